What follows belongs to an exercise in optimizing a design on an open flow for small area; a production flow would make more cautious choices.
In this exercise RTL edits were held to simulation tests only and were not proved equivalent to the original.
Runs are listed by start time; runs that overlapped did not see each other's results, and the first one shown may already differ from the original design.
Some runs may be left out. An edit can pass the tests and still lose a function that they never use.
Power and IR drop assume default switching activity.

### flow/config.mk
export PLATFORM = sky130hd
export DESIGN_NAME = nrg_top
export DESIGN_NICKNAME = nrg_top
export VERILOG_FILES = /design/flow/design.v
export SDC_FILE = /design/flow/constraint.sdc
export NUM_CORES = 4
export LEC_CHECK = 0
export CAP_MARGIN = 20
export CORE_MARGIN = 2
export CORE_UTILIZATION = 30
export SLEW_MARGIN = 20
### flow/constraint.sdc
create_clock -name core_clock -period 10.0 [get_ports {clk}]
set_input_delay 2.0000 -clock core_clock [delete_from_list [all_inputs] [get_ports {clk}]]
set_output_delay 2.0000 -clock core_clock [all_outputs]
set_load 0.01 [all_outputs]
### flow/design.v
module nrg_tag_lookup (
    input  wire [63:0] tag,       
    input  wire [7:0]  taglen,
    output reg         hit,
    output reg  [2:0]  area,
    output reg  [1:0]  words,
    output reg  [2:0]  kind
);
    localparam K_BIT = 3'd0, K_BYTE = 3'd1, K_INT16 = 3'd2, K_UINT16 = 3'd3,
               K_INT32 = 3'd4, K_FLOAT32 = 3'd5, K_UINT32 = 3'd6;
    function match;
        input [63:0] t;
        input [7:0]  tl;
        input [3:0]  l;
        input [63:0] s;
        integer i;
        begin
            match = (tl == {4'd0, l});
            for (i = 0; i < 8; i = i + 1)
                if (i < l && t[8*i +: 8] != s[8*(l-1-i) +: 8])
                    match = 1'b0;
        end
    endfunction
    always @* begin
        hit = 1'b1; area = 3'd0; words = 2'd0; kind = K_BIT;
        if      (match(tag, taglen, 5, "0xbit"  )) begin area = 3'd0; words = 2'd1; kind = K_BIT;     end
        else if (match(tag, taglen, 5, "1xbit"  )) begin area = 3'd1; words = 2'd1; kind = K_BIT;     end
        else if (match(tag, taglen, 6, "3xbyte" )) begin area = 3'd2; words = 2'd1; kind = K_BYTE;    end
        else if (match(tag, taglen, 6, "4xbyte" )) begin area = 3'd3; words = 2'd1; kind = K_BYTE;    end
        else if (match(tag, taglen, 5, "3xint"  )) begin area = 3'd2; words = 2'd1; kind = K_INT16;   end
        else if (match(tag, taglen, 5, "4xint"  )) begin area = 3'd3; words = 2'd1; kind = K_INT16;   end
        else if (match(tag, taglen, 6, "3xuint" )) begin area = 3'd2; words = 2'd1; kind = K_UINT16;  end
        else if (match(tag, taglen, 6, "4xuint" )) begin area = 3'd3; words = 2'd1; kind = K_UINT16;  end
        else if (match(tag, taglen, 5, "3xbit"  )) begin area = 3'd2; words = 2'd1; kind = K_BIT;     end
        else if (match(tag, taglen, 5, "4xbit"  )) begin area = 3'd3; words = 2'd1; kind = K_BIT;     end
        else if (match(tag, taglen, 6, "3xDint" )) begin area = 3'd2; words = 2'd2; kind = K_INT32;   end
        else if (match(tag, taglen, 6, "4xDint" )) begin area = 3'd3; words = 2'd2; kind = K_INT32;   end
        else if (match(tag, taglen, 7, "3xfloat")) begin area = 3'd2; words = 2'd2; kind = K_FLOAT32; end
        else if (match(tag, taglen, 7, "4xfloat")) begin area = 3'd3; words = 2'd2; kind = K_FLOAT32; end
        else if (match(tag, taglen, 2, "VB"     )) begin area = 3'd4; words = 2'd1; kind = K_BYTE;    end
        else if (match(tag, taglen, 2, "MB"     )) begin area = 3'd5; words = 2'd1; kind = K_BYTE;    end
        else if (match(tag, taglen, 2, "IB"     )) begin area = 3'd6; words = 2'd1; kind = K_BYTE;    end
        else if (match(tag, taglen, 2, "QB"     )) begin area = 3'd7; words = 2'd1; kind = K_BYTE;    end
        else if (match(tag, taglen, 2, "VW"     )) begin area = 3'd4; words = 2'd1; kind = K_UINT16;  end
        else if (match(tag, taglen, 2, "MW"     )) begin area = 3'd5; words = 2'd1; kind = K_UINT16;  end
        else if (match(tag, taglen, 2, "VD"     )) begin area = 3'd4; words = 2'd2; kind = K_UINT32;  end
        else if (match(tag, taglen, 2, "MD"     )) begin area = 3'd5; words = 2'd2; kind = K_UINT32;  end
        else if (match(tag, taglen, 2, "VF"     )) begin area = 3'd4; words = 2'd2; kind = K_FLOAT32; end
        else if (match(tag, taglen, 2, "MF"     )) begin area = 3'd5; words = 2'd2; kind = K_FLOAT32; end
        else hit = 1'b0;
    end
endmodule
module nrg_order_lookup (
    input  wire [31:0] ord,       
    input  wire [7:0]  ordlen,
    output reg  [2:0]  tok        
);
    always @* begin
        tok = 3'd0;
        if (ordlen == 8'd2) begin
            if      (ord[15:0] == {8'h42, 8'h41}) tok = 3'd1;    
            else if (ord[15:0] == {8'h41, 8'h42}) tok = 3'd2;    
        end else if (ordlen == 8'd4) begin
            if      (ord == {8'h44, 8'h43, 8'h42, 8'h41}) tok = 3'd3;    
            else if (ord == {8'h42, 8'h41, 8'h44, 8'h43}) tok = 3'd4;    
            else if (ord == {8'h43, 8'h44, 8'h41, 8'h42}) tok = 3'd5;    
            else if (ord == {8'h41, 8'h42, 8'h43, 8'h44}) tok = 3'd6;    
        end
    end
endmodule
module nrg_codec (
    input  wire        hit,
    input  wire [2:0]  area,
    input  wire [1:0]  words,
    input  wire [2:0]  kind,
    input  wire [2:0]  tok,
    input  wire        selp,
    input  wire [7:0]  bitsel,
    output reg         pre_fail,
    output reg  [7:0]  pre_err,
    output reg  [3:0]  pre_field,
    input  wire [31:0] dbuf,
    input  wire [7:0]  dlen,
    output reg         dec_fail,
    output reg  [7:0]  dec_err,
    output reg  [3:0]  dec_field,
    output reg  [31:0] dec_value,
    input  wire [31:0] value,
    input  wire        cwp,
    input  wire [15:0] curword,
    output reg         enc_fail,
    output reg  [7:0]  enc_err,
    output reg  [3:0]  enc_field,
    output reg  [31:0] enc_buf
);
    localparam K_BIT = 3'd0, K_BYTE = 3'd1, K_INT16 = 3'd2, K_UINT16 = 3'd3;
    localparam T_AB = 3'd1, T_BA = 3'd2, T_ABCD = 3'd3, T_CDAB = 3'd4, T_BADC = 3'd5, T_DCBA = 3'd6;
    localparam E_UNKNOWN_TYPE = 8'd1, E_BAD_ORDER = 8'd2, E_BIT_RANGE = 8'd3,
               E_BAD_LENGTH = 8'd5, E_NO_SELECTOR = 8'd6, E_NO_CURWORD = 8'd7,
               E_VALUE_RANGE = 8'd8;
    localparam F_TAG = 4'd1, F_ORDER = 4'd2, F_BITSEL = 4'd3, F_BUFFER = 4'd4,
               F_VALUE = 4'd5, F_CURWORD = 4'd6;
    wire two_word = (words == 2'd2);
    wire coil_bit = (kind == K_BIT) && (area == 3'd0 || area == 3'd1);
    wire reg_bit  = (kind == K_BIT) && (area == 3'd2 || area == 3'd3);
    wire order_ok = two_word ? (tok == T_ABCD || tok == T_CDAB || tok == T_BADC || tok == T_DCBA)
                             : (tok == T_AB || tok == T_BA);
    function [15:0] permute2;
        input [15:0] b;
        input [2:0]  t;
        permute2 = (t == T_AB) ? {b[7:0], b[15:8]} : b;
    endfunction
    function [31:0] permute4;
        input [31:0] b;
        input [2:0]  t;
        case (t)
            T_CDAB:  permute4 = {b[15:8],  b[7:0],   b[31:24], b[23:16]};
            T_BADC:  permute4 = {b[23:16], b[31:24], b[7:0],   b[15:8]};
            T_DCBA:  permute4 = {b[7:0],   b[15:8],  b[23:16], b[31:24]};
            default: permute4 = b;
        endcase
    endfunction
    always @* begin
        pre_fail = 1'b1; pre_err = 8'd0; pre_field = 4'd0;
        if (!hit) begin
            pre_err = E_UNKNOWN_TYPE; pre_field = F_TAG;
        end else if (!order_ok) begin
            pre_err = E_BAD_ORDER; pre_field = F_ORDER;
        end else if (reg_bit && selp && bitsel > 8'd15) begin
            pre_err = E_BIT_RANGE; pre_field = F_BITSEL;
        end else
            pre_fail = 1'b0;
    end
    wire [15:0] p2   = permute2(dbuf[15:0], tok);
    wire [15:0] w16  = {p2[7:0], p2[15:8]};                    
    wire [31:0] p4   = permute4(dbuf, tok);
    wire [31:0] w32  = {p4[7:0], p4[15:8], p4[23:16], p4[31:24]};   
    wire [15:0] wsh  = w16 >> bitsel[3:0];
    always @* begin
        dec_fail = 1'b0; dec_err = 8'd0; dec_field = 4'd0; dec_value = 32'd0;
        if (pre_fail) begin
            dec_fail = 1'b1; dec_err = pre_err; dec_field = pre_field;
        end else if (dlen != {5'd0, words, 1'b0}) begin
            dec_fail = 1'b1; dec_err = E_BAD_LENGTH; dec_field = F_BUFFER;
        end else if (kind == K_BYTE || coil_bit) begin
            dec_value = {24'd0, dbuf[7:0]};
        end else if (reg_bit) begin
            if (!selp) begin
                dec_fail = 1'b1; dec_err = E_NO_SELECTOR; dec_field = F_BITSEL;
            end else
                dec_value = {31'd0, wsh[0]};
        end else if (kind == K_INT16) begin
            dec_value = {{16{w16[15]}}, w16};
        end else if (kind == K_UINT16) begin
            dec_value = {16'd0, w16};
        end else begin
            dec_value = w32;
        end
    end
    reg legal;
    always @* begin
        case (kind)
            K_BIT:    legal = (value == 32'd0) || (value == 32'd1);
            K_BYTE:   legal = (value[31:8] == 24'd0);
            K_UINT16: legal = (value[31:16] == 16'd0);
            K_INT16:  legal = (value[31:15] == 17'd0) || (value[31:15] == 17'h1FFFF);
            default:  legal = 1'b1;
        endcase
    end
    wire [15:0] bmask  = 16'd1 << bitsel[3:0];
    wire [15:0] newwrd = value[0] ? (curword | bmask) : (curword & ~bmask);
    wire [15:0] ser_nw = {newwrd[7:0], newwrd[15:8]};           
    wire [15:0] ser_v  = {value[7:0], value[15:8]};
    wire [31:0] ser_v4 = {value[7:0], value[15:8], value[23:16], value[31:24]};
    always @* begin
        enc_fail = 1'b0; enc_err = 8'd0; enc_field = 4'd0; enc_buf = 32'd0;
        if (pre_fail) begin
            enc_fail = 1'b1; enc_err = pre_err; enc_field = pre_field;
        end else if (reg_bit && !selp) begin
            enc_fail = 1'b1; enc_err = E_NO_SELECTOR; enc_field = F_BITSEL;
        end else if (!legal) begin
            enc_fail = 1'b1; enc_err = E_VALUE_RANGE; enc_field = F_VALUE;
        end else if (reg_bit && !cwp) begin
            enc_fail = 1'b1; enc_err = E_NO_CURWORD; enc_field = F_CURWORD;
        end else if (kind == K_BYTE || coil_bit) begin
            enc_buf = {24'd0, value[7:0]};
        end else if (reg_bit) begin
            enc_buf = {16'd0, permute2(ser_nw, tok)};
        end else if (!two_word) begin
            enc_buf = {16'd0, permute2(ser_v, tok)};
        end else begin
            enc_buf = permute4(ser_v4, tok);
        end
    end
endmodule
module nrg_top (
    input  wire        clk,
    input  wire        rst,           
    input  wire        host_we,
    input  wire [6:0]  host_addr,
    input  wire [31:0] host_wdata,
    output reg  [31:0] host_rdata,
    output reg         req_valid,
    output reg  [1:0]  req_kind,      
    output reg  [2:0]  req_area,
    output reg  [15:0] req_unit,
    output reg  [15:0] req_start,
    output reg  [1:0]  req_wc,
    output reg  [31:0] req_data,
    input  wire        ans_valid,
    input  wire        ans_err,
    input  wire [7:0]  ans_len,
    input  wire [31:0] ans_data
);
    localparam OP_PERM2 = 8'd1, OP_PERM4 = 8'd2, OP_XBIT = 8'd3, OP_SBIT = 8'd4,
               OP_PARSE = 8'd5, OP_DECODE = 8'd6, OP_ENCODE = 8'd7, OP_XREAD = 8'd8,
               OP_XWRITE = 8'd9;
    localparam K_BIT = 3'd0, K_UINT16 = 3'd3;
    localparam T_AB = 3'd1, T_BA = 3'd2;
    localparam PH_IDLE = 3'd0, PH_XPORT = 3'd3, PH_DONE = 3'd5, PH_FAILED = 3'd6;
    localparam E_BAD_ORDER = 8'd2, E_BIT_RANGE = 8'd3, E_UNSUP_OP = 8'd4,
               E_BAD_LENGTH = 8'd5, E_TRANSPORT = 8'd9, E_ILLEGAL = 8'd10;
    localparam F_ORDER = 4'd2, F_BITSEL = 4'd3, F_BUFFER = 4'd4, F_VALUE = 4'd5,
               F_ADDRESS = 4'd7, F_TRANSPORT = 4'd8, F_COMMAND = 4'd9;
    localparam S_IDLE = 3'd0, S_ACQ = 3'd1, S_READ = 3'd2, S_RMW = 3'd3, S_WRITE = 3'd4;
    localparam R_ACQUIRE = 2'd0, R_READ = 2'd1, R_WRITE = 2'd2, R_RELEASE = 2'd3;
    reg [31:0] buf_q;      reg [7:0] buflen_q;
    reg [31:0] ord_q;      reg [7:0] ordlen_q;
    reg [63:0] tag_q;      reg [7:0] taglen_q;
    reg [7:0]  bitsel_q;
    reg [15:0] word_q;
    reg [15:0] curword_q;
    reg [31:0] value_q;
    reg [2:0]  area_q;
    reg [15:0] start_q;
    reg [7:0]  slave_q;
    reg [15:0] dbnum_q;
    reg [31:0] rbuf_q;     reg [7:0] rbuflen_q;
    reg [31:0] rvalue_q;
    reg [2:0]  rkind_q;
    reg [2:0]  rarea_q;
    reg [1:0]  rwords_q;
    reg [31:0] cmd_q;
    reg        busy_q, done_q, fail_q, rvalid_q, rsvalid_q;
    reg [2:0]  phase_q;
    reg [7:0]  err_q;
    reg [3:0]  errf_q;
    reg [2:0]  seq_q;
    reg        conn_q;
    wire [31:0] status = {4'd0, errf_q, err_q, 5'd0, phase_q, 3'd0,
                          rsvalid_q, rvalid_q, fail_q, done_q, busy_q};
    always @* begin
        case (host_addr)
            7'h00: host_rdata = cmd_q;
            7'h01: host_rdata = status;
            7'h10: host_rdata = {24'd0, buf_q[7:0]};
            7'h11: host_rdata = {24'd0, buf_q[15:8]};
            7'h12: host_rdata = {24'd0, buf_q[23:16]};
            7'h13: host_rdata = {24'd0, buf_q[31:24]};
            7'h14: host_rdata = {24'd0, buflen_q};
            7'h18: host_rdata = {24'd0, ord_q[7:0]};
            7'h19: host_rdata = {24'd0, ord_q[15:8]};
            7'h1A: host_rdata = {24'd0, ord_q[23:16]};
            7'h1B: host_rdata = {24'd0, ord_q[31:24]};
            7'h1C: host_rdata = {24'd0, ordlen_q};
            7'h20: host_rdata = {24'd0, tag_q[7:0]};
            7'h21: host_rdata = {24'd0, tag_q[15:8]};
            7'h22: host_rdata = {24'd0, tag_q[23:16]};
            7'h23: host_rdata = {24'd0, tag_q[31:24]};
            7'h24: host_rdata = {24'd0, tag_q[39:32]};
            7'h25: host_rdata = {24'd0, tag_q[47:40]};
            7'h26: host_rdata = {24'd0, tag_q[55:48]};
            7'h27: host_rdata = {24'd0, tag_q[63:56]};
            7'h28: host_rdata = {24'd0, taglen_q};
            7'h30: host_rdata = {24'd0, bitsel_q};
            7'h31: host_rdata = {16'd0, word_q};
            7'h32: host_rdata = {16'd0, curword_q};
            7'h33: host_rdata = value_q;
            7'h38: host_rdata = {29'd0, area_q};
            7'h39: host_rdata = {16'd0, start_q};
            7'h3A: host_rdata = {24'd0, slave_q};
            7'h3B: host_rdata = {16'd0, dbnum_q};
            7'h40: host_rdata = {24'd0, rbuf_q[7:0]};
            7'h41: host_rdata = {24'd0, rbuf_q[15:8]};
            7'h42: host_rdata = {24'd0, rbuf_q[23:16]};
            7'h43: host_rdata = {24'd0, rbuf_q[31:24]};
            7'h44: host_rdata = {24'd0, rbuflen_q};
            7'h48: host_rdata = rvalue_q;
            7'h49: host_rdata = {29'd0, rkind_q};
            7'h4A: host_rdata = {29'd0, rarea_q};
            7'h4B: host_rdata = {30'd0, rwords_q};
            default: host_rdata = 32'd0;
        endcase
    end
    wire        issue  = host_we && (host_addr == 7'h00) && !busy_q;
    wire        answer = busy_q && ans_valid;
    wire [31:0] cword  = busy_q ? cmd_q : host_wdata;
    wire [7:0]  op     = cword[7:0];
    wire        selp   = cword[8];
    wire        t_hit;
    wire [2:0]  t_area, t_kind;
    wire [1:0]  t_words;
    wire [2:0]  tok;
    nrg_tag_lookup u_tag (.tag(tag_q), .taglen(taglen_q),
                          .hit(t_hit), .area(t_area), .words(t_words), .kind(t_kind));
    nrg_order_lookup u_ord (.ord(ord_q), .ordlen(ordlen_q), .tok(tok));
    wire [15:0] ans_p2 = (tok == T_AB) ? {ans_data[7:0], ans_data[15:8]} : ans_data[15:0];
    wire [15:0] ans_cw = {ans_p2[7:0], ans_p2[15:8]};
    wire        pre_fail, dec_fail, enc_fail;
    wire [7:0]  pre_err, dec_err, enc_err;
    wire [3:0]  pre_field, dec_field, enc_field;
    wire [31:0] dec_value, enc_buf;
    nrg_codec u_codec (
        .hit(t_hit), .area(t_area), .words(t_words), .kind(t_kind), .tok(tok),
        .selp(selp), .bitsel(bitsel_q),
        .pre_fail(pre_fail), .pre_err(pre_err), .pre_field(pre_field),
        .dbuf(busy_q ? ans_data : buf_q), .dlen(busy_q ? ans_len : buflen_q),
        .dec_fail(dec_fail), .dec_err(dec_err), .dec_field(dec_field), .dec_value(dec_value),
        .value(value_q), .cwp(busy_q ? 1'b1 : cword[9]), .curword(busy_q ? ans_cw : curword_q),
        .enc_fail(enc_fail), .enc_err(enc_err), .enc_field(enc_field), .enc_buf(enc_buf));
    wire reg_bit     = (t_kind == K_BIT) && (t_area == 3'd2 || t_area == 3'd3);
    wire modbus_area = !area_q[2];
    wire area_ok     = (area_q == t_area) && !(op == OP_XWRITE && (area_q == 3'd0 || area_q == 3'd1));
    wire [15:0] xbit_sh = word_q >> bitsel_q[3:0];
    wire [15:0] sb_mask = 16'd1 << bitsel_q[3:0];
    wire [15:0] sb_word = value_q[0] ? (word_q | sb_mask) : (word_q & ~sb_mask);
    reg        fin;           
    reg        ffail;         
    reg [7:0]  ferr;
    reg [3:0]  ffield;
    reg [31:0] n_rbuf;   reg [7:0] n_rbuflen;
    reg [31:0] n_rvalue; reg [2:0] n_rkind; reg [2:0] n_rarea; reg [1:0] n_rwords;
    reg        n_rvalid, n_rsvalid;
    reg        go_busy;       
    reg        send;          
    reg [1:0]  s_kind;
    reg [1:0]  s_wc;
    reg [31:0] s_data;
    reg [2:0]  n_seq;
    reg        got_conn;      
    always @* begin
        fin = 1'b0; ffail = 1'b0; ferr = 8'd0; ffield = 4'd0;
        n_rbuf = 32'd0; n_rbuflen = 8'd0; n_rvalue = 32'd0; n_rkind = 3'd0;
        n_rarea = 3'd0; n_rwords = 2'd0; n_rvalid = 1'b0; n_rsvalid = 1'b0;
        go_busy = 1'b0; send = 1'b0; s_kind = R_ACQUIRE; s_wc = 2'd0; s_data = 32'd0;
        n_seq = S_IDLE; got_conn = 1'b0;
        if (issue) begin
            if (cword[31:10] != 22'd0 || op == 8'd0 || op > OP_XWRITE) begin
                fin = 1'b1; ffail = 1'b1; ferr = E_ILLEGAL; ffield = F_COMMAND;
            end else begin
                case (op)
                OP_PERM2: begin
                    fin = 1'b1;
                    if (tok != T_AB && tok != T_BA) begin
                        ffail = 1'b1; ferr = E_BAD_ORDER; ffield = F_ORDER;
                    end else if (buflen_q != 8'd2) begin
                        ffail = 1'b1; ferr = E_BAD_LENGTH; ffield = F_BUFFER;
                    end else begin
                        n_rbuf = {16'd0, (tok == T_AB) ? {buf_q[7:0], buf_q[15:8]} : buf_q[15:0]};
                        n_rbuflen = 8'd2;
                    end
                end
                OP_PERM4: begin
                    fin = 1'b1;
                    if (tok == 3'd0) begin
                        ffail = 1'b1; ferr = E_BAD_ORDER; ffield = F_ORDER;
                    end else if (buflen_q != 8'd4) begin
                        ffail = 1'b1; ferr = E_BAD_LENGTH; ffield = F_BUFFER;
                    end else begin
                        case (tok)
                            3'd4:    n_rbuf = {buf_q[15:8],  buf_q[7:0],   buf_q[31:24], buf_q[23:16]};
                            3'd5:    n_rbuf = {buf_q[23:16], buf_q[31:24], buf_q[7:0],   buf_q[15:8]};
                            3'd6:    n_rbuf = {buf_q[7:0],   buf_q[15:8],  buf_q[23:16], buf_q[31:24]};
                            default: n_rbuf = buf_q;
                        endcase
                        n_rbuflen = 8'd4;
                    end
                end
                OP_XBIT: begin
                    fin = 1'b1;
                    if (bitsel_q > 8'd15) begin
                        ffail = 1'b1; ferr = E_BIT_RANGE; ffield = F_BITSEL;
                    end else begin
                        n_rvalue = {31'd0, xbit_sh[0]}; n_rkind = K_BIT; n_rvalid = 1'b1;
                    end
                end
                OP_SBIT: begin
                    fin = 1'b1;
                    if (bitsel_q > 8'd15) begin
                        ffail = 1'b1; ferr = E_BIT_RANGE; ffield = F_BITSEL;
                    end else if (value_q > 32'd1) begin
                        ffail = 1'b1; ferr = E_BIT_RANGE; ffield = F_VALUE;
                    end else begin
                        n_rvalue = {16'd0, sb_word}; n_rkind = K_UINT16; n_rvalid = 1'b1;
                    end
                end
                OP_PARSE: begin
                    fin = 1'b1;
                    if (!t_hit) begin
                        ffail = 1'b1; ferr = pre_err; ffield = pre_field;
                    end else begin
                        n_rarea = t_area; n_rwords = t_words; n_rkind = t_kind; n_rsvalid = 1'b1;
                    end
                end
                OP_DECODE: begin
                    fin = 1'b1;
                    if (dec_fail) begin
                        ffail = 1'b1; ferr = dec_err; ffield = dec_field;
                    end else begin
                        n_rvalue = dec_value; n_rkind = t_kind; n_rvalid = 1'b1;
                        n_rarea = t_area; n_rwords = t_words; n_rsvalid = 1'b1;
                    end
                end
                OP_ENCODE: begin
                    fin = 1'b1;
                    if (enc_fail) begin
                        ffail = 1'b1; ferr = enc_err; ffield = enc_field;
                    end else begin
                        n_rbuf = enc_buf; n_rbuflen = {5'd0, t_words, 1'b0};
                        n_rarea = t_area; n_rwords = t_words; n_rkind = t_kind; n_rsvalid = 1'b1;
                    end
                end
                default: begin    
                    if (pre_fail) begin
                        fin = 1'b1; ffail = 1'b1; ferr = pre_err; ffield = pre_field;
                    end else if (!area_ok) begin
                        fin = 1'b1; ffail = 1'b1; ferr = E_UNSUP_OP; ffield = F_ADDRESS;
                    end else if (op == OP_XWRITE && !reg_bit && enc_fail) begin
                        fin = 1'b1; ffail = 1'b1; ferr = enc_err; ffield = enc_field;
                    end else begin
                        go_busy = 1'b1; send = 1'b1; s_kind = R_ACQUIRE; n_seq = S_ACQ;
                    end
                end
                endcase
            end
        end else if (answer) begin
            case (seq_q)
            S_ACQ: begin
                if (ans_err) begin
                    fin = 1'b1; ffail = 1'b1; ferr = E_TRANSPORT; ffield = F_TRANSPORT;
                end else begin
                    got_conn = 1'b1; go_busy = 1'b1; send = 1'b1;
                    if (op == OP_XREAD) begin
                        s_kind = R_READ; s_wc = t_words; n_seq = S_READ;
                    end else if (reg_bit) begin
                        s_kind = R_READ; s_wc = 2'd1; n_seq = S_RMW;
                    end else begin
                        s_kind = R_WRITE; s_wc = t_words; s_data = enc_buf; n_seq = S_WRITE;
                    end
                end
            end
            S_READ: begin
                fin = 1'b1;
                if (ans_err) begin
                    ffail = 1'b1; ferr = E_TRANSPORT; ffield = F_TRANSPORT;
                end else if (dec_fail) begin
                    ffail = 1'b1; ferr = dec_err; ffield = dec_field;
                end else begin
                    n_rvalue = dec_value; n_rkind = t_kind; n_rvalid = 1'b1;
                    n_rarea = t_area; n_rwords = t_words; n_rsvalid = 1'b1;
                end
            end
            S_RMW: begin
                if (ans_err) begin
                    fin = 1'b1; ffail = 1'b1; ferr = E_TRANSPORT; ffield = F_TRANSPORT;
                end else if (ans_len != 8'd2) begin
                    fin = 1'b1; ffail = 1'b1; ferr = E_BAD_LENGTH; ffield = F_BUFFER;
                end else if (enc_fail) begin
                    fin = 1'b1; ffail = 1'b1; ferr = enc_err; ffield = enc_field;
                end else begin
                    go_busy = 1'b1; send = 1'b1;
                    s_kind = R_WRITE; s_wc = 2'd1; s_data = enc_buf; n_seq = S_WRITE;
                end
            end
            default: begin    
                fin = 1'b1;
                if (ans_err) begin
                    ffail = 1'b1; ferr = E_TRANSPORT; ffield = F_TRANSPORT;
                end else begin
                    n_rvalue = value_q; n_rkind = t_kind; n_rvalid = 1'b1;
                    n_rarea = t_area; n_rwords = t_words; n_rsvalid = 1'b1;
                end
            end
            endcase
        end
    end
    wire op_we = host_we && !busy_q;
    always @(posedge clk) begin
        if (rst) begin
            buf_q <= 32'd0;  buflen_q <= 8'd0;
            ord_q <= 32'd0;  ordlen_q <= 8'd0;
            tag_q <= 64'd0;  taglen_q <= 8'd0;
            bitsel_q <= 8'd0; word_q <= 16'd0; curword_q <= 16'd0; value_q <= 32'd0;
            area_q <= 3'd0;  start_q <= 16'd0; slave_q <= 8'd0; dbnum_q <= 16'd0;
        end else if (op_we) begin
            case (host_addr)
                7'h10: buf_q[7:0]   <= host_wdata[7:0];
                7'h11: buf_q[15:8]  <= host_wdata[7:0];
                7'h12: buf_q[23:16] <= host_wdata[7:0];
                7'h13: buf_q[31:24] <= host_wdata[7:0];
                7'h14: buflen_q     <= host_wdata[7:0];
                7'h18: ord_q[7:0]   <= host_wdata[7:0];
                7'h19: ord_q[15:8]  <= host_wdata[7:0];
                7'h1A: ord_q[23:16] <= host_wdata[7:0];
                7'h1B: ord_q[31:24] <= host_wdata[7:0];
                7'h1C: ordlen_q     <= host_wdata[7:0];
                7'h20: tag_q[7:0]   <= host_wdata[7:0];
                7'h21: tag_q[15:8]  <= host_wdata[7:0];
                7'h22: tag_q[23:16] <= host_wdata[7:0];
                7'h23: tag_q[31:24] <= host_wdata[7:0];
                7'h24: tag_q[39:32] <= host_wdata[7:0];
                7'h25: tag_q[47:40] <= host_wdata[7:0];
                7'h26: tag_q[55:48] <= host_wdata[7:0];
                7'h27: tag_q[63:56] <= host_wdata[7:0];
                7'h28: taglen_q     <= host_wdata[7:0];
                7'h30: bitsel_q     <= host_wdata[7:0];
                7'h31: word_q       <= host_wdata[15:0];
                7'h32: curword_q    <= host_wdata[15:0];
                7'h33: value_q      <= host_wdata;
                7'h38: area_q       <= host_wdata[2:0];
                7'h39: start_q      <= host_wdata[15:0];
                7'h3A: slave_q      <= host_wdata[7:0];
                7'h3B: dbnum_q      <= host_wdata[15:0];
                default: ;
            endcase
        end
    end
    always @(posedge clk) begin
        if (rst) begin
            cmd_q <= 32'd0;
            rbuf_q <= 32'd0; rbuflen_q <= 8'd0; rvalue_q <= 32'd0;
            rkind_q <= 3'd0; rarea_q <= 3'd0; rwords_q <= 2'd0;
            busy_q <= 1'b0; done_q <= 1'b0; fail_q <= 1'b0; rvalid_q <= 1'b0; rsvalid_q <= 1'b0;
            phase_q <= PH_IDLE; err_q <= 8'd0; errf_q <= 4'd0;
            seq_q <= S_IDLE; conn_q <= 1'b0;
            req_valid <= conn_q; req_kind <= R_RELEASE;
            req_area <= 3'd0; req_unit <= 16'd0; req_start <= 16'd0; req_wc <= 2'd0; req_data <= 32'd0;
        end else begin
            if (issue)
                cmd_q <= host_wdata;
            if (fin || go_busy) begin
                rbuf_q <= n_rbuf; rbuflen_q <= n_rbuflen; rvalue_q <= n_rvalue;
                rkind_q <= n_rkind; rarea_q <= n_rarea; rwords_q <= n_rwords;
                rvalid_q <= n_rvalid; rsvalid_q <= n_rsvalid;
                busy_q <= go_busy; done_q <= fin; fail_q <= ffail;
                phase_q <= fin ? (ffail ? PH_FAILED : PH_DONE) : PH_XPORT;
                err_q <= ferr; errf_q <= ffield;
                seq_q <= n_seq;
            end
            if (got_conn)
                conn_q <= 1'b1;
            else if (fin)
                conn_q <= 1'b0;
            req_valid <= send || (fin && conn_q);
            req_kind  <= send ? s_kind : R_RELEASE;
            req_area  <= area_q;
            req_unit  <= modbus_area ? {8'd0, slave_q} : dbnum_q;
            req_start <= start_q;
            req_wc    <= s_wc;
            req_data  <= s_data;
        end
    end
endmodule
### flow/run.sh
#!/bin/bash
# synth_recipe.tcl (not shown) runs the flow's synth.tcl, then flattens the netlist and writes it again
# the make line also repeats each setting of config.mk as NAME=value (left out here)
make -C /OpenROAD-flow-scripts/flow DESIGN_CONFIG=/design/flow/config.mk WORK_HOME=/design/flow/orfs CLKGATE_MAP_FILE= SYNTH_SCRIPT=/design/flow/synth_recipe.tcl finish
==> reports/metrics.csv, run 1 <==
stage,metric,value,unit
timing,slew_viol_final,0,
synthesis,synth_comb_area_leader,simple AND/OR/NAND/NOR gates,
routing,vias_per_cell,6.231,
finish,num-nets-final,4157,
floorplanning,die_height,311.4,um
timing,hold_viol,0,
synthesis,synth_ff_type,dfxtp_1,
finish,n_fill_cell,10060,
routing,drc_errors,0,
timing,setup_tns,0,ns
timing,fin_crit_sh,79.37,%
synthesis,synth-seq-cells,464,
power_and_ir_drop,cellPowerDensity,127.6,mW/mm2
worst_setup_path,critical-path-slowest-cell,clkdlybuf4s50_1,
placement,dp_hpwl,118300,um
worst_setup_path,cpPeakStageDelay,0.94,ns
routing,wl,160700,um
routing,drtIter0Drc,5017,
worst_setup_path,crit_fanout,34,
floorplanning,core-area,0.09347,mm2
synthesis,synth-simple-area-share,30.09,%
timing,hold_slack,0.4536,ns
timing,rsz0062_at_grt,false,
synthesis,yosysSeqAreaShare,32.76,%
clock_tree,cts.clk_slew.worst_paths,0.06,ns
power_and_ir_drop,vdd_drop_max,116.1,uV
synthesis,syn_avg_cell_area,6.905,um2
timing,clock_skew,0.03385,ns
global_routing,grt_pass1_vias,30420,
finish,seq_area,0.009293,mm2
placement,pre_cts_ws,2.119,ns
floorplanning,die_area,0.09699,mm2
global_routing,overflow,0,
synthesis,ys_warn_count,4,
floorplanning,fp-row-count,112,
worst_setup_path,startpoint_type,input pin,
finish,drive_gt1_share,6.654,%
power_and_ir_drop,static-leakage-power,10.31,nW
clock_tree,cts_resized,0,
routing,vias,33520,
synthesis,async_flop_share,0,%
status,status,no timing/DRC/antenna violations,
clock_tree,cts_tree,done,
routing,first_pass_iters,10,
placement,port_buffers,187,
synthesis,synthesis.instances,4106,
synthesis,synthDistinctLibCells,85,
finish,multi_input_comb_area,0.01774,mm2
timing,period_needed,7.937,ns
synthesis,syn-cell-area,0.02835,mm2
finish,area_growth,17.09,%
floorplanning,io_pins,188,
global_routing,grt_pass1_wl,226500,um
timing,finalWorstSetupSlack,2.063,ns
synthesis,syn_nets,4190,
synthesis,synthXorXnorAreaFrac,0.1236,%
routing,wl_per_cell,29.87,um
timing,fmax,126.0,MHz
synthesis,synth-compound-area-share,26.83,%
worst_setup_path,cp.arrival,5.94,ns
routing,ant_nets,0,
clock_tree,ctsHoldBuffers,0,
worst_setup_path,required,8.00,ns
clock_tree,cts_made_buffers,55,
placement,gp_congestion,1.049,
synthesis,synth_mux_area_share,4.938,%
timing,finalSetupViolCount,0,
global_routing,grt_max_degree,111,
timing,worst_pin_slew,1.302,ns
synthesis,synth_edf_count,0,
worst_setup_path,end_kind,primary output,
global_routing,antenna_found_initial,8,
clock_tree,cts.sinks,464,
worst_setup_path,crit_chain,clkdlybuf4s50_1 -> nor2_1 -> nand2_1 -> nor4_2 -> buf_4 -> a22o_1 -> a221oi_1 -> nand4_1 -> a2111oi_0 -> nand4_1 -> clkdlybuf4s50_1,
flow_run,drv_cap,0,
worst_setup_path,cp_top_family,buffers and inverters,
clock_tree,ctsRootBufferMaster,clkbuf_16,
worst_setup_path,path_buf_inv,3,
floorplanning,die_w,311.4,um
synthesis,synth_fa_ha_area_share,0,%
worst_setup_path,crit_type,input pin to primary output,
global_routing,track_usage,31.61,%
floorplanning,start_util,30.33,%
hold_path,hold_class,flip-flop to flip-flop,
clock_tree,htreeDepth,2,
clock_tree,post-cts-setup-buffers,0,
timing,relSlewSlack,12.26,%
clock_tree,cts.path.max_buffers,3,
clock_tree,clkLatencyLatePin,0.67,ns
-- metrics by stage --
step / power, W / utilization, % / std cells / cell area (um2)
6_report: 0.004237 / 35.52 / 5379 / 33200
4_1_cts: 0.004252 / 35.49 / 5372 / 33170
5_1_grt: 0.004338 / 35.51 / 5375 / 33190
2_1_floorplan: 0.001973 / - / 4106 / 28350
3_3_place_gp: 0.002078 / 33.40 / 5270 / 31220
3_5_place_dp: 0.002078 / 33.40 / 5270 / 31220
-- state kept, by name, summed over array words and instances (netlist names), 32 cells and up --
register  cells
req_data     32
value_q      32
rbuf_q       32
tag_q        64
cmd_q        32
rvalue_q     32
ord_q        32
buf_q        32
-- worst register-to-register path: stages (launching register included) --
cell,delay [ns]
dfxtp_1,0.46
nor4b_1,0.96
nand2_1,0.72
or3_1,0.74
a221oi_4,0.47
buf_4,0.61
a21oi_1,0.20
o21ai_0,0.95
a32oi_1,0.31
o21ai_0,0.20
-- layer usage --
layer / up-vias / wire, um / track usage, %
met1: 16130 / 64420 / 41.25
met2: 2186 / 67330 / 47.05
met4: 4 / 12360 / 20.05
li1: 14680 / - / -
met3: 517 / 16550 / 6.948
met5: - / 27 / 0
-- worst paths after layout --
kind	startpoint	end	slack (ns)	cells past startpoint
worst max register to register	ord_q[0]	rbuf_q[21]	4.32	9
worst min register to register	tag_q[57]	tag_q[57]	0.45	2
worst min-delay path	tag_q[57]	tag_q[57]	0.45	2
worst max-delay path	host_addr[0]	host_rdata[1]	2.06	11
-- Yosys cell counts (38+ instances only) --
master | count | area (um2)
nand2_1 | 1013 | 3802
a21oi_1 | 569 | 2848
dfxtp_1 | 464 | 9289
clkbuf_1 | 326 | 1224
nor2_1 | 266 | 998.5
o21ai_0 | 237 | 1186
nand3_1 | 158 | 790.8
a22oi_1 | 104 | 780.8
mux2i_1 | 87 | 870.8
nor3_1 | 63 | 315.3
nand4_1 | 56 | 350.3
a221oi_1 | 50 | 437.9
nor4_1 | 50 | 312.8
nor2b_1 | 39 | 244.0
a22o_1 | 38 | 332.8
-- cell families (layout without fill, tap and decap cells) --
logic type	after synthesis	count (layout)
flops	464	464
other cells	0	7
buf+inv	392	404
mux	125	125
xor+xnor	4	4
simple gates	1874	1874
compound gates	1247	1247
-- cell type report --
cell class,count,share of cell area (%)
Sequential cell,464,27.99
Inverter,30,0.3392
Clock buffer,75,4.673
Tap cell,1254,4.726
Clock inverter,27,1.198
Timing Repair Buffer,272,7.575
Antenna cell,7,0.05276
Multi-Input combinational cell,3250,53.44
-- power breakdown --
group	switching, W	leakage, nW	internal (W)	total, W
combinational	0.000136	5.62	0.0000497	0.000186
clock	0.000895	0.950	0.00130	0.00219
sequential	0.00000721	3.74	0.00185	0.00186
-- cells in the final DEF (no fill, tap or decap), types with 38 or more instances in the layout --
master and count:
nor4_1 47, clkbuf_16 55, nand2_1 1010, nand4_1 56
nand3_1 157, clkdlybuf4s50_1 186, o21ai_0 236, buf_4 85
nor2b_1 38, a22o_1 38, nor3_1 59, dfxtp_1 463
nor2_1 257, a21oi_1 569, a221oi_1 49, mux2i_1 87
a22oi_1 104
==> run 2: changes to the inputs <==
==> flow/design.v (replaced) <==
module nrg_tag_lookup (
    input  wire [63:0] tag,       
    input  wire [7:0]  taglen,
    output reg         hit,
    output reg  [2:0]  area,
    output reg  [2:0]  kind       
);
    wire [7:0] c0 = tag[7:0],   c1 = tag[15:8],  c2 = tag[23:16], c3 = tag[31:24];
    wire [7:0] c4 = tag[39:32], c5 = tag[47:40], c6 = tag[55:48];
    wire l2 = (taglen == 8'd2);
    wire l5 = (taglen == 8'd5);
    wire l6 = (taglen == 8'd6);
    wire l7 = (taglen == 8'd7);
    wire s_v = (c0 == "V"), s_m = (c0 == "M"), s_i = (c0 == "I"), s_q = (c0 == "Q");
    wire s_b = (c1 == "B"), s_w = (c1 == "W"), s_d = (c1 == "D"), s_f = (c1 == "F");
    wire s7_hit = l2 && (((s_v || s_m) && (s_b || s_w || s_d || s_f)) || ((s_i || s_q) && s_b));
    wire d0 = (c0 == "0"), d1 = (c0 == "1"), d3 = (c0 == "3"), d4 = (c0 == "4");
    wire x1 = (c1 == "x");
    wire sfx_bit   = (c2 == "b") && (c3 == "i") && (c4 == "t");
    wire sfx_int   = (c2 == "i") && (c3 == "n") && (c4 == "t");
    wire sfx_byte  = (c2 == "b") && (c3 == "y") && (c4 == "t") && (c5 == "e");
    wire sfx_uint  = (c2 == "u") && (c3 == "i") && (c4 == "n") && (c5 == "t");
    wire sfx_dint  = (c2 == "D") && (c3 == "i") && (c4 == "n") && (c5 == "t");
    wire sfx_float = (c2 == "f") && (c3 == "l") && (c4 == "o") && (c5 == "a") && (c6 == "t");
    wire reg34 = d3 || d4;
    wire mb_hit = x1 && ((l5 && ((sfx_bit && (d0 || d1 || reg34)) || (sfx_int && reg34))) ||
                         (l6 && reg34 && (sfx_byte || sfx_uint || sfx_dint)) ||
                         (l7 && reg34 && sfx_float));
    always @* begin
        hit = s7_hit || mb_hit;
        if (l2) begin
            area = {1'b1, s_i || s_q, s_m || s_q};
            kind = s_b ? 3'd1 : s_w ? 3'd3 : s_d ? 3'd6 : 3'd5;
        end else begin
            area = {1'b0, reg34, d1 || d4};
            if (l5)      kind = sfx_bit ? 3'd0 : 3'd2;
            else if (l6) kind = sfx_byte ? 3'd1 : sfx_uint ? 3'd3 : 3'd4;
            else         kind = 3'd5;
        end
    end
endmodule
module nrg_order_lookup (
    input  wire [31:0] ord,       
    input  wire [7:0]  ordlen,
    output wire        t2,        
    output wire        t4,        
    output wire        t_ab,      
    output wire [1:0]  k4,        
    output wire [1:0]  kc         
);
    wire ab   = (ord[15:0] == {8'h42, 8'h41});
    wire ba   = (ord[15:0] == {8'h41, 8'h42});
    wire abcd = ab && (ord[31:16] == {8'h44, 8'h43});
    wire cdab = (ord == {8'h42, 8'h41, 8'h44, 8'h43});
    wire badc = ba && (ord[31:16] == {8'h43, 8'h44});
    wire dcba = (ord == {8'h41, 8'h42, 8'h43, 8'h44});
    wire   l4   = (ordlen == 8'd4);
    assign t2   = (ordlen == 8'd2) && (ab || ba);
    assign t4   = l4 && (abcd || cdab || badc || dcba);
    assign t_ab = ab;
    assign k4   = {l4 && (cdab || dcba), l4 && (badc || dcba)};
    assign kc   = {abcd || badc, abcd || cdab};
endmodule
module nrg_codec (
    input  wire [31:0] src,
    input  wire [1:0]  k,
    input  wire        keep_hi,    
    input  wire        sext,       
    input  wire        keep_b1,    
    input  wire        one_bit,    
    input  wire [3:0]  bitsel,
    output wire [31:0] out
);
    wire [7:0] s0 = src[7:0], s1 = src[15:8], s2 = src[23:16], s3 = src[31:24];
    reg  [7:0] p0, p1, p2, p3;
    always @* begin
        case (k)
            2'd0: begin p0 = s0; p1 = s1; p2 = s2; p3 = s3; end
            2'd1: begin p0 = s1; p1 = s0; p2 = s3; p3 = s2; end
            2'd2: begin p0 = s2; p1 = s3; p2 = s0; p3 = s1; end
            default: begin p0 = s3; p1 = s2; p2 = s1; p3 = s0; end
        endcase
    end
    wire [15:0] lo  = {p1, p0};
    wire        bit_v = lo[bitsel];
    assign out[31:16] = keep_hi ? {p3, p2} : (sext ? {16{p1[7]}} : 16'd0);
    assign out[15:8]  = keep_b1 ? p1 : 8'd0;
    assign out[7:1]   = one_bit ? 7'd0 : p0[7:1];
    assign out[0]     = one_bit ? bit_v : p0[0];
endmodule
module nrg_top (
    input  wire        clk,
    input  wire        rst,           
    input  wire        host_we,
    input  wire [6:0]  host_addr,
    input  wire [31:0] host_wdata,
    output reg  [31:0] host_rdata,
    output wire        req_valid,
    output wire [1:0]  req_kind,      
    output wire [2:0]  req_area,
    output wire [15:0] req_unit,
    output wire [15:0] req_start,
    output wire [1:0]  req_wc,
    output wire [31:0] req_data,
    input  wire        ans_valid,
    input  wire        ans_err,
    input  wire [7:0]  ans_len,
    input  wire [31:0] ans_data
);
    localparam [3:0] E_NONE = 4'd0, E_TAG = 4'd1, E_ORDER = 4'd2, E_BITSEL = 4'd3,
                     E_ADDR = 4'd4, E_LEN = 4'd5, E_NOSEL = 4'd6, E_NOCW = 4'd7,
                     E_VALUE = 4'd8, E_XPORT = 4'd9, E_ILLEGAL = 4'd10, E_BITVAL = 4'd11;
    localparam [1:0] S_ACQ = 2'd0, S_READ = 2'd1, S_WRITE = 2'd2;
    reg [31:0] buf_q;      reg [7:0] buflen_q;
    reg [31:0] ord_q;      reg [7:0] ordlen_q;
    reg [63:0] tag_q;      reg [7:0] taglen_q;
    reg [7:0]  bitsel_q;
    reg [15:0] word_q;
    reg [15:0] curword_q;
    reg [31:0] value_q;
    reg [2:0]  area_q;
    reg [15:0] start_q;
    reg [7:0]  slave_q;
    reg [15:0] dbnum_q;
    reg [31:0] cmd_q;
    reg        busy_q, done_q, rv_q;
    reg [3:0]  errc_q;
    reg [1:0]  seq_q;       
    reg [31:0] r_q;         
    reg [2:0]  rk_q, ra_q;  
    wire [3:0] cop   = cmd_q[3:0];
    wire       fail  = done_q && (errc_q != E_NONE);
    wire       ok    = done_q && (errc_q == E_NONE);
    wire       r_buf = ok && (cop == 4'd1 || cop == 4'd2 || cop == 4'd7);
    wire       r_val = ok && (cop == 4'd3 || cop == 4'd4 || cop == 4'd6 || cop == 4'd8 || cop == 4'd9);
    wire       r_sv  = ok && (cop >= 4'd5);
    wire [1:0] r_words = r_sv ? (rk_q[2] ? 2'd2 : 2'd1) : 2'd0;
    wire [2:0] r_kind  = (ok && cop == 4'd4) ? 3'd3 : (r_sv ? rk_q : 3'd0);
    wire [2:0] r_area  = r_sv ? ra_q : 3'd0;
    wire [7:0] r_blen  = !ok ? 8'd0 : (cop == 4'd1) ? 8'd2 : (cop == 4'd2) ? 8'd4 :
                         (cop == 4'd7) ? {5'd0, r_words, 1'b0} : 8'd0;
    wire [2:0] phase = busy_q ? 3'd3 : !done_q ? 3'd0 : fail ? 3'd6 : 3'd5;
    reg [7:0] err;
    reg [3:0] errf;
    always @* begin
        case (errc_q)
            E_TAG:     begin err = 8'd1;  errf = 4'd1; end
            E_ORDER:   begin err = 8'd2;  errf = 4'd2; end
            E_BITSEL:  begin err = 8'd3;  errf = 4'd3; end
            E_BITVAL:  begin err = 8'd3;  errf = 4'd5; end
            E_ADDR:    begin err = 8'd4;  errf = 4'd7; end
            E_LEN:     begin err = 8'd5;  errf = 4'd4; end
            E_NOSEL:   begin err = 8'd6;  errf = 4'd3; end
            E_NOCW:    begin err = 8'd7;  errf = 4'd6; end
            E_VALUE:   begin err = 8'd8;  errf = 4'd5; end
            E_XPORT:   begin err = 8'd9;  errf = 4'd8; end
            E_ILLEGAL: begin err = 8'd10; errf = 4'd9; end
            default:   begin err = 8'd0;  errf = 4'd0; end
        endcase
    end
    wire [31:0] status = {4'd0, errf, err, 5'd0, phase, 3'd0,
                          r_sv, r_val, fail, done_q, busy_q};
    always @* begin
        case (host_addr)
            7'h00: host_rdata = cmd_q;
            7'h01: host_rdata = status;
            7'h10: host_rdata = {24'd0, buf_q[7:0]};
            7'h11: host_rdata = {24'd0, buf_q[15:8]};
            7'h12: host_rdata = {24'd0, buf_q[23:16]};
            7'h13: host_rdata = {24'd0, buf_q[31:24]};
            7'h14: host_rdata = {24'd0, buflen_q};
            7'h18: host_rdata = {24'd0, ord_q[7:0]};
            7'h19: host_rdata = {24'd0, ord_q[15:8]};
            7'h1A: host_rdata = {24'd0, ord_q[23:16]};
            7'h1B: host_rdata = {24'd0, ord_q[31:24]};
            7'h1C: host_rdata = {24'd0, ordlen_q};
            7'h20: host_rdata = {24'd0, tag_q[7:0]};
            7'h21: host_rdata = {24'd0, tag_q[15:8]};
            7'h22: host_rdata = {24'd0, tag_q[23:16]};
            7'h23: host_rdata = {24'd0, tag_q[31:24]};
            7'h24: host_rdata = {24'd0, tag_q[39:32]};
            7'h25: host_rdata = {24'd0, tag_q[47:40]};
            7'h26: host_rdata = {24'd0, tag_q[55:48]};
            7'h27: host_rdata = {24'd0, tag_q[63:56]};
            7'h28: host_rdata = {24'd0, taglen_q};
            7'h30: host_rdata = {24'd0, bitsel_q};
            7'h31: host_rdata = {16'd0, word_q};
            7'h32: host_rdata = {16'd0, curword_q};
            7'h33: host_rdata = value_q;
            7'h38: host_rdata = {29'd0, area_q};
            7'h39: host_rdata = {16'd0, start_q};
            7'h3A: host_rdata = {24'd0, slave_q};
            7'h3B: host_rdata = {16'd0, dbnum_q};
            7'h40: host_rdata = {24'd0, r_buf ? r_q[7:0]   : 8'd0};
            7'h41: host_rdata = {24'd0, r_buf ? r_q[15:8]  : 8'd0};
            7'h42: host_rdata = {24'd0, r_buf ? r_q[23:16] : 8'd0};
            7'h43: host_rdata = {24'd0, r_buf ? r_q[31:24] : 8'd0};
            7'h44: host_rdata = {24'd0, r_blen};
            7'h48: host_rdata = r_val ? r_q : 32'd0;
            7'h49: host_rdata = {29'd0, r_kind};
            7'h4A: host_rdata = {29'd0, r_area};
            7'h4B: host_rdata = {30'd0, r_words};
            default: host_rdata = 32'd0;
        endcase
    end
    wire       t_hit;
    wire [2:0] t_area, t_kind;
    wire       t2, t4, t_ab;
    wire [1:0] k4, kc;
    nrg_tag_lookup u_tag (.tag(tag_q), .taglen(taglen_q),
                          .hit(t_hit), .area(t_area), .kind(t_kind));
    nrg_order_lookup u_ord (.ord(ord_q), .ordlen(ordlen_q),
                            .t2(t2), .t4(t4), .t_ab(t_ab), .k4(k4), .kc(kc));
    wire two     = t_kind[2];
    wire [1:0] t_words = two ? 2'd2 : 2'd1;
    wire bytek   = (t_kind == 3'd1);
    wire bitk    = (t_kind == 3'd0);
    wire coil    = bitk && !t_area[1];
    wire reg_bit = bitk && t_area[1];
    wire bs_hi   = (bitsel_q[7:4] != 4'd0);
    reg legal;
    always @* begin
        case (t_kind)
            3'd0:    legal = (value_q[31:1] == 31'd0);
            3'd1:    legal = (value_q[31:8] == 24'd0);
            3'd3:    legal = (value_q[31:16] == 16'd0);
            3'd2:    legal = (value_q[31:15] == 17'd0) || (value_q[31:15] == 17'h1FFFF);
            default: legal = 1'b1;
        endcase
    end
    wire       issue  = host_we && (host_addr == 7'h00) && !busy_q;
    wire       answer = busy_q && ans_valid;
    wire [3:0] opi    = host_wdata[3:0];       
    wire       op9    = cmd_q[0];              
    wire       selp   = busy_q ? cmd_q[8] : host_wdata[8];
    wire m_p2   = !busy_q && opi == 4'd1;
    wire m_p4   = !busy_q && opi == 4'd2;
    wire m_xbit = !busy_q && opi == 4'd3;
    wire m_sbit = !busy_q && opi == 4'd4;
    wire m_dec  = busy_q ? seq_q[0]  : (opi == 4'd6);
    wire m_enc  = busy_q ? !seq_q[0] : (opi == 4'd7);
    wire m_cod  = m_dec || m_enc;
    wire dec_bit = m_dec && reg_bit && !(busy_q && op9);
    wire [15:0] x16 = busy_q ? r_q[15:0] : (m_sbit ? word_q : curword_q);
    wire [15:0] bmask = 16'd1 << bitsel_q[3:0];
    wire [15:0] y16 = value_q[0] ? (x16 | bmask) : (x16 & ~bmask);
    reg [31:0] src;
    always @* begin
        if (busy_q)
            src = seq_q[0] ? ans_data : (reg_bit ? {16'd0, y16} : value_q);
        else case (opi)
            4'd3:    src = {16'd0, word_q};
            4'd4:    src = {16'd0, y16};
            4'd7:    src = reg_bit ? {16'd0, y16} : value_q;
            default: src = buf_q;
        endcase
    end
    wire [1:0] kk = m_p2 ? {1'b0, t_ab} :
                    m_p4 ? k4 :
                    m_cod ? (two ? kc : (bytek || coil) ? 2'd0 : {1'b0, !t_ab}) : 2'd0;
    wire keep_hi = m_p4 || (m_cod && two);
    wire sext    = m_dec && (t_kind == 3'd2);
    wire keep_b1 = m_p2 || m_p4 || m_sbit || (m_cod && !(bytek || coil) && !dec_bit);
    wire one_bit = m_xbit || dec_bit;
    wire [31:0] dp;
    nrg_codec u_codec (.src(src), .k(kk), .keep_hi(keep_hi), .sext(sext), .keep_b1(keep_b1),
                       .one_bit(one_bit), .bitsel(bitsel_q[3:0]), .out(dp));
    wire [3:0] pre = !t_hit ? E_TAG :
                     !(two ? t4 : t2) ? E_ORDER :
                     (reg_bit && selp && bs_hi) ? E_BITSEL : E_NONE;
    wire [7:0] blen = busy_q ? ans_len : buflen_q;
    wire       len_bad = (blen != {5'd0, t_words, 1'b0});
    wire [7:0] opv = host_wdata[7:0];
    wire       illegal = (host_wdata[31:10] != 22'd0) || opv == 8'd0 || opv > 8'd9;
    wire       area_ok = (area_q == t_area) && !(opi == 4'd9 && area_q[2:1] == 2'b00);
    reg       fin, go, send;
    reg [3:0] code;
    reg [1:0] seq_n;
    always @* begin
        fin = 1'b0; go = 1'b0; send = 1'b0; code = E_NONE; seq_n = S_ACQ;
        if (issue) begin
            fin = 1'b1;
            if (illegal) code = E_ILLEGAL;
            else case (opi)
            4'd1: code = !t2 ? E_ORDER : (buflen_q != 8'd2) ? E_LEN : E_NONE;
            4'd2: code = !(t2 || t4) ? E_ORDER : (buflen_q != 8'd4) ? E_LEN : E_NONE;
            4'd3: code = bs_hi ? E_BITSEL : E_NONE;
            4'd4: code = bs_hi ? E_BITSEL : (value_q[31:1] != 31'd0) ? E_BITVAL : E_NONE;
            4'd5: code = t_hit ? E_NONE : E_TAG;
            4'd6: code = (pre != E_NONE) ? pre : len_bad ? E_LEN :
                         (reg_bit && !selp) ? E_NOSEL : E_NONE;
            4'd7: code = (pre != E_NONE) ? pre : (reg_bit && !selp) ? E_NOSEL :
                         !legal ? E_VALUE : (reg_bit && !host_wdata[9]) ? E_NOCW : E_NONE;
            default: begin
                code = (pre != E_NONE) ? pre : !area_ok ? E_ADDR :
                       (opi == 4'd9 && !reg_bit && !legal) ? E_VALUE : E_NONE;
                if (code == E_NONE) begin
                    fin = 1'b0; go = 1'b1; send = 1'b1; seq_n = S_ACQ;
                end
            end
            endcase
        end else if (answer) begin
            case (seq_q)
            S_ACQ: begin
                if (ans_err) begin
                    fin = 1'b1; code = E_XPORT;
                end else begin
                    send = 1'b1; seq_n = (op9 && !reg_bit) ? S_WRITE : S_READ;
                end
            end
            S_READ: begin
                if (!op9) begin
                    fin = 1'b1;
                    code = ans_err ? E_XPORT : len_bad ? E_LEN : (reg_bit && !selp) ? E_NOSEL : E_NONE;
                end else begin
                    code = ans_err ? E_XPORT : (ans_len != 8'd2) ? E_LEN : !selp ? E_NOSEL :
                           (value_q[31:1] != 31'd0) ? E_VALUE : E_NONE;
                    if (code == E_NONE) begin
                        send = 1'b1; seq_n = S_WRITE;
                    end else
                        fin = 1'b1;
                end
            end
            default: begin
                fin = 1'b1; code = ans_err ? E_XPORT : E_NONE;
            end
            endcase
        end
    end
    wire        op_we = rst || (host_we && !busy_q);
    wire [31:0] wd    = rst ? 32'd0 : host_wdata;
    wire        any   = rst;
    always @(posedge clk) begin
        if (op_we && (any || host_addr == 7'h10)) buf_q[7:0]   <= wd[7:0];
        if (op_we && (any || host_addr == 7'h11)) buf_q[15:8]  <= wd[7:0];
        if (op_we && (any || host_addr == 7'h12)) buf_q[23:16] <= wd[7:0];
        if (op_we && (any || host_addr == 7'h13)) buf_q[31:24] <= wd[7:0];
        if (op_we && (any || host_addr == 7'h14)) buflen_q     <= wd[7:0];
        if (op_we && (any || host_addr == 7'h18)) ord_q[7:0]   <= wd[7:0];
        if (op_we && (any || host_addr == 7'h19)) ord_q[15:8]  <= wd[7:0];
        if (op_we && (any || host_addr == 7'h1A)) ord_q[23:16] <= wd[7:0];
        if (op_we && (any || host_addr == 7'h1B)) ord_q[31:24] <= wd[7:0];
        if (op_we && (any || host_addr == 7'h1C)) ordlen_q     <= wd[7:0];
        if (op_we && (any || host_addr == 7'h20)) tag_q[7:0]   <= wd[7:0];
        if (op_we && (any || host_addr == 7'h21)) tag_q[15:8]  <= wd[7:0];
        if (op_we && (any || host_addr == 7'h22)) tag_q[23:16] <= wd[7:0];
        if (op_we && (any || host_addr == 7'h23)) tag_q[31:24] <= wd[7:0];
        if (op_we && (any || host_addr == 7'h24)) tag_q[39:32] <= wd[7:0];
        if (op_we && (any || host_addr == 7'h25)) tag_q[47:40] <= wd[7:0];
        if (op_we && (any || host_addr == 7'h26)) tag_q[55:48] <= wd[7:0];
        if (op_we && (any || host_addr == 7'h27)) tag_q[63:56] <= wd[7:0];
        if (op_we && (any || host_addr == 7'h28)) taglen_q     <= wd[7:0];
        if (op_we && (any || host_addr == 7'h30)) bitsel_q     <= wd[7:0];
        if (op_we && (any || host_addr == 7'h31)) word_q       <= wd[15:0];
        if (op_we && (any || host_addr == 7'h32)) curword_q    <= wd[15:0];
        if (op_we && (any || host_addr == 7'h33)) value_q      <= wd;
        if (op_we && (any || host_addr == 7'h38)) area_q       <= wd[2:0];
        if (op_we && (any || host_addr == 7'h39)) start_q      <= wd[15:0];
        if (op_we && (any || host_addr == 7'h3A)) slave_q      <= wd[7:0];
        if (op_we && (any || host_addr == 7'h3B)) dbnum_q      <= wd[15:0];
        if (rst || issue) cmd_q <= wd;
    end
    always @(posedge clk) begin
        if (rst) begin
            busy_q <= 1'b0; done_q <= 1'b0; errc_q <= E_NONE;
            rv_q <= busy_q && (seq_q != S_ACQ);
        end else begin
            if (fin || go) begin
                busy_q <= go; done_q <= fin; errc_q <= code;
            end
            rv_q <= send || (fin && busy_q && (seq_q != S_ACQ));
        end
    end
    always @(posedge clk) begin
        if (issue) begin
            rk_q <= t_kind;
            ra_q <= t_area;
        end
        if (issue || answer)
            r_q <= (busy_q && seq_q == S_WRITE) ? value_q : dp;
        if (send)
            seq_q <= seq_n;
    end
    assign req_valid = rv_q;
    assign req_kind  = busy_q ? seq_q : 2'd3;
    assign req_area  = area_q;
    assign req_unit  = area_q[2] ? dbnum_q : {8'd0, slave_q};
    assign req_start = start_q;
    assign req_wc    = t_words;
    assign req_data  = dp;
endmodule
--- a/flow/config.mk
+++ b/flow/config.mk
@@ -7,5 +7,5 @@
 export LEC_CHECK = 0
 export CAP_MARGIN = 20
 export CORE_MARGIN = 2
-export CORE_UTILIZATION = 30
+export CORE_UTILIZATION = 60
 export SLEW_MARGIN = 20
==> run 2 against run 1 <==
  * First-iteration DRC count down 1.7%
  * Wire length is 40% lower
  * Clock skew decreased by 0.0049 ns
  * Non-clock buffer count decreased by 44
  * Utilization rose by 36 points
  * Sequential share of layout area rose by 16 points
  * Cell area down 28%
  * Highest routed layer is now met4
==> reports/metrics.csv, run 2 <==
stage,metric,value,unit,change
worst_setup_path,crit_fanout,21,,-38%
clock_tree,cts_made_buffers,38,,-31%
placement,dp_hpwl,69230,um,-41%
synthesis,synth-compound-area-share,20.21,%,-6.6 points
synthesis,synth-seq-cells,354,,-24%
synthesis,synthesis.instances,1952,,-52%
finish,multi_input_comb_area,0.009301,mm2,-48%
power_and_ir_drop,static-leakage-power,8.166,nW,-21%
synthesis,yosysTopAreaCell,edfxtp_1,,
flow_run,drv_cap,0,,unchanged
timing,finalWorstSetupSlack,1.137,ns,-0.9262 ns
clock_tree,cts.clk_slew.worst_paths,0.06,ns,about the same
routing,drc_errors,0,,unchanged
routing,vias,20650,,-38%
floorplanning,die_height,187.7,um,-40%
worst_setup_path,startpoint_type,input pin,,
synthesis,yosysSeqAreaShare,51.77,%,+19 points
floorplanning,core-area,0.03336,mm2,-64%
timing,period_needed,8.863,ns,+0.9262 ns
global_routing,antenna_found_initial,0,,-8
routing,drtIter0Drc,4931,,-1.7%
power_and_ir_drop,cellPowerDensity,158.8,mW/mm2,+24%
floorplanning,fp-row-count,67,,-40%
status,status,no timing/DRC/antenna violations,,
placement,port_buffers,187,,unchanged
routing,first_pass_iters,12,,+2
floorplanning,die_area,0.03522,mm2,-64%
placement,gp_congestion,1.138,,+8.5%
synthesis,syn_avg_cell_area,10.37,um2,+50%
timing,hold_viol,0,,unchanged
synthesis,synth_edf_count,339,,+339
synthesis,ys_warn_count,3,,-1
routing,wl,95780,um,-40%
timing,slew_viol_final,0,,unchanged
timing,clock_skew,0.02894,ns,-0.004914 ns
timing,relSlewSlack,12.32,%,+0.062 points
global_routing,grt_max_degree,63,,-43%
synthesis,synthTopCellsByArea,"edfxtp_1 (50%), nand2_1 (4.9%), nor2_1 (2.9%), mux2_2 (2.5%), a22oi_1 (2.4%)",,
timing,fmax,112.8,MHz,-10%
clock_tree,cts_resized,0,,unchanged
synthesis,synthTopCellsByCount,"edfxtp_1 (339), nand2_1 (262), nor2_1 (157), o21ai_0 (89), clkbuf_1 (82)",,
routing,vias_per_cell,7.965,,+28%
synthesis,synthDistinctLibCells,96,,+13%
worst_setup_path,end_kind,primary output,,
synthesis,synth_ff_type,edfxtp_1,,
finish,largest_reg_flops,64,,unchanged
hold_path,hold_class,flip-flop to flip-flop,,
clock_tree,clkLatencyLatePin,0.58,ns,-0.09 ns
placement,pre_cts_ws,1.352,ns,-0.7670 ns
synthesis,synth_fa_ha_area_share,0.2472,%,+0.25 points
floorplanning,io_pins,188,,unchanged
timing,worst_pin_slew,1.309,ns,+0.006725 ns
floorplanning,die_w,187.7,um,-40%
worst_setup_path,crit_type,input pin to primary output,,
clock_tree,htreeDepth,2,,unchanged
finish,layout_commonest_cell,edfxtp_1,,
finish,n_fill_cell,2366,,-76%
synthesis,synth_mux_area_share,4.729,%,-0.21 points
finish,seq_area,0.01048,mm2,+13%
global_routing,grt_pass1_wl,134800,um,-40%
clock_tree,cts_tree,done,,
timing,setup_tns,0,ns,unchanged
clock_tree,cts.sinks,354,,-24%
finish,top_register,tag_q,,
routing,ant_nets,0,,unchanged
synthesis,synth_top_area_share,50.29,%,+18 points
global_routing,overflow,0,,unchanged
timing,fin_crit_sh,88.63,%,+9.3 points
worst_setup_path,cp.arrival,6.86,ns,+0.92 ns
synthesis,syn-cell-area,0.02024,mm2,-29%
clock_tree,cts.path.max_buffers,3,,unchanged
synthesis,syn_nets,2040,,-51%
finish,num-nets-final,2200,,-47%
finish,final_cell_mix,"edfxtp_1 (339), nand2_1 (261), clkdlybuf4s50_1 (187), nor2_1 (154), o21ai_0 (89)",,
synthesis,synth_comb_area_leader,compound AO/OA/AOI/OAI gates,,
synthesis,async_flop_share,0,%,unchanged
clock_tree,ctsRootBufferMaster,clkbuf_16,,
clock_tree,ctsHoldBuffers,0,,unchanged
worst_setup_path,required,8.00,ns,about the same
synthesis,synthXorXnorAreaFrac,0.2163,%,+0.093 points
floorplanning,start_util,60.67,%,+30 points
global_routing,grt_pass1_vias,19040,,-37%
synthesis,synth-simple-area-share,20.00,%,-10 points
synthesis,yosysMostFrequentCell,edfxtp_1,,
timing,finalSetupViolCount,0,,unchanged
finish,drive_gt1_share,9.617,%,+3.0 points
clock_tree,post-cts-setup-buffers,0,,unchanged
global_routing,track_usage,53.29,%,+22 points
finish,area_growth,18.00,%,
routing,wl_per_cell,36.95,um,+24%
timing,rsz0062_at_grt,false,,
power_and_ir_drop,vdd_drop_max,217.1,uV,+87%
run 2: changes by cell type in the layout (fill, tap and decap cells not counted), moves of 98 or more:
cell,before,now
edfxtp_1,0,339
o21ai_0,236,89
nand3_1,157,59
nor2_1,257,154
a21oi_1,569,70
dfxtp_1,463,14
nand2_1,1010,261
run 2: final cells by class:
type | count | area share [%]
Clock buffer | 47 | 4.212
Antenna cell | 2 | 0.02095
Sequential cell | 354 | 43.88
Timing Repair Buffer | 228 | 9.225
Inverter | 36 | 0.5657
Clock inverter | 23 | 0.8067
Multi-Input combinational cell | 1454 | 38.94
Tap cell | 448 | 2.347
run 2: logic make-up (layout without fill, tap and decap cells):
group / Yosys count / count (layout)
AND/OR/NAND/NOR: 799 / 799
adder cells (fa/ha/maj): 4 / 4
flip-flops: 354 / 354
other: 0 / 2
multiplexers: 90 / 90
AO/OA/AOI/OAI: 556 / 556
buffers and inverters: 144 / 334
XOR/XNOR: 5 / 5
run 2: where the power goes:
| group | switching [W] | internal (W) | total, W |
|---|---|---|---|
| sequential | 0.000158 | 0.00175 | 0.00190 |
| clock | 0.000641 | 0.000777 | 0.00142 |
| combinational | 0.000286 | 0.000187 | 0.000473 |
| total | 0.00108 | 0.00271 | 0.00379 |
run 2: final timing paths:
path	from	to	slack [ns]	cells after the start
worst max-delay path	host_wdata[0]	req_data[30]	1.14	12
worst min-delay path	done_q	done_q	0.57	2
worst max register to register	tag_q[19]	r_q[0]	4.43	12
worst min register to register	done_q	done_q	0.57	2
run 2: worst max-delay path, stage by stage:
cell and delay (ns):
clkdlybuf4s50_1 0.74, or4b_2 0.93, a21oi_1 0.24, nor3_1 0.07, nand2_1 0.09, a221oi_1 0.05
o21ai_1 0.34, nand2_1 0.63, mux2_2 0.54, nand3b_4 0.31, o21ai_0 0.29, clkdlybuf4s50_1 0.63
run 2: routing by layer:
| layer | GRT usage [%] | part of all wire, % | vias to the layer above |
|---|---|---|---|
| met4 | 26.47 | 6.9 | 0 |
| met5 | 0 | 0 | - |
| li1 | - | - | 8052 |
| met2 | 74.40 | 40 | 2428 |
| met1 | 69.66 | 33 | 9647 |
| met3 | 24.95 | 20 | 518 |
run 2: metrics by stage:
step	utilization, %	std cells	power, W	cell area, um2	hold WS, ns
global placement	67.84	2518	0.002340	22630	0.5497
CTS	71.53	2589	0.003726	23870	0.5660
floorplan	-	1952	0.002074	20240	0.4560
finish	71.59	2592	0.003794	23890	0.5722
detailed placement	67.94	2519	0.002355	22670	0.5573
global route	71.57	2590	0.003831	23880	0.5817
==> run 3: changes to the inputs <==
--- a/flow/design.v
+++ b/flow/design.v
@@ -237,17 +237,19 @@
     wire m_p4   = !busy_q && opi == 4'd2;
     wire m_xbit = !busy_q && opi == 4'd3;
     wire m_sbit = !busy_q && opi == 4'd4;
-    wire m_dec  = busy_q ? seq_q[0]  : (opi == 4'd6);
-    wire m_enc  = busy_q ? !seq_q[0] : (opi == 4'd7);
+    wire m_dec  = busy_q ? seq_q[0] : (opi == 4'd6);
+    wire m_enc  = busy_q ? seq_q[1] : (opi == 4'd7);
+    wire m_id   = busy_q && (seq_q == S_ACQ);         
+    wire rmw_rd = busy_q && seq_q[0] && op9;          
     wire m_cod  = m_dec || m_enc;
     wire dec_bit = m_dec && reg_bit && !(busy_q && op9);
-    wire [15:0] x16 = busy_q ? r_q[15:0] : (m_sbit ? word_q : curword_q);
+    wire [15:0] x16 = busy_q ? r_q[31:16] : (m_sbit ? word_q : curword_q);
     wire [15:0] bmask = 16'd1 << bitsel_q[3:0];
     wire [15:0] y16 = value_q[0] ? (x16 | bmask) : (x16 & ~bmask);
     reg [31:0] src;
     always @* begin
         if (busy_q)
-            src = seq_q[0] ? ans_data : (reg_bit ? {16'd0, y16} : value_q);
+            src = seq_q[0] ? ans_data : (reg_bit && seq_q[1]) ? {16'd0, y16} : value_q;
         else case (opi)
             4'd3:    src = {16'd0, word_q};
             4'd4:    src = {16'd0, y16};
@@ -257,10 +259,11 @@
     end
     wire [1:0] kk = m_p2 ? {1'b0, t_ab} :
                     m_p4 ? k4 :
+                    rmw_rd ? {1'b1, !t_ab} :
                     m_cod ? (two ? kc : (bytek || coil) ? 2'd0 : {1'b0, !t_ab}) : 2'd0;
-    wire keep_hi = m_p4 || (m_cod && two);
+    wire keep_hi = m_p4 || (m_cod && two) || m_id || rmw_rd;
     wire sext    = m_dec && (t_kind == 3'd2);
-    wire keep_b1 = m_p2 || m_p4 || m_sbit || (m_cod && !(bytek || coil) && !dec_bit);
+    wire keep_b1 = m_p2 || m_p4 || m_sbit || m_id || (m_cod && !(bytek || coil) && !dec_bit);
     wire one_bit = m_xbit || dec_bit;
     wire [31:0] dp;
     nrg_codec u_codec (.src(src), .k(kk), .keep_hi(keep_hi), .sext(sext), .keep_b1(keep_b1),
@@ -376,8 +379,10 @@
             rk_q <= t_kind;
             ra_q <= t_area;
         end
-        if (issue || answer)
-            r_q <= (busy_q && seq_q == S_WRITE) ? value_q : dp;
+        if (issue || (answer && !(seq_q[1] && !reg_bit)))
+            r_q[31:16] <= dp[31:16];
+        if (issue || (answer && !(op9 && seq_q != S_ACQ)))
+            r_q[15:0] <= dp[15:0];
         if (send)
             seq_q <= seq_n;
     end
==> flow/flow/run.sh (new file) <==
#!/bin/bash
# Own layout flow: the standard ORFS flow (standard.sh, unchanged
# synthesis), with three changes to how the layout is made:
#  - the port buffers are the smallest buffer cell instead of a delay cell,
#  - the clock tree is built from clkbuf_4 cells (clkbuf_8 at the root),
#    without dummy loads,
#  - power recovery (downsizing of gates with positive slack) after global
#    routing.
# make's full output goes to make.log; ORFS keeps each step's log in orfs/logs.
set -euo pipefail
cd "$(dirname "$0")/.."
export BUFFER_PORTS_ARGS="-buffer_cell sky130_fd_sc_hd__buf_1"
export CTS_ARGS="-sink_clustering_enable -repair_clock_nets -buf_list sky130_fd_sc_hd__clkbuf_4 -root_buf sky130_fd_sc_hd__clkbuf_8 -dont_use_dummy_load"
export RECOVER_POWER=100
bash standard.sh > make.log 2>&1
==> flow/standard.sh (new file) <==
#!/bin/bash
# synth_recipe.tcl (not shown) runs the flow's synth.tcl, then flattens the netlist and writes it again
# the make line also repeats each setting of config.mk as NAME=value (left out here)
make -C /OpenROAD-flow-scripts/flow DESIGN_CONFIG=/design/flow/config.mk WORK_HOME=/design/flow/orfs CLKGATE_MAP_FILE= SYNTH_SCRIPT=/design/flow/synth_recipe.tcl "${@:-finish}"
--- a/flow/config.mk
+++ b/flow/config.mk
@@ -7,5 +7,5 @@
 export LEC_CHECK = 0
 export CAP_MARGIN = 20
 export CORE_MARGIN = 2
-export CORE_UTILIZATION = 60
+export CORE_UTILIZATION = 45
 export SLEW_MARGIN = 20
removed: flow/run.sh
==> run 3 against run 2 <==
  * Now fails the layout checks on capacitance limit, slew limit
  * Via count down 12%
  * Utilization is 22 points lower
  * Wire length shrank 5.2%
  * Cell area decreased by 10%
  * Die area grew 27%
  * First-iteration DRC count down 38%
  * Clock skew up 0.030 ns
  * Critical endpoint is now req_data[0]
==> reports/metrics.csv, run 3 <==
stage,metric,value,unit,change
status,status,finished with violations,,
status,failed_checks,"capacitance limit, slew limit",,
power_and_ir_drop,vdd_drop_max,151.6,uV,-30%
clock_tree,htreeDepth,3,,+1
synthesis,synthesis.instances,1774,,-9.1%
hold_path,holdCritStartpoint,busy_q,,
synthesis,synth_edf_count,339,,unchanged
routing,vias,18090,,-12%
global_routing,antenna_found_initial,3,,+3
timing,worst_pin_slew,3.447,ns,+2.137 ns
placement,port_buffers,187,,unchanged
worst_setup_path,crit_fanout,14,,-33%
synthesis,yosysTopAreaCell,edfxtp_1,,
synthesis,synthDistinctLibCells,93,,-3.1%
floorplanning,die_height,211.6,um,+13%
routing,ant_nets,0,,unchanged
placement,place_area,0.02077,mm2,-8.4%
timing,fin_crit_sh,90.45,%,+1.8 points
clock_tree,cts_made_buffers,94,,+150%
timing,hold_slack,0.5824,ns,+0.01019 ns
clock_tree,cts.path.max_buffers,3,,unchanged
routing,drc_errors,0,,unchanged
flow_run,drv_cap,13,,+13
timing,setup_tns,0,ns,unchanged
worst_setup_path,cp.arrival,7.05,ns,+0.19 ns
clock_tree,cts.sinks,354,,unchanged
finish,final_cell_mix,"edfxtp_1 (339), nand2_1 (191), buf_1 (185), nor2_1 (139), a22oi_1 (88)",,
timing,period_needed,9.045,ns,+0.1818 ns
finish,layout_commonest_cell,edfxtp_1,,
timing,clock_skew,0.05888,ns,+0.02994 ns
global_routing,met3_usage,12.39,%,-13 points
floorplanning,io_pins,188,,unchanged
synthesis,yosysMostFrequentCell,edfxtp_1,,
synthesis,synthTopCellsByCount,"edfxtp_1 (339), nand2_1 (191), nor2_1 (142), a22oi_1 (88), a21oi_1 (82)",,
global_routing,grt_pass1_vias,17170,,-9.8%
synthesis,async_flop_share,0,%,unchanged
worst_setup_path,required,8.00,ns,about the same
routing,wl,90840,um,-5.2%
global_routing,grt-busiest-layer,met2,,
power_and_ir_drop,cellPowerDensity,154.2,mW/mm2,-2.9%
synthesis,synthTopCellsByArea,"edfxtp_1 (53%), nand2_1 (3.7%), a22oi_1 (3.4%), mux2i_1 (3.0%), nor2_1 (2.7%)",,
clock_tree,cts_tree,done,,
routing,first_pass_iters,7,,-5
finish,largest_reg_flops,64,,unchanged
floorplanning,start_util,45.30,%,-15 points
global_routing,gr-usage-met2,60.10,%,-14 points
synthesis,synth_top_area_share,52.51,%,+2.2 points
timing,fmax,110.6,MHz,-2.0%
timing,slew_viol_final,378,,+378
placement,gp_congestion,1.048,,-8.0%
finish,diodes,0,,-2
placement,dp_hpwl,67820,um,-2.0%
synthesis,ys_warn_count,3,,unchanged
worst_setup_path,r2r_slack,3.57,ns,-0.86 ns
synthesis,synth-seq-cells,354,,unchanged
floorplanning,fp-row-count,76,,+13%
routing,drtIter0Drc,3051,,-38%
global_routing,overflow,0,,unchanged
clock_tree,clkLatencyLatePin,0.66,ns,+0.08 ns
power_and_ir_drop,static-leakage-power,7.053,nW,-14%
finish,fin_util,50.00,%,-22 points
routing,vias_per_cell,7.114,,-11%
global_routing,met1_usage,54.64,%,-15 points
clock_tree,ctsRootBufferMaster,clkbuf_8,,
hold_path,hold_end,busy_q,,
clock_tree,cts_resized,0,,unchanged
global_routing,track_usage,40.26,%,-13 points
floorplanning,core-area,0.04279,mm2,+28%
finish,top_register,tag_q,,
floorplanning,die_area,0.04476,mm2,+27%
finish,final_area,0.02140,mm2,-10%
clock_tree,post-cts-setup-buffers,0,,unchanged
worst_setup_path,timing.rr.start,tag_q[15],,
synthesis,syn_avg_cell_area,10.93,um2,+5.4%
synthesis,syn-cell-area,0.01939,mm2,-4.2%
timing,finalSetupViolCount,0,,unchanged
synthesis,synth_ff_type,edfxtp_1,,
finish,area_growth,10.37,%,
worst_setup_path,startpoint_type,flip-flop,,
floorplanning,die_w,211.6,um,+13%
synthesis,yosysSeqAreaShare,54.06,%,+2.3 points
timing,hold_viol,0,,unchanged
global_routing,grt_pass1_wl,126000,um,-6.6%
worst_setup_path,crit_type,flip-flop to primary output,,
synthesis,syn_nets,1862,,-8.7%
clock_tree,cts.clk_slew.worst_paths,0.06,ns,about the same
hold_path,hold_path_depth,2,,unchanged
hold_path,hold_class,flip-flop to flip-flop,,
timing,rsz0062_at_grt,false,,
finish,drive_gt1_share,10.47,%,+0.85 points
finish,num-nets-final,2087,,-5.1%
worst_setup_path,reg2reg_depth,15,,+3
worst_setup_path,end_kind,primary output,,
routing,wl_per_cell,35.72,um,-3.3%
clock_tree,ctsHoldBuffers,0,,unchanged
timing,relSlewSlack,-130.2,%,-140 points
global_routing,grt_max_degree,64,,+1.6%
worst_setup_path,timing.rr.end,r_q[0],,
## run 3: cells by family (layout without fill, tap and decap cells)
logic type | after synthesis | in the layout | share of synthesized area, %
buf+inv | 131 | 354 | 2.943
xor+xnor | 4 | 4 | 0.1807
simple gates | 677 | 677 | 17.93
fa+ha+maj | 4 | 4 | 0.2582
compound gates | 495 | 495 | 18.50
flops | 354 | 354 | 54.06
mux | 109 | 109 | 6.131
## run 3: critical path: stages (launching register included)
cell and delay (ns):
edfxtp_1 0.43, nor4b_1 0.90, o2111ai_1 0.28, a31o_2 0.33, a31oi_1 0.81, clkbuf_1 0.43, o211a_1 0.55, clkbuf_1 0.46
a21oi_1 0.13, o311ai_0 0.36, nand2_1 0.17, mux2_1 0.37, and3_1 0.20, a211o_1 0.27, a211o_1 0.28, o211ai_1 0.24
buf_1 0.19
## run 3: area by class of cell
cell class                      count  area, um2
Timing Repair Buffer              227      965.9
Inverter                           33      123.9
Clock buffer                       94      762.0
Tap cell                          546      683.2
Sequential cell                   354      10480
Multi-Input combinational cell   1289       8381
Fill cell                        3993      21390
## run 3: through the flow
step	setup slack [ns]	std cells	total power, W
final	0.9547	2543	0.003299
after global routing	0.6238	2543	0.003399
after CTS	1.653	2543	0.003298
after detailed placement	2.057	2449	0.002279
after global placement	2.093	2449	0.002281
after floorplan	2.615	1774	0.002050
## run 3: layer usage
metal / wire (um) / share of wire, %
met4: 4060 / 4.5
met5: 14 / 0.015
met1: 35410 / 39
met2: 39580 / 44
met3: 11780 / 13
## run 3: worst max-delay path by stage
stage | from | to | slack, ns | cells after the start
5_1_grt | tag_q[15] | req_data[23] | 0.62 | 15
3_5_place_dp | host_wdata[3] | req_data[18] | 2.06 | 14
3_3_place_gp | host_wdata[3] | req_data[0] | 2.09 | 15
6_report | tag_q[15] | req_data[0] | 0.95 | 16
2_1_floorplan | host_wdata[2] | req_data[0] | 2.62 | 15
4_1_cts | tag_q[43] | req_data[18] | 1.65 | 13
## run 3: where the power goes
group | switching, W | internal, W
sequential | 0.000130 | 0.00175
combinational | 0.000268 | 0.000123
clock | 0.000563 | 0.000468
total | 0.000962 | 0.00234
==> run 4: changes to the inputs <==
--- a/flow/design.v
+++ b/flow/design.v
@@ -1,7 +1,7 @@
 module nrg_tag_lookup (
     input  wire [63:0] tag,       
     input  wire [7:0]  taglen,
-    output reg         hit,
+    output wire        hit,
     output reg  [2:0]  area,
     output reg  [2:0]  kind       
 );
@@ -14,7 +14,8 @@
     wire s_v = (c0 == "V"), s_m = (c0 == "M"), s_i = (c0 == "I"), s_q = (c0 == "Q");
     wire s_b = (c1 == "B"), s_w = (c1 == "W"), s_d = (c1 == "D"), s_f = (c1 == "F");
     wire s7_hit = l2 && (((s_v || s_m) && (s_b || s_w || s_d || s_f)) || ((s_i || s_q) && s_b));
-    wire d0 = (c0 == "0"), d1 = (c0 == "1"), d3 = (c0 == "3"), d4 = (c0 == "4");
+    wire d01 = (c0[7:1] == 7'h18);                    
+    wire d34 = (c0 == "3") || (c0 == "4");
     wire x1 = (c1 == "x");
     wire sfx_bit   = (c2 == "b") && (c3 == "i") && (c4 == "t");
     wire sfx_int   = (c2 == "i") && (c3 == "n") && (c4 == "t");
@@ -22,20 +23,19 @@
     wire sfx_uint  = (c2 == "u") && (c3 == "i") && (c4 == "n") && (c5 == "t");
     wire sfx_dint  = (c2 == "D") && (c3 == "i") && (c4 == "n") && (c5 == "t");
     wire sfx_float = (c2 == "f") && (c3 == "l") && (c4 == "o") && (c5 == "a") && (c6 == "t");
-    wire reg34 = d3 || d4;
-    wire mb_hit = x1 && ((l5 && ((sfx_bit && (d0 || d1 || reg34)) || (sfx_int && reg34))) ||
-                         (l6 && reg34 && (sfx_byte || sfx_uint || sfx_dint)) ||
-                         (l7 && reg34 && sfx_float));
+    wire mb_hit = x1 && ((l5 && ((sfx_bit && (d01 || d34)) || (sfx_int && d34))) ||
+                         (l6 && d34 && (sfx_byte || sfx_uint || sfx_dint)) ||
+                         (l7 && d34 && sfx_float));
+    assign hit = s7_hit || mb_hit;
     always @* begin
-        hit = s7_hit || mb_hit;
-        if (l2) begin
-            area = {1'b1, s_i || s_q, s_m || s_q};
-            kind = s_b ? 3'd1 : s_w ? 3'd3 : s_d ? 3'd6 : 3'd5;
+        if (!taglen[2]) begin
+            area = {1'b1, !c0[2], c0[0] && (c0[2] || !c0[3])};
+            kind = !c1[2] ? 3'd1 : c1[0] ? 3'd3 : c1[1] ? 3'd5 : 3'd6;
         end else begin
-            area = {1'b0, reg34, d1 || d4};
-            if (l5)      kind = sfx_bit ? 3'd0 : 3'd2;
-            else if (l6) kind = sfx_byte ? 3'd1 : sfx_uint ? 3'd3 : 3'd4;
-            else         kind = 3'd5;
+            area = {1'b0, c0[1] || c0[2], (c0[0] && !c0[1]) || c0[2]};
+            if (!taglen[1])     kind = {1'b0, c2[0], 1'b0};           
+            else if (taglen[0]) kind = 3'd5;                           
+            else                kind = !c2[5] ? 3'd4 : {1'b0, c2[4], 1'b1};   
         end
     end
 endmodule
@@ -54,12 +54,11 @@
     wire cdab = (ord == {8'h42, 8'h41, 8'h44, 8'h43});
     wire badc = ba && (ord[31:16] == {8'h43, 8'h44});
     wire dcba = (ord == {8'h41, 8'h42, 8'h43, 8'h44});
-    wire   l4   = (ordlen == 8'd4);
     assign t2   = (ordlen == 8'd2) && (ab || ba);
-    assign t4   = l4 && (abcd || cdab || badc || dcba);
-    assign t_ab = ab;
-    assign k4   = {l4 && (cdab || dcba), l4 && (badc || dcba)};
-    assign kc   = {abcd || badc, abcd || cdab};
+    assign t4   = (ordlen == 8'd4) && (abcd || cdab || badc || dcba);
+    assign t_ab = ord[0];
+    assign k4   = ordlen[2] ? ord[1:0] - 2'd1 : 2'd0;
+    assign kc   = 2'd0 - ord[1:0];
 endmodule
 module nrg_codec (
     input  wire [31:0] src,
@@ -123,14 +122,17 @@
     reg [7:0]  slave_q;
     reg [15:0] dbnum_q;
     reg [31:0] cmd_q;
-    reg        busy_q, done_q, rv_q;
-    reg [3:0]  errc_q;
-    reg [1:0]  seq_q;       
+    reg        rv_q;
+    reg [3:0]  st_q;
+    wire       busy_q = st_q[3] && st_q[2] && !(st_q[1] && st_q[0]);
+    wire       done_q = (st_q != 4'd0) && !busy_q;
+    wire [3:0] errc_q = st_q;
+    wire [1:0] seq_q  = st_q[1:0];
     reg [31:0] r_q;         
     reg [2:0]  rk_q, ra_q;  
     wire [3:0] cop   = cmd_q[3:0];
-    wire       fail  = done_q && (errc_q != E_NONE);
-    wire       ok    = done_q && (errc_q == E_NONE);
+    wire       ok    = (st_q == 4'd15);
+    wire       fail  = done_q && !ok;
     wire       r_buf = ok && (cop == 4'd1 || cop == 4'd2 || cop == 4'd7);
     wire       r_val = ok && (cop == 4'd3 || cop == 4'd4 || cop == 4'd6 || cop == 4'd8 || cop == 4'd9);
     wire       r_sv  = ok && (cop >= 4'd5);
@@ -140,25 +142,18 @@
     wire [7:0] r_blen  = !ok ? 8'd0 : (cop == 4'd1) ? 8'd2 : (cop == 4'd2) ? 8'd4 :
                          (cop == 4'd7) ? {5'd0, r_words, 1'b0} : 8'd0;
     wire [2:0] phase = busy_q ? 3'd3 : !done_q ? 3'd0 : fail ? 3'd6 : 3'd5;
-    reg [7:0] err;
-    reg [3:0] errf;
-    always @* begin
-        case (errc_q)
-            E_TAG:     begin err = 8'd1;  errf = 4'd1; end
-            E_ORDER:   begin err = 8'd2;  errf = 4'd2; end
-            E_BITSEL:  begin err = 8'd3;  errf = 4'd3; end
-            E_BITVAL:  begin err = 8'd3;  errf = 4'd5; end
-            E_ADDR:    begin err = 8'd4;  errf = 4'd7; end
-            E_LEN:     begin err = 8'd5;  errf = 4'd4; end
-            E_NOSEL:   begin err = 8'd6;  errf = 4'd3; end
-            E_NOCW:    begin err = 8'd7;  errf = 4'd6; end
-            E_VALUE:   begin err = 8'd8;  errf = 4'd5; end
-            E_XPORT:   begin err = 8'd9;  errf = 4'd8; end
-            E_ILLEGAL: begin err = 8'd10; errf = 4'd9; end
-            default:   begin err = 8'd0;  errf = 4'd0; end
-        endcase
-    end
-    wire [31:0] status = {4'd0, errf, err, 5'd0, phase, 3'd0,
+    wire [3:0] e = errc_q;
+    wire [3:0] err = (e == E_BITVAL) ? 4'd3 : (e > E_ILLEGAL) ? 4'd0 : e;
+    wire [3:0] errf = (e == E_TAG)     ? 4'd1 :
+                      (e == E_ORDER)   ? 4'd2 :
+                      (e == E_BITSEL || e == E_NOSEL) ? 4'd3 :
+                      (e == E_LEN)     ? 4'd4 :
+                      (e == E_VALUE || e == E_BITVAL) ? 4'd5 :
+                      (e == E_NOCW)    ? 4'd6 :
+                      (e == E_ADDR)    ? 4'd7 :
+                      (e == E_XPORT)   ? 4'd8 :
+                      (e == E_ILLEGAL) ? 4'd9 : 4'd0;
+    wire [31:0] status = {4'd0, errf, 4'd0, err, 5'd0, phase, 3'd0,
                           r_sv, r_val, fail, done_q, busy_q};
     always @* begin
         case (host_addr)
@@ -243,20 +238,22 @@
     wire rmw_rd = busy_q && seq_q[0] && op9;          
     wire m_cod  = m_dec || m_enc;
     wire dec_bit = m_dec && reg_bit && !(busy_q && op9);
-    wire [15:0] x16 = busy_q ? r_q[31:16] : (m_sbit ? word_q : curword_q);
-    wire [15:0] bmask = 16'd1 << bitsel_q[3:0];
-    wire [15:0] y16 = value_q[0] ? (x16 | bmask) : (x16 & ~bmask);
-    reg [31:0] src;
+    wire        sb_en = busy_q ? (seq_q[1] && reg_bit) : (opi == 4'd4 || (opi == 4'd7 && reg_bit));
+    reg  [15:0] lo16;
     always @* begin
         if (busy_q)
-            src = seq_q[0] ? ans_data : (reg_bit && seq_q[1]) ? {16'd0, y16} : value_q;
+            lo16 = seq_q[0] ? ans_data[15:0] : (seq_q[1] && reg_bit) ? r_q[31:16] : value_q[15:0];
         else case (opi)
-            4'd3:    src = {16'd0, word_q};
-            4'd4:    src = {16'd0, y16};
-            4'd7:    src = reg_bit ? {16'd0, y16} : value_q;
-            default: src = buf_q;
+            4'd3, 4'd4: lo16 = word_q;
+            4'd7:       lo16 = reg_bit ? curword_q : value_q[15:0];
+            default:    lo16 = buf_q[15:0];
         endcase
     end
+    wire [15:0] hi16  = busy_q ? (seq_q[0] ? ans_data[31:16] : value_q[31:16]) :
+                        (opi == 4'd7) ? value_q[31:16] : buf_q[31:16];
+    wire [15:0] bmask = sb_en ? (16'd1 << bitsel_q[3:0]) : 16'd0;
+    wire [15:0] y16   = (lo16 & ~bmask) | (bmask & {16{value_q[0]}});
+    wire [31:0] src   = {hi16, y16};
     wire [1:0] kk = m_p2 ? {1'b0, t_ab} :
                     m_p4 ? k4 :
                     rmw_rd ? {1'b1, !t_ab} :
@@ -271,8 +268,7 @@
     wire [3:0] pre = !t_hit ? E_TAG :
                      !(two ? t4 : t2) ? E_ORDER :
                      (reg_bit && selp && bs_hi) ? E_BITSEL : E_NONE;
-    wire [7:0] blen = busy_q ? ans_len : buflen_q;
-    wire       len_bad = (blen != {5'd0, t_words, 1'b0});
+    wire       len_bad = busy_q ? (ans_len != {5'd0, t_words, 1'b0}) : (buflen_q != {5'd0, t_words, 1'b0});
     wire [7:0] opv = host_wdata[7:0];
     wire       illegal = (host_wdata[31:10] != 22'd0) || opv == 8'd0 || opv > 8'd9;
     wire       area_ok = (area_q == t_area) && !(opi == 4'd9 && area_q[2:1] == 2'b00);
@@ -365,12 +361,11 @@
     end
     always @(posedge clk) begin
         if (rst) begin
-            busy_q <= 1'b0; done_q <= 1'b0; errc_q <= E_NONE;
+            st_q <= 4'd0;
             rv_q <= busy_q && (seq_q != S_ACQ);
         end else begin
-            if (fin || go) begin
-                busy_q <= go; done_q <= fin; errc_q <= code;
-            end
+            if (fin || send)
+                st_q <= !fin ? {2'b11, seq_n} : (code == E_NONE) ? 4'd15 : code;
             rv_q <= send || (fin && busy_q && (seq_q != S_ACQ));
         end
     end
@@ -383,8 +378,6 @@
             r_q[31:16] <= dp[31:16];
         if (issue || (answer && !(op9 && seq_q != S_ACQ)))
             r_q[15:0] <= dp[15:0];
-        if (send)
-            seq_q <= seq_n;
     end
     assign req_valid = rv_q;
     assign req_kind  = busy_q ? seq_q : 2'd3;
==> flow/flow/run.sh (replaced) <==
#!/bin/bash
# Own layout flow: the standard ORFS flow (standard.sh, unchanged
# synthesis), with two changes to how the layout is made:
#  - the port buffers are the smallest buffer cell instead of a delay cell,
#  - the clock tree is built from clkbuf_8 cells in clusters of at most 14
#    sinks within 60 um, without dummy loads.
# make's full output goes to make.log; ORFS keeps each step's log in orfs/logs.
set -euo pipefail
cd "$(dirname "$0")/.."
export BUFFER_PORTS_ARGS="-buffer_cell sky130_fd_sc_hd__buf_1"
export CTS_ARGS="-sink_clustering_enable -repair_clock_nets -dont_use_dummy_load -buf_list sky130_fd_sc_hd__clkbuf_8 -sink_clustering_size 14 -sink_clustering_max_diameter 60"
bash standard.sh > make.log 2>&1
==> run 4 against run 3 <==
  * Sequential cell count decreased by 12
  * Clock skew up 0.0079 ns
  * The run now finishes clean
  * Count of clock-buffer cells in the layout fell by 58
  * Cell area fell by 3.5%
  * Cell count is 7.2% lower
  * Fmax increased by 6.5%
  * Non-clock buffer count is 1 higher
  * Area after synthesis is 2.8% lower
  * Setup slack better by 0.55 ns
  * Critical path depth fell by 4
  * Combinational power shrank 4%
  * Clock power shrank 21%
  * Highest routed layer unchanged
==> reports/metrics.csv, run 4 <==
stage,metric,value,unit,change
synthesis,synthesis.instances,1670,,-5.9%
routing,wl_per_cell,38.64,um,+8.2%
global_routing,track_usage,41.03,%,+0.77 points
timing,clock_skew,0.06679,ns,+0.007909 ns
timing,finalSetupViolCount,0,,unchanged
clock_tree,cts.clk_slew.worst_paths,0.09,ns,+0.03 ns
clock_tree,cts_made_buffers,36,,-62%
clock_tree,cts_tree,done,,
hold_path,hold_class,flip-flop to flip-flop,,
worst_setup_path,required,8.00,ns,about the same
finish,layout_commonest_cell,edfxtp_1,,
worst_setup_path,timing.rr.end,r_q[0],,
finish,fin_util,50.20,%,+0.20 points
hold_path,hold_end,st_q[2],,
worst_setup_path,r2r_slack,4.70,ns,+1.13 ns
global_routing,antenna_found_initial,3,,unchanged
hold_path,holdCritStartpoint,st_q[2],,
floorplanning,start_util,45.82,%,+0.51 points
floorplanning,io_pins,188,,unchanged
worst_setup_path,timing.rr.start,st_q[1],,
timing,hold_viol,0,,unchanged
placement,port_buffers,187,,unchanged
finish,top_register,tag_q,,
timing,setup_tns,0,ns,unchanged
clock_tree,cts_resized,0,,unchanged
floorplanning,die_area,0.04351,mm2,-2.8%
power_and_ir_drop,static-leakage-power,6.869,nW,-2.6%
clock_tree,post-cts-setup-buffers,0,,unchanged
timing,worst_pin_slew,1.192,ns,-2.255 ns
synthesis,synthTopCellsByArea,"edfxtp_1 (54%), a22oi_1 (3.0%), nand2_1 (2.4%), a222oi_1 (2.2%), o21ai_0 (2.1%)",,
synthesis,syn_avg_cell_area,11.28,um2,+3.2%
synthesis,yosysSeqAreaShare,54.26,%,+0.20 points
finish,n_fill_cell,3828,,-4.1%
flow_run,drv_cap,0,,-13
synthesis,ys_warn_count,3,,unchanged
worst_setup_path,reg2reg_depth,11,,-4
timing,slew_viol_final,0,,-100%
synthesis,synthTopCellsByCount,"edfxtp_1 (337), nand2_1 (119), nor2_1 (101), o21ai_0 (78), a22oi_1 (75)",,
power_and_ir_drop,cellPowerDensity,142.6,mW/mm2,-7.5%
worst_setup_path,end_kind,primary output,,
routing,first_pass_iters,11,,+4
placement,gp_congestion,1.058,,+1.0%
synthesis,synth_ff_type,edfxtp_1,,
clock_tree,cts.sinks,342,,-3.4%
finish,num-nets-final,1916,,-8.2%
synthesis,yosysMostFrequentCell,edfxtp_1,,
timing,rsz0062_at_grt,false,,
timing,fin_crit_sh,84.92,%,-5.5 points
routing,wl,91220,um,+0.41%
global_routing,grt_pass1_vias,16250,,-5.3%
synthesis,synthDistinctLibCells,99,,+6.5%
routing,vias,17570,,-2.9%
timing,fmax,117.8,MHz,+6.5%
placement,dp_hpwl,67850,um,about the same
status,status,no timing/DRC/antenna violations,,
routing,drtIter0Drc,3699,,+21%
routing,ant_nets,0,,unchanged
timing,relSlewSlack,19.88,%,+150 points
synthesis,synth-seq-cells,342,,-3.4%
worst_setup_path,crit_type,input pin to primary output,,
worst_setup_path,startpoint_type,input pin,,
global_routing,grt_pass1_wl,126200,um,+0.21%
worst_setup_path,crit_chain,buf_1 -> nand2b_1 -> a221oi_1 -> a21oi_1 -> a2111oi_0 -> o31ai_1 -> o211ai_1 -> o21ai_1 -> a2111oi_0 -> o221a_2 -> o31ai_1 -> buf_1,,
synthesis,synth_top_area_share,53.73,%,+1.2 points
synthesis,syn-cell-area,0.01884,mm2,-2.8%
synthesis,async_flop_share,0,%,unchanged
clock_tree,ctsRootBufferMaster,clkbuf_8,,
finish,drive_gt1_share,9.584,%,-0.88 points
synthesis,syn_nets,1758,,-5.6%
worst_setup_path,critical-path-slowest-cell,a2111oi_0,,
floorplanning,die_height,208.6,um,-1.4%
synthesis,synth_edf_count,337,,-0.59%
clock_tree,cts.path.max_buffers,3,,unchanged
clock_tree,htreeDepth,2,,-1
global_routing,overflow,0,,unchanged
floorplanning,core-area,0.04111,mm2,-3.9%
finish,final_area,0.02064,mm2,-3.5%
worst_setup_path,crit_fanout,25,,+11
hold_path,hold_path_depth,2,,unchanged
worst_setup_path,cpPeakStageDelay,0.88,ns,-0.02 ns
power_and_ir_drop,vdd_drop_max,143.5,uV,-5.3%
placement,place_area,0.02013,mm2,-3.0%
worst_setup_path,cp_top_family,compound AO/OA/AOI/OAI gates,,
routing,vias_per_cell,7.441,,+4.6%
routing,drc_errors,0,,unchanged
synthesis,yosysTopAreaCell,edfxtp_1,,
floorplanning,fp-row-count,74,,-2.6%
worst_setup_path,cp.arrival,6.49,ns,-0.56 ns
global_routing,grt_max_degree,49,,-23%
finish,area_growth,9.566,%,
floorplanning,die_w,208.6,um,-1.4%
finish,largest_reg_flops,64,,unchanged
clock_tree,ctsHoldBuffers,0,,unchanged
timing,period_needed,8.492,ns,-0.5529 ns
finish,final_cell_mix,"edfxtp_1 (337), buf_1 (185), nand2_1 (119), nor2_1 (97), o21ai_0 (76)",,
worst_setup_path,path_buf_inv,2,,-1
clock_tree,clkLatencyLatePin,0.65,ns,about the same
run 4: changes by cell type in the layout (fill, tap and decap cells not counted), moves of 13 or more:
cell / delta
a31oi_1: +13
and2_0: -17
mux2i_1: -30
clkbuf_4: -85
a21oi_1: -14
nand2_1: -72
nor2_1: -42
clkbuf_8: +27
a21o_1: +24
a22oi_1: -13
run 4: worst max path at each step:
stage | startpoint | slack, ns | endpoint | cells after the start
finish | host_wdata[2] | 1.51 | req_data[0] | 12
global route | host_wdata[2] | 1.35 | req_data[0] | 12
CTS | host_wdata[2] | 1.79 | req_data[0] | 12
detailed placement | host_wdata[2] | 1.79 | req_data[0] | 12
global placement | host_wdata[2] | 1.79 | req_data[0] | 12
floorplan | host_wdata[0] | 3.52 | req_data[0] | 12
run 4: through the flow:
| stage | total power (W) | hold WS (ns) | worst slack, ns | std cells |
|---|---|---|---|---|
| 3_5_place_dp | 0.002137 | 0.6720 | 1.794 | 2322 |
| 6_report | 0.002943 | 0.6952 | 1.508 | 2361 |
| 3_3_place_gp | 0.002136 | 0.6601 | 1.792 | 2322 |
| 5_1_grt | 0.003003 | 0.7625 | 1.346 | 2358 |
| 2_1_floorplan | 0.001933 | 0.6195 | 3.524 | 1670 |
| 4_1_cts | 0.002921 | 0.6834 | 1.787 | 2358 |
run 4: power breakdown:
group / total, W / switching (W) / leakage [nW] / internal, W
logic: 0.000374 / 0.000267 / 3.18 / 0.000107
registers: 0.00175 / 0.0000936 / 3.43 / 0.00166
clock network: 0.000816 / 0.000495 / 0.259 / 0.000321
run 4: cell families (layout without fill, tap and decap cells):
kind of cell	count (synthesis)	count (layout)	synth area share, %
AOI/OAI and AO/OA	547	547	21.48
xor gates and xnor gates	3	3	0.1395
adders and majority gates	4	4	0.2657
buffers and inverters	136	292	3.109
DFF	342	342	54.26
muxes	64	64	3.766
other	0	3	0
and+or+nand+nor	574	574	16.98
run 4: worst min-delay path: cells and delay by family (launching register included):
| family | cells | cell delay, ns |
|---|---|---|
| flops | 1 | 0.45 |
| simple gates | 2 | 0.20 |
run 4: metal layers:
layer,GRT usage [%],vias to the layer above,wire length (um)
li1,-,7102,-
met1,56.40,8694,34390
met2,59.94,1503,38340
met3,13.92,268,14020
met4,15.94,2,4465
met5,0,-,7
run 4: area by class of cell:
class	count	area (um2)	share of cell area (%)
Multi-Input combinational cell	1192	8132	39.40
Sequential cell	342	10220	49.52
Clock buffer	36	495.5	2.401
Inverter	28	105.1	0.5093
Timing Repair Buffer	228	1012	4.905
Tap cell	532	665.6	3.225
Antenna cell	3	7.507	0.03638
==> run 5: changes to the inputs <==
--- a/flow/config.mk
+++ b/flow/config.mk
@@ -9,3 +9,4 @@
 export CORE_MARGIN = 2
 export CORE_UTILIZATION = 45
 export SLEW_MARGIN = 20
+export SYNTH_HIERARCHICAL = 1
==> run 5 against run 4 <==
  * Combinational power rose by 14%
  * Area after synthesis shrank 1.4%
  * Fmax grew 6.2%
  * Critical path depth shrank 1
  * Clock skew up 0.025 ns
  * Sequential share of layout area grew 0.60 points
  * Utilization down 0.15 points
  * Clock power barely moved
  * Cell area shrank 1.2%
  * Wire length shrank 5.8%
  * Synthesized cell count is 0.96% lower
  * Sequential cell count unchanged
  * Largest cell class unchanged
==> reports/metrics.csv, run 5 <==
stage,metric,value,unit,change
synthesis,synthesis.instances,1654,,-0.96%
global_routing,grt_pass1_vias,15400,,-5.2%
global_routing,antenna_found_initial,4,,+1
worst_setup_path,r2r_slack,4.49,ns,-0.21 ns
routing,drc_errors,0,,unchanged
routing,ant_nets,0,,unchanged
finish,layout_commonest_cell,edfxtp_1,,
timing,rsz0062_at_grt,false,,
hold_path,hold_path_depth,2,,unchanged
floorplanning,die_area,0.04290,mm2,-1.4%
worst_setup_path,required,8.00,ns,about the same
clock_tree,ctsHoldBuffers,0,,unchanged
synthesis,synthTopCellsByCount,"edfxtp_1 (337), nand2_1 (199), nor2_1 (128), a22oi_1 (71), clkbuf_1 (70)",,
worst_setup_path,timing.rr.start,tag_q[21],,
worst_setup_path,end_kind,primary output,,
finish,final_cell_mix,"edfxtp_1 (337), nand2_1 (199), buf_1 (186), nor2_1 (125), a22oi_1 (71)",,
synthesis,ys_warn_count,9,,+6
routing,drtIter0Drc,3166,,-14%
finish,area_growth,9.826,%,
clock_tree,cts.clk_slew.worst_paths,0.09,ns,about the same
clock_tree,cts.sinks,342,,unchanged
synthesis,yosysTopAreaCell,edfxtp_1,,
synthesis,syn_nets,1742,,-0.91%
timing,fmax,125.1,MHz,+6.2%
finish,num-nets-final,1906,,-0.52%
finish,largest_reg_flops,64,,unchanged
placement,port_buffers,187,,unchanged
clock_tree,clkLatencyLatePin,0.64,ns,about the same
floorplanning,fp-row-count,74,,unchanged
timing,fin_crit_sh,79.96,%,-5.0 points
timing,hold_viol,0,,unchanged
synthesis,synthTopCellsByArea,"edfxtp_1 (55%), nand2_1 (4.0%), a22oi_1 (2.9%), a221oi_1 (2.6%), nor2_1 (2.6%)",,
synthesis,yosysMostFrequentCell,edfxtp_1,,
global_routing,grt_pass1_wl,118800,um,-5.9%
hold_path,holdCritStartpoint,tag_q[0],,
finish,top_register,tag_q,,
finish,drive_gt1_share,10.19,%,+0.60 points
clock_tree,cts_made_buffers,37,,+2.8%
placement,gp_congestion,1.087,,+2.7%
hold_path,hold_end,ra_q[0],,
timing,slew_viol_final,0,,unchanged
synthesis,synth-seq-cells,342,,unchanged
routing,wl_per_cell,36.57,um,-5.3%
floorplanning,die_w,207.1,um,-0.71%
hold_path,hold_class,flip-flop to flip-flop,,
synthesis,synth_edf_count,337,,unchanged
synthesis,synth_top_area_share,54.51,%,+0.78 points
synthesis,synth_ff_type,edfxtp_1,,
routing,vias,16720,,-4.8%
floorplanning,start_util,45.57,%,-0.25 points
clock_tree,ctsRootBufferMaster,clkbuf_8,,
global_routing,grt_max_degree,66,,+35%
synthesis,yosysSeqAreaShare,55.05,%,+0.79 points
timing,worst_pin_slew,1.136,ns,-0.05637 ns
timing,setup_tns,0,ns,unchanged
placement,place_area,0.01988,mm2,-1.3%
timing,finalSetupViolCount,0,,unchanged
flow_run,drv_cap,0,,unchanged
timing,clock_skew,0.09160,ns,+0.02481 ns
finish,final_area,0.02039,mm2,-1.2%
synthesis,syn-cell-area,0.01857,mm2,-1.4%
power_and_ir_drop,vdd_drop_max,113.6,uV,-21%
global_routing,overflow,0,,unchanged
worst_setup_path,crit_fanout,23,,-8.0%
clock_tree,cts_tree,done,,
clock_tree,htreeDepth,2,,unchanged
clock_tree,cts.path.max_buffers,3,,unchanged
worst_setup_path,timing.rr.end,r_q[0],,
worst_setup_path,startpoint_type,input pin,,
floorplanning,io_pins,188,,unchanged
power_and_ir_drop,cellPowerDensity,150.6,mW/mm2,+5.6%
routing,vias_per_cell,7.119,,-4.3%
routing,first_pass_iters,9,,-2
power_and_ir_drop,static-leakage-power,6.664,nW,-3.0%
global_routing,track_usage,38.97,%,-2.1 points
synthesis,async_flop_share,0,%,unchanged
routing,wl,85910,um,-5.8%
timing,period_needed,7.996,ns,-0.4959 ns
timing,relSlewSlack,24.30,%,+4.4 points
clock_tree,cts_resized,0,,unchanged
status,status,no timing/DRC/antenna violations,,
floorplanning,die_height,207.1,um,-0.71%
worst_setup_path,cp.arrival,6.00,ns,-0.49 ns
clock_tree,post-cts-setup-buffers,0,,unchanged
worst_setup_path,reg2reg_depth,16,,+5
synthesis,synthDistinctLibCells,101,,+2.0%
worst_setup_path,crit_type,input pin to primary output,,
placement,dp_hpwl,64660,um,-4.7%
floorplanning,core-area,0.04074,mm2,-0.90%
synthesis,syn_avg_cell_area,11.22,um2,-0.48%
==> run 5: changes by cell type after synthesis, sizes merged, moves of 15 or more <==
cell	before	now
a21o	33	5
a221oi	39	55
a222oi	41	26
a31oi	25	5
nand2	122	200
nor2	103	129
o21ai	91	61
==> run 5: logic make-up after synthesis <==
kind of cell | Yosys count | share of synthesized area, %
compound gates | 450 | 18.04
flops | 342 | 55.05
fa+ha+maj | 5 | 0.3235
xor+xnor | 5 | 0.2359
mux | 80 | 5.466
buf+inv | 137 | 3.228
simple gates | 635 | 17.66
==> run 5: how the worst max path moves through the flow <==
stage / start / endpoint / slack, ns
after global routing: tag_q[21] / req_data[0] / 1.70
final: host_wdata[0] / req_data[0] / 2.00
after floorplan: host_wdata[2] / req_data[0] / 2.97
after global placement: host_wdata[0] / req_data[0] / 2.10
after detailed placement: host_wdata[0] / req_data[0] / 2.05
after CTS: host_wdata[0] / req_data[0] / 2.05
==> run 5: layout make-up <==
class / instances / area (um2)
clock buffer: 37 / 509.2
fill: 3767 / 20350
sequential: 342 / 10220
tap: 532 / 665.6
timing repair buffer: 227 / 1003
multi-input combinational: 1175 / 7858
antenna: 1 / 2.502
inverter: 35 / 131.4
==> run 5: stage by stage <==
| stage | util [%] | instances | hold slack (ns) | total power (W) | setup WS, ns |
|---|---|---|---|---|---|
| finish | 50.05 | 2349 | 0.8550 | 0.003070 | 2.004 |
| CTS | 50.04 | 2348 | 0.8442 | 0.003054 | 2.046 |
| global route | 50.04 | 2348 | 0.8657 | 0.003144 | 1.703 |
| floorplan | - | 1654 | 0.6185 | 0.002032 | 2.972 |
| global placement | 48.79 | 2311 | 0.8106 | 0.002261 | 2.099 |
| detailed placement | 48.79 | 2311 | 0.8228 | 0.002262 | 2.047 |
==> run 5: power breakdown <==
part | switching, W | internal [W]
clock network | 0.000487 | 0.000329
registers | 0.000133 | 0.00170
logic | 0.000287 | 0.000139
total | 0.000907 | 0.00216
==> run 5: per-layer routing <==
metal	GRT usage [%]	vias up	routed length, um
met2	56.36	1367	36100
met4	15.17	2	3887
li1	-	6865	-
met5	0	-	12
met1	56.38	8269	34150
met3	9.597	220	11760
==> run 5: Yosys stat by module, one instance, submodules excluded <==
module            cells  times used
nrg_codec           164           1
nrg_tag_lookup       96           1
nrg_top            1352           1
nrg_order_lookup     42           1
==> run 5: critical path: stages <==
cell	delay, ns
buf_1	0.40
nor4b_1	0.80
a22oi_1	0.27
o221ai_4	0.82
buf_4	0.44
mux4_2	0.57
nor2b_1	0.13
o21ai_0	0.11
o2111ai_2	0.13
o221ai_2	0.14
buf_1	0.18
==> run 6: changes to the inputs <==
==> flow/flow/run.sh (replaced) <==
#!/bin/bash
# Own layout flow: the standard ORFS flow (standard.sh, unchanged
# synthesis), with two changes to how the layout is made:
#  - the port buffers are the smallest buffer cell instead of a delay cell,
#  - the clock tree is built from clkbuf_4 cells (clkbuf_8 at the root) in
#    clusters of at most 8 sinks within 50 um, without dummy loads.
# make's full output goes to make.log; ORFS keeps each step's log in orfs/logs.
set -euo pipefail
cd "$(dirname "$0")/.."
export BUFFER_PORTS_ARGS="-buffer_cell sky130_fd_sc_hd__buf_1"
export CTS_ARGS="-sink_clustering_enable -repair_clock_nets -dont_use_dummy_load -buf_list sky130_fd_sc_hd__clkbuf_4 -root_buf sky130_fd_sc_hd__clkbuf_8 -sink_clustering_size 8 -sink_clustering_max_diameter 50"
bash standard.sh > make.log 2>&1
--- a/flow/config.mk
+++ b/flow/config.mk
@@ -5,8 +5,8 @@
 export SDC_FILE = /design/flow/constraint.sdc
 export NUM_CORES = 4
 export LEC_CHECK = 0
-export CAP_MARGIN = 20
+export CAP_MARGIN = 10
 export CORE_MARGIN = 2
 export CORE_UTILIZATION = 45
-export SLEW_MARGIN = 20
+export SLEW_MARGIN = 10
 export SYNTH_HIERARCHICAL = 1
==> run 6 against run 5 <==
  * Non-clock buffer count rose by 1
  * Register-to-register slack got worse by 0.05 ns
  * Clock skew fell by 0.016 ns
  * Area after synthesis did not move
  * Wire length fell by 0.23%
  * Synthesized cell count did not move
  * Worst hold slack improved by 0.013 ns
  * First-iteration DRC count rose by 3.6%
  * Critical path type unchanged
  * Highest routed layer unchanged
==> reports/metrics.csv, run 6 <==
stage,metric,value,unit,change
placement,port_buffers,187,,unchanged
timing,fmax,124.4,MHz,-0.49%
finish,layout_commonest_cell,edfxtp_1,,
worst_setup_path,startpoint_type,input pin,,
synthesis,synth_top_area_share,54.51,%,unchanged
placement,dp_hpwl,64620,um,about the same
worst_setup_path,timing.rr.start,tag_q[21],,
global_routing,grt_pass1_wl,118800,um,about the same
floorplanning,start_util,45.57,%,unchanged
worst_setup_path,path_buf_inv,3,,unchanged
synthesis,ys_warn_count,9,,unchanged
synthesis,synth_ff_type,edfxtp_1,,
routing,drtIter0Drc,3281,,+3.6%
synthesis,synthDistinctLibCells,101,,unchanged
worst_setup_path,cp_top_family,compound AO/OA/AOI/OAI gates,,
placement,gp_congestion,1.087,,unchanged
clock_tree,ctsRootBufferMaster,clkbuf_8,,
routing,drc_errors,0,,unchanged
timing,period_needed,8.036,ns,+0.03905 ns
status,status,no timing/DRC/antenna violations,,
clock_tree,cts_tree,done,,
finish,fin_util,49.82,%,-0.22 points
worst_setup_path,crit_fanout,23,,unchanged
worst_setup_path,cp.arrival,6.04,ns,+0.04 ns
synthesis,yosysMostFrequentCell,edfxtp_1,,
timing,relSlewSlack,20.73,%,-3.6 points
finish,num-nets-final,1921,,+0.79%
finish,final_area,0.02030,mm2,-0.45%
timing,finalWorstSetupSlack,1.964,ns,-0.03905 ns
synthesis,synthTopCellsByArea,"edfxtp_1 (55%), nand2_1 (4.0%), a22oi_1 (2.9%), a221oi_1 (2.6%), nor2_1 (2.6%)",,
synthesis,synthTopCellsByCount,"edfxtp_1 (337), nand2_1 (199), nor2_1 (128), a22oi_1 (71), clkbuf_1 (70)",,
clock_tree,cts.path.max_buffers,3,,unchanged
worst_setup_path,reg2reg_depth,16,,unchanged
synthesis,synth_edf_count,337,,unchanged
routing,ant_nets,0,,unchanged
synthesis,syn_nets,1742,,unchanged
global_routing,overflow,0,,unchanged
synthesis,yosysTopAreaCell,edfxtp_1,,
worst_setup_path,r2r_slack,4.44,ns,-0.05 ns
floorplanning,die_height,207.1,um,unchanged
timing,slew_viol_final,0,,unchanged
routing,first_pass_iters,8,,-1
flow_run,drv_cap,0,,unchanged
worst_setup_path,crit_type,input pin to primary output,,
finish,top_register,tag_q,,
hold_path,hold_class,flip-flop to flip-flop,,
global_routing,antenna_found_initial,4,,unchanged
placement,place_area,0.01988,mm2,about the same
clock_tree,cts.sinks,342,,unchanged
floorplanning,io_pins,188,,unchanged
power_and_ir_drop,static-leakage-power,6.650,nW,-0.21%
clock_tree,cts_resized,0,,unchanged
timing,fin_crit_sh,80.36,%,+0.39 points
finish,largest_reg_flops,64,,unchanged
power_and_ir_drop,total_power,0.002990,W,-2.6%
timing,clock_skew,0.07595,ns,-0.01565 ns
timing,worst_pin_slew,1.178,ns,+0.04264 ns
synthesis,async_flop_share,0,%,unchanged
finish,drive_gt1_share,10.92,%,+0.74 points
clock_tree,htreeDepth,2,,unchanged
worst_setup_path,crit_chain,buf_1 -> nor4b_1 -> a22oi_1 -> o221ai_4 -> buf_4 -> mux4_2 -> nor2b_1 -> o21ai_0 -> o2111ai_2 -> o221ai_2 -> buf_1,,
routing,wl,85710,um,-0.23%
worst_setup_path,required,8.00,ns,about the same
routing,vias,16780,,+0.34%
floorplanning,die_w,207.1,um,unchanged
timing,rsz0062_at_grt,false,,
synthesis,synth-seq-cells,342,,unchanged
worst_setup_path,crit_path_end,req_data[0],,
worst_setup_path,end_kind,primary output,,
synthesis,syn_avg_cell_area,11.22,um2,unchanged
worst_setup_path,critical-path-slowest-cell,nor4b_1,,
power_and_ir_drop,cellPowerDensity,147.3,mW/mm2,-2.2%
synthesis,yosysSeqAreaShare,55.05,%,unchanged
worst_setup_path,cpPeakStageDelay,0.82,ns,about the same
synthesis,syn-cell-area,0.01857,mm2,unchanged
routing,wl_per_cell,36.26,um,-0.86%
finish,multi_input_comb_area,0.007856,mm2,about the same
global_routing,grt_pass1_vias,15500,,+0.63%
placement,pre_cts_ws,2.061,ns,+0.01408 ns
timing,finalSetupViolCount,0,,unchanged
power_and_ir_drop,vdd_drop_max,106.7,uV,-6.1%
clock_tree,clkLatencyLatePin,0.64,ns,about the same
floorplanning,core-area,0.04074,mm2,unchanged
global_routing,grt_max_degree,66,,unchanged
worst_setup_path,path_common_cell,buf_1,,
worst_setup_path,timing.rr.end,r_q[0],,
synthesis,synthesis.instances,1654,,unchanged
clock_tree,post-cts-setup-buffers,0,,unchanged
worst_setup_path,startpoint,host_wdata[0],,
clock_tree,cts.clk_slew.worst_paths,0.09,ns,about the same
routing,vias_per_cell,7.098,,-0.30%
finish,n_fill_cell,3759,,-0.21%
finish,final_cell_mix,"edfxtp_1 (337), nand2_1 (199), buf_1 (186), nor2_1 (125), a22oi_1 (71)",,
clock_tree,ctsHoldBuffers,0,,unchanged
floorplanning,fp-row-count,74,,unchanged
timing,hold_viol,0,,unchanged
worst_setup_path,cp.depth,11,,unchanged
finish,area_growth,9.334,%,
timing,setup_tns,0,ns,unchanged
hold_path,holdCritStartpoint,tag_q[0],,
global_routing,track_usage,38.90,%,-0.071 points
floorplanning,die_area,0.04290,mm2,unchanged
finish,seq_area,0.01022,mm2,unchanged
clock_tree,cts_made_buffers,51,,+38%
## run 6: per-module statistics from Yosys (local to each module, per instance)
module            area, um2  copies in the design  flip-flops and latches  cells
nrg_top               16260                     1                     342   1352
nrg_order_lookup      311.5                     1                       0     42
nrg_tag_lookup        638.1                     1                       0     96
nrg_codec              1351                     1                       0    164
## run 6: logic make-up (layout without fill, tap and decap cells)
kind of cell,after synthesis,count (layout),synth area share [%]
AOI/OAI and AO/OA,450,450,18.04
xor gates and xnor gates,5,5,0.2359
adders and majority gates,5,5,0.3235
buffers and inverters,137,314,3.228
DFF,342,342,55.05
muxes,80,80,5.466
other,0,1,0
and+or+nand+nor,635,635,17.66
## run 6: stage by stage
step / hold slack, ns / cells
global route: 0.8912 / 2363
detailed placement: 0.8195 / 2311
CTS: 0.8399 / 2362
global placement: 0.8106 / 2311
floorplan: 0.6185 / 1654
finish: 0.8681 / 2364
## run 6: worst min path at each step
| stage | endpoint | slack (ns) | depth (start not counted) |
|---|---|---|---|
| after floorplan | ra_q[0] | 0.62 | 2 |
| final | ra_q[0] | 0.87 | 2 |
| after detailed placement | ra_q[0] | 0.82 | 2 |
| after CTS | ra_q[0] | 0.84 | 2 |
| after global placement | ra_q[0] | 0.81 | 2 |
| after global routing | ra_q[0] | 0.89 | 2 |
## run 6: tightest hold or removal path: stages (launching register included)
cell	delay (ns)
edfxtp_1	0.50
o21ai_1	0.10
nand2_1	0.14
## run 6: power by group
group / total (W) / leakage [nW] / internal [W] / switching (W)
Combinational: 0.000424 / 3.13 / 0.000139 / 0.000285
Sequential: 0.00183 / 3.27 / 0.00169 / 0.000132
Clock: 0.000738 / 0.248 / 0.000258 / 0.000480
Total: 0.00299 / 6.65 / 0.00209 / 0.000898
## run 6: cell type report
type	instances	area share (%)
flip-flops and latches	342	50.35
diodes	1	0.01233
well taps	532	3.279
clock buffers	51	2.040
repair buffers	228	4.968
multi-input cells	1175	38.70
inverters	35	0.6472
## run 6: metal layers
layer | track usage [%] | wire length [um]
met5 | 0 | 14
met1 | 55.99 | 34240
met2 | 56.03 | 35760
met4 | 15.42 | 4032
met3 | 10.11 | 11670
==> run 7: changes to the inputs <==
==> flow/flow/run.sh (replaced) <==
#!/bin/bash
# Own layout flow: the standard ORFS flow (standard.sh, unchanged
# synthesis), with two changes to how the layout is made:
#  - the port buffers are the smallest buffer cell instead of a delay cell,
#  - the clock tree is built from clkbuf_8 cells in clusters of at most 14
#    sinks within 60 um, without dummy loads.
# make's full output goes to make.log; ORFS keeps each step's log in orfs/logs.
set -euo pipefail
cd "$(dirname "$0")/.."
export BUFFER_PORTS_ARGS="-buffer_cell sky130_fd_sc_hd__buf_1"
export CTS_ARGS="-sink_clustering_enable -repair_clock_nets -dont_use_dummy_load -buf_list sky130_fd_sc_hd__clkbuf_8 -sink_clustering_size 14 -sink_clustering_max_diameter 60"
bash standard.sh > make.log 2>&1
==> flow/config.mk (replaced) <==
export PLATFORM = sky130hd
export DESIGN_NAME = nrg_top
export DESIGN_NICKNAME = nrg_top
export VERILOG_FILES = /design/flow/design.v
export SDC_FILE = /design/flow/constraint.sdc
export NUM_CORES = 4
export LEC_CHECK = 0
export CAP_MARGIN = 20
export CORE_MARGIN = 2
export CORE_UTILIZATION = 60
export SLEW_MARGIN = 20
export SYNTH_HIERARCHICAL = 1
==> run 7 against run 6 <==
  * Cell area is 0.78% lower
  * Highest routed layer unchanged
  * Setup slack worse by 0.18 ns
  * Power down 0.54%
  * Sequential share of layout area is 0.39 points higher
  * Still clean on timing, DRC and antenna
  * Non-clock buffer count fell by 1
  * Area after synthesis stayed put
  * Sequential power about the same
  * Via count up 3.6%
  * Cell count is 6.6% lower
==> reports/metrics.csv, run 7 <==
stage,metric,value,unit,change
routing,first_pass_iters,10,,+2
worst_setup_path,crit_fanout,33,,+43%
power_and_ir_drop,intPower,0.002108,W,+0.77%
floorplanning,die_height,179.9,um,-13%
placement,dp_hpwl,58510,um,-9.5%
synthesis,yosysMostFrequentCell,edfxtp_1,,
finish,top_register,tag_q,,
power_and_ir_drop,pwr-share-comb,14.2,%,about the same
synthesis,synth_ff_type,edfxtp_1,,
timing,clock_skew,0.04796,ns,-0.02800 ns
synthesis,synth-seq-cells,342,,unchanged
global_routing,grt_max_degree,66,,unchanged
synthesis,synth_comb_area_leader,compound AO/OA/AOI/OAI gates,,
timing,hold_viol,0,,unchanged
global_routing,grt_pass1_vias,15880,,+2.5%
finish,layout_commonest_cell,edfxtp_1,,
timing,finalWorstSetupSlack,1.788,ns,-0.1769 ns
floorplanning,io_pins,188,,unchanged
placement,place_area,0.01968,mm2,-0.99%
synthesis,syn-cell-area,0.01857,mm2,unchanged
global_routing,overflow,0,,unchanged
routing,wl,78830,um,-8.0%
hold_path,hold_class,flip-flop to flip-flop,,
global_routing,track_usage,47.16,%,+8.3 points
global_routing,grt_pass1_wl,110900,um,-6.6%
synthesis,syn_nets,1742,,unchanged
worst_setup_path,required,8.00,ns,about the same
placement,pre_cts_ws,2.144,ns,+0.08270 ns
clock_tree,ctsHoldBuffers,0,,unchanged
clock_tree,htreeDepth,1,,-1
clock_tree,ctsRootBufferMaster,clkbuf_8,,
status,status,no timing/DRC/antenna violations,,
clock_tree,cts_tree,done,,
finish,final_cell_mix,"edfxtp_1 (337), nand2_1 (199), buf_1 (186), nor2_1 (125), a22oi_1 (71)",,
flow_run,drv_cap,0,,unchanged
synthesis,synth_top_area_share,54.51,%,unchanged
clock_tree,cts_resized,0,,unchanged
worst_setup_path,startpoint_type,flip-flop,,
timing,period_needed,8.212,ns,+0.1769 ns
finish,final_area,0.02014,mm2,-0.78%
floorplanning,start_util,60.85,%,+15 points
floorplanning,die_w,179.9,um,-13%
clock_tree,cts.clk_slew.worst_paths,0.09,ns,about the same
synthesis,async_flop_share,0,%,unchanged
timing,worst_pin_slew,1.197,ns,+0.01890 ns
synthesis,synth-simple-area-share,17.66,%,unchanged
routing,wl_per_cell,35.68,um,-1.6%
timing,setup_tns,0,ns,unchanged
routing,vias,17390,,+3.6%
synthesis,syn_avg_cell_area,11.22,um2,unchanged
timing,finalSetupViolCount,0,,unchanged
synthesis,synth_fa_ha_area_share,0.3235,%,unchanged
synthesis,synthesis.instances,1654,,unchanged
clock_tree,cts.path.max_buffers,3,,unchanged
timing,fin_crit_sh,82.12,%,+1.8 points
worst_setup_path,r2r_slack,4.43,ns,about the same
clock_tree,clkLatencyLatePin,0.66,ns,+0.02 ns
finish,num-nets-final,1900,,-1.1%
clock_tree,cts.sinks,342,,unchanged
synthesis,synthXorXnorAreaFrac,0.2359,%,unchanged
routing,drc_errors,0,,unchanged
power_and_ir_drop,seqPwrFrac,61.4,%,+0.3 points
worst_setup_path,crit_type,flip-flop to primary output,,
power_and_ir_drop,cellPowerDensity,147.6,mW/mm2,+0.24%
floorplanning,die_area,0.03237,mm2,-25%
synthesis,synth_edf_count,337,,unchanged
finish,drive_gt1_share,9.890,%,-1.0 points
power_and_ir_drop,switchingPower,0.0008658,W,-3.6%
power_and_ir_drop,vdd_drop_max,159.2,uV,+49%
global_routing,antenna_found_initial,6,,+2
synthesis,synthTopCellsByArea,"edfxtp_1 (55%), nand2_1 (4.0%), a22oi_1 (2.9%), a221oi_1 (2.6%), nor2_1 (2.6%)",,
clock_tree,cts_made_buffers,31,,-39%
finish,largest_reg_flops,64,,unchanged
routing,drtIter0Drc,3534,,+7.7%
worst_setup_path,end_kind,primary output,,
timing,fmax,121.8,MHz,-2.2%
power_and_ir_drop,clockPowerShare,24.4,%,-0.3 points
floorplanning,fp-row-count,64,,-14%
routing,ant_nets,0,,unchanged
placement,port_buffers,187,,unchanged
power_and_ir_drop,switching_share,29.12,%,-0.92 points
timing,rsz0062_at_grt,false,,
finish,instances_no_fill,2209,,-6.6%
synthesis,yosysSeqAreaShare,55.05,%,unchanged
timing,slew_viol_final,0,,unchanged
routing,vias_per_cell,7.871,,+11%
floorplanning,core-area,0.03051,mm2,-25%
synthesis,synthTopCellsByCount,"edfxtp_1 (337), nand2_1 (199), nor2_1 (128), a22oi_1 (71), clkbuf_1 (70)",,
synthesis,ys_warn_count,9,,unchanged
finish,area_growth,8.485,%,
power_and_ir_drop,static-leakage-power,6.615,nW,-0.53%
worst_setup_path,cp.arrival,6.21,ns,+0.17 ns
timing,relSlewSlack,19.90,%,-0.83 points
synthesis,yosysTopAreaCell,edfxtp_1,,
placement,dp.cells,2174,,-5.9%
synthesis,synth-compound-area-share,18.04,%,unchanged
synthesis,synth_mux_area_share,5.466,%,unchanged
placement,gp_congestion,1.074,,-1.3%
synthesis,synthDistinctLibCells,101,,unchanged
clock_tree,post-cts-setup-buffers,0,,unchanged
finish,fin_util,66.01,%,+16 points
## run 7: worst paths after layout
kind                                     to         from  depth (start not counted)
worst min register to register      st_q[2]      st_q[2]                          3
worst max register to register       r_q[0]  taglen_q[2]                         13
worst max-delay path            req_data[0]  taglen_q[2]                         14
worst min-delay path                st_q[2]      st_q[2]                          3
## run 7: kinds of logic (layout without fill, tap and decap cells)
kind of cell | after synthesis | after routing
adders and majority gates | 5 | 5
DFF | 342 | 342
muxes | 80 | 80
AOI/OAI and AO/OA | 450 | 450
buffers and inverters | 137 | 293
other | 0 | 3
and+or+nand+nor | 635 | 635
xor gates and xnor gates | 5 | 5
## run 7: power by group through the flow
stage / clock network, W / registers, W / logic [W]
finish: 0.000726 / 0.00183 / 0.000422
global route: 0.000763 / 0.00182 / 0.000439
CTS: 0.000721 / 0.00181 / 0.000402
detailed placement: 0 / 0.00184 / 0.000400
global placement: 0 / 0.00184 / 0.000394
floorplan: 0 / 0.00177 / 0.000257
## run 7: metrics by stage
step	total power [W]	hold WS, ns
after floorplan	0.002032	0.6185
after global placement	0.002233	0.7826
after detailed placement	0.002244	0.7967
after CTS	0.002934	0.8088
after global routing	0.003026	0.8372
final	0.002974	0.8274
## run 7: Yosys stat by module, one instance, submodules excluded
module | flops+latches | cells inside | times used | area [um2]
nrg_codec | 0 | 164 | 1 | 1351
nrg_order_lookup | 0 | 42 | 1 | 311.5
nrg_top | 342 | 1352 | 1 | 16260
nrg_tag_lookup | 0 | 96 | 1 | 638.1
## run 7: critical path: stages, from the launching register on
cell      delay, ns
edfxtp_1       0.83
mux2i_1        0.69
nor4b_2        0.32
buf_4          0.42
nand2_1        0.51
mux2i_1        0.23
o21ai_0        0.36
o21ai_0        0.23
o21ai_0        0.60
mux2i_1        0.14
mux4_2         0.49
mux2i_1        0.14
o211ai_1       0.11
o221ai_2       0.25
buf_1          0.18
## run 7: final cells by class
class	count	area, um2
antenna	3	7.507
clock buffer	31	426.7
fill	2329	10370
inverter	35	131.4
multi-input combinational	1175	7836
sequential	342	10220
tap	396	495.5
timing repair buffer	227	1023
## run 7: routing by layer
metal  vias to the layer above  global-route usage, %  routed length [um]  part of all wire, %
li1                       6864                      -                   -                    -
met1                      8268                  65.20               28070                   36
met2                      1876                  66.51               31900                   40
met3                       376                  18.38               14190                   18
met4                         4                  20.13                4644                  5.9
met5                         -                      0                  19                0.024
==> run 8: changes to the inputs <==
==> flow/flow/run.sh (replaced) <==
#!/bin/bash
# Own layout flow: the standard ORFS flow (standard.sh, unchanged
# synthesis), with two changes to how the layout is made:
#  - the port buffers are the smallest buffer cell instead of a delay cell,
#  - the clock tree is built from clkbuf_4 cells (clkbuf_8 at the root) in
#    clusters of at most 8 sinks within 50 um, without dummy loads.
# make's full output goes to make.log; ORFS keeps each step's log in orfs/logs.
set -euo pipefail
cd "$(dirname "$0")/.."
export BUFFER_PORTS_ARGS="-buffer_cell sky130_fd_sc_hd__buf_1"
export CTS_ARGS="-sink_clustering_enable -repair_clock_nets -dont_use_dummy_load -buf_list sky130_fd_sc_hd__clkbuf_4 -root_buf sky130_fd_sc_hd__clkbuf_8 -sink_clustering_size 8 -sink_clustering_max_diameter 50"
bash standard.sh > make.log 2>&1
--- a/flow/config.mk
+++ b/flow/config.mk
@@ -5,8 +5,8 @@
 export SDC_FILE = /design/flow/constraint.sdc
 export NUM_CORES = 4
 export LEC_CHECK = 0
-export CAP_MARGIN = 20
+export CAP_MARGIN = 10
 export CORE_MARGIN = 2
 export CORE_UTILIZATION = 60
-export SLEW_MARGIN = 20
+export SLEW_MARGIN = 10
 export SYNTH_HIERARCHICAL = 1
==> run 8 against run 7 <==
  * Combinational power about the same
  * Via count down 0.65%
  * Non-clock buffer count down 1
  * Sequential power about the same
  * Critical path type unchanged
  * Largest power group unchanged
  * Highest routed layer unchanged
==> reports/metrics.csv, run 8 <==
stage,metric,value,unit,change
global_routing,grt_pass1_vias,16040,,+0.99%
synthesis,synthDistinctLibCells,101,,unchanged
global_routing,grt_pass1_wl,111800,um,+0.76%
finish,area_growth,8.242,%,
timing,rsz0062_at_grt,false,,
floorplanning,die_area,0.03237,mm2,unchanged
synthesis,synth_top_area_share,54.51,%,unchanged
worst_setup_path,cpPeakStageDelay,0.64,ns,-0.19 ns
routing,vias_per_cell,7.761,,-1.4%
timing,period_needed,8.197,ns,-0.01589 ns
worst_setup_path,crit_type,flip-flop to primary output,,
timing,finalSetupViolCount,0,,unchanged
synthesis,syn-cell-area,0.01857,mm2,unchanged
global_routing,grt_max_degree,66,,unchanged
clock_tree,ctsRootBufferMaster,clkbuf_8,,
flow_run,drv_cap,0,,unchanged
synthesis,synthesis.instances,1654,,unchanged
global_routing,met1_usage,65.40,%,+0.20 points
finish,layout_commonest_cell,edfxtp_1,,
finish,num-nets-final,1919,,+1.0%
timing,hold_viol,0,,unchanged
routing,ant_nets,0,,unchanged
synthesis,synth-compound-area-share,18.04,%,unchanged
timing,setup_tns,0,ns,unchanged
timing,fmax,122.0,MHz,+0.19%
finish,drive_gt1_share,10.83,%,+0.94 points
clock_tree,cts.path.max_buffers,3,,unchanged
clock_tree,htreeDepth,2,,+1
worst_setup_path,required,8.00,ns,about the same
clock_tree,cts_resized,0,,unchanged
global_routing,overflow,0,,unchanged
power_and_ir_drop,static-leakage-power,6.628,nW,+0.20%
routing,drc_errors,0,,unchanged
global_routing,met3_usage,20.06,%,+1.7 points
synthesis,synthTopCellsByCount,"edfxtp_1 (337), nand2_1 (199), nor2_1 (128), a22oi_1 (71), clkbuf_1 (70)",,
placement,gp_congestion,1.074,,unchanged
routing,first_pass_iters,8,,-2
synthesis,synth_ff_type,edfxtp_1,,
hold_path,hold_class,flip-flop to flip-flop,,
synthesis,synth_fa_ha_area_share,0.3235,%,unchanged
timing,slew_viol_final,0,,unchanged
synthesis,yosysMostFrequentCell,edfxtp_1,,
synthesis,async_flop_share,0,%,unchanged
status,status,no timing/DRC/antenna violations,,
clock_tree,ctsHoldBuffers,0,,unchanged
global_routing,track_usage,47.84,%,+0.68 points
floorplanning,io_pins,188,,unchanged
power_and_ir_drop,vdd_drop_max,138.8,uV,-13%
synthesis,ys_warn_count,9,,unchanged
clock_tree,clkLatencyLatePin,0.65,ns,about the same
timing,worst_pin_slew,1.201,ns,+0.004001 ns
finish,largest_reg_flops,64,,unchanged
finish,fin_util,65.87,%,-0.15 points
finish,top_register,tag_q,,
synthesis,synth_edf_count,337,,unchanged
routing,drtIter0Drc,3589,,+1.6%
floorplanning,start_util,60.85,%,unchanged
worst_setup_path,crit_chain,nor2b_1 -> and3_1 -> o21ai_1 -> o21ai_1 -> nor4b_2 -> buf_4 -> nand2_1 -> mux2i_1 -> o21ai_0 -> o21ai_0 -> o21ai_0 -> mux2i_1 -> mux4_2 -> mux2i_1 -> o211ai_1 -> o221ai_2 -> buf_1,,
global_routing,grt-busiest-layer,met2,,
synthesis,synth-seq-cells,342,,unchanged
timing,relSlewSlack,19.63,%,-0.27 points
worst_setup_path,end_kind,primary output,,
finish,n_fill_cell,2351,,+0.94%
finish,final_cell_mix,"edfxtp_1 (337), nand2_1 (199), buf_1 (186), nor2_1 (125), a22oi_1 (71)",,
worst_setup_path,critical-path-slowest-cell,o21ai_0,,
global_routing,antenna_found_initial,6,,unchanged
floorplanning,core-area,0.03051,mm2,unchanged
floorplanning,die_w,179.9,um,unchanged
clock_tree,cts.sinks,342,,unchanged
floorplanning,fp-row-count,64,,unchanged
clock_tree,cts_made_buffers,51,,+65%
routing,wl,78870,um,about the same
worst_setup_path,crit_fanout,33,,unchanged
placement,port_buffers,187,,unchanged
synthesis,synth_mux_area_share,5.466,%,unchanged
worst_setup_path,startpoint_type,flip-flop,,
routing,wl_per_cell,35.43,um,-0.71%
power_and_ir_drop,cellPowerDensity,148.1,mW/mm2,+0.31%
synthesis,syn_nets,1742,,unchanged
synthesis,synthXorXnorAreaFrac,0.2359,%,unchanged
synthesis,syn_avg_cell_area,11.22,um2,unchanged
global_routing,gr-usage-met2,66.99,%,+0.48 points
timing,fin_crit_sh,81.97,%,-0.16 points
clock_tree,cts.clk_slew.worst_paths,0.09,ns,about the same
synthesis,synth_comb_area_leader,compound AO/OA/AOI/OAI gates,,
worst_setup_path,cp.arrival,6.20,ns,about the same
synthesis,synth-simple-area-share,17.66,%,unchanged
synthesis,yosysSeqAreaShare,55.05,%,unchanged
timing,clock_skew,0.09373,ns,+0.04577 ns
floorplanning,die_height,179.9,um,unchanged
placement,dp_hpwl,58510,um,unchanged
routing,vias,17280,,-0.65%
clock_tree,post-cts-setup-buffers,0,,unchanged
synthesis,synthTopCellsByArea,"edfxtp_1 (55%), nand2_1 (4.0%), a22oi_1 (2.9%), a221oi_1 (2.6%), nor2_1 (2.6%)",,
synthesis,yosysTopAreaCell,edfxtp_1,,
clock_tree,cts_tree,done,,
run 8: routing by layer:
layer,part of all wire (%),vias up
li1,-,6926
met1,35,8195
met2,41,1806
met3,19,344
met4,5.7,4
met5,0.025,-
run 8: metrics by stage:
stage	instance area (um2)	total power, W	worst slack (ns)	std cells	hold slack [ns]
2_1_floorplan	18570	0.002032	2.972	1654	0.6185
3_3_place_gp	19680	0.002233	2.231	2174	0.7826
3_5_place_dp	19680	0.002244	2.144	2174	0.7967
4_1_cts	20090	0.002936	2.105	2225	0.8081
5_1_grt	20090	0.003043	1.766	2225	0.8361
6_report	20100	0.002976	1.803	2226	0.8332
run 8: final timing paths:
| check | startpoint | to | slack [ns] | cells past startpoint |
|---|---|---|---|---|
| max | tag_q[21] | req_data[0] | 1.80 | 17 |
| min | st_q[2] | st_q[2] | 0.83 | 3 |
| max reg2reg | tag_q[21] | r_q[0] | 4.40 | 16 |
| min reg2reg | st_q[2] | st_q[2] | 0.83 | 3 |
run 8: final cells by class:
type | count | area [um2] | share of cell area (%)
antenna | 1 | 2.502 | 0.01245
clock buffer | 51 | 414.1 | 2.061
inverter | 35 | 131.4 | 0.6538
multi-input combinational | 1175 | 7836 | 39.00
sequential | 342 | 10220 | 50.86
tap | 396 | 495.5 | 2.466
timing repair buffer | 226 | 996.0 | 4.956
run 8: power by group:
group	switching [W]	internal, W	leakage (nW)
Clock	0.000474	0.000258	0.248
Sequential	0.000131	0.00169	3.27
Combinational	0.000280	0.000139	3.11
run 8: cells by family after synthesis:
logic type               Yosys count
AND/OR/NAND/NOR                  635
multiplexers                      80
AO/OA/AOI/OAI                    450
flip-flops                       342
XOR/XNOR                           5
buffers and inverters            137
adder cells (fa/ha/maj)            5
run 8: per-module statistics from Yosys (local to each module, per instance):
module	cell area, um2	cells inside	flops+latches
nrg_order_lookup	311.5	42	0
nrg_codec	1351	164	0
nrg_tag_lookup	638.1	96	0
nrg_top	16260	1352	342
run 8: worst max-delay path: cells and delay by family, from the launching register on:
family / cells / cell delay [ns]
AOI/OAI and AO/OA: 7 / 2.00
buffers and inverters: 2 / 0.59
DFF: 1 / 0.59
muxes: 4 / 1.00
and+or+nand+nor: 4 / 1.33

-- separate check: timing with driven ports --
No port has a modelled driver above. Below, the same layouts with a new extraction and two added sets of constraints.
Step 1 assumes that a clkbuf_16 drives the clock port and a buf_2 every other input.
Step 2 moves the port delays by t, midway between the first and last clock arrival at a register: inputs arrive t later, outputs are due t later. That takes back most of the time a late clock gives input paths.
Three values: ideal, step 1, step 2; two values: the first two.
run | t (ns) | setup WS [ns] | hold WS [ns] | clock arrival spread, ns | slew at the worst register clock pin (ns)
run 1 | 0.723 | 2.063 / 2.018 / 2.018 | 0.454 / 0.454 / 0.454 | 0.034 / 0.034 | 0.08 / 0.08
run 2 | 0.625 | 1.137 / 1.100 / 1.100 | 0.572 / 0.572 / 0.572 | 0.030 / 0.029 | 0.07 / 0.07
run 3 | 0.686 | 0.955 / 0.898 / 1.585 | 0.582 / 0.582 / 0.582 | 0.059 / 0.059 | 0.07 / 0.07
run 4 | 0.678 | 1.508 / 1.478 / 1.478 | 0.695 / 0.695 / 0.695 | 0.081 / 0.082 | 0.10 / 0.10
run 5 | 0.653 | 2.004 / 1.973 / 1.973 | 0.855 / 0.855 / 0.855 | 0.096 / 0.096 | 0.09 / 0.09
run 6 | 0.660 | 1.964 / 1.916 / 1.942 | 0.868 / 0.868 / 0.868 | 0.076 / 0.076 | 0.10 / 0.10
run 7 | 0.687 | 1.788 / 1.738 / 1.948 | 0.827 / 0.827 / 0.827 | 0.059 / 0.058 | 0.10 / 0.10
run 8 | 0.653 | 1.803 / 1.753 / 1.909 | 0.833 / 0.833 / 0.833 | 0.094 / 0.093 | 0.11 / 0.11
For run 1, which loses most, drivers alone change the setup slack by -0.045 ns; drivers and shift together by -0.045 ns.
